What follows belongs to an exercise in optimizing a design on an open flow for a short achievable clock period and few clock cycles; a production flow would make more cautious choices. In this exercise RTL edits were held to simulation tests only and were not proved equivalent to the original. Order is by start time. A run may have started before the one above it ended, and the first run may already hold edits. Some runs may be left out. An edit can pass the tests and still lose a function that they never use. No activity file was given, so power comes from the tool's default toggle rates.

==> flow/design.v <==
module cie_cpu (
    input  wire        clk,
    input  wire        rst,           
    output wire        mem_req,
    output wire        mem_we,
    output wire [15:0] mem_addr,
    output wire [15:0] mem_wdata,
    input  wire        mem_ready,
    input  wire [15:0] mem_rdata,
    output wire        in_ready,
    input  wire        in_valid,
    input  wire [15:0] in_data,
    output wire        out_valid,
    output wire [15:0] out_data,
    output wire        halted,
    output wire        err,
    output wire [15:0] err_word,
    output wire [15:0] acc,
    output wire [15:0] ix,
    output wire [15:0] pc,
    output wire        flag_e,
    output wire        alu_z,
    output wire        alu_n,
    output wire        alu_c,
    output wire        alu_v
);
    localparam [1:0] PH_FETCH   = 2'd0,
                     PH_DECODE  = 2'd1,
                     PH_EXECUTE = 2'd2,
                     PH_HALT    = 2'd3;
    localparam [2:0] OP_ADD = 3'd0, OP_SUB = 3'd1, OP_CMP = 3'd2, OP_AND = 3'd3,
                     OP_OR  = 3'd4, OP_XOR = 3'd5, OP_LSL = 3'd6, OP_LSR = 3'd7;
    reg [15:0] r_pc, r_mar, r_mdr, r_cir, r_acc, r_ix, r_operand;
    reg        r_e;
    reg        r_z, r_n, r_c, r_v;
    reg        r_err;
    reg [1:0]  phase;
    reg [2:0]  k;
    wire [7:0] opc  = r_cir[15:8];
    wire       lng  = opc[7];
    wire [6:0] base = opc[6:0];
    reg base_known;       
    reg has_long;         
    always @(*) begin
        base_known = (base >= 7'h01) && (base <= 7'h20);
        has_long   = base_known && (base != 7'h06) && !(base >= 7'h0C && base <= 7'h0F)
                     && (base < 7'h1E);
    end
    wire opc_valid = lng ? has_long : base_known;
    wire is_ldm  = (base == 7'h01);
    wire is_ldd  = (base == 7'h02);
    wire is_ldi  = (base == 7'h03);
    wire is_ldx  = (base == 7'h04);
    wire is_ldr  = (base == 7'h05);
    wire is_mov  = (base == 7'h06);
    wire is_sto  = (base == 7'h07);
    wire is_inca = (base == 7'h0C);
    wire is_incx = (base == 7'h0D);
    wire is_deca = (base == 7'h0E);
    wire is_decx = (base == 7'h0F);
    wire is_jmp  = (base == 7'h10);
    wire is_cmi  = (base == 7'h13);
    wire is_jpe  = (base == 7'h14);
    wire is_jpn  = (base == 7'h15);
    wire is_in   = (base == 7'h1E);
    wire is_out  = (base == 7'h1F);
    wire is_end  = (base == 7'h20);
    reg       alu_inst;
    reg       alu_direct;    
    reg [2:0] alu_op;
    always @(*) begin
        alu_inst   = 1'b1;
        alu_direct = 1'b0;
        alu_op     = OP_ADD;
        case (base)
            7'h08: begin alu_op = OP_ADD; end
            7'h09: begin alu_op = OP_ADD; alu_direct = 1'b1; end
            7'h0A: begin alu_op = OP_SUB; end
            7'h0B: begin alu_op = OP_SUB; alu_direct = 1'b1; end
            7'h11: begin alu_op = OP_CMP; end
            7'h12: begin alu_op = OP_CMP; alu_direct = 1'b1; end
            7'h13: begin alu_op = OP_CMP; alu_direct = 1'b1; end    
            7'h16: begin alu_op = OP_AND; end
            7'h17: begin alu_op = OP_AND; alu_direct = 1'b1; end
            7'h18: begin alu_op = OP_OR;  end
            7'h19: begin alu_op = OP_OR;  alu_direct = 1'b1; end
            7'h1A: begin alu_op = OP_XOR; end
            7'h1B: begin alu_op = OP_XOR; alu_direct = 1'b1; end
            7'h1C: begin alu_op = OP_LSL; end
            7'h1D: begin alu_op = OP_LSR; end
            default: alu_inst = 1'b0;
        endcase
    end
    wire mem_load  = is_ldd || is_ldx || is_ldi || (alu_inst && alu_direct);
    wire indirect  = is_ldi || is_cmi;
    wire [2:0] last_k = is_sto ? 3'd2 : mem_load ? (indirect ? 3'd4 : 3'd2) : 3'd0;
    wire [15:0] alu_b = (alu_direct) ? r_mdr : r_operand;
    reg  [15:0] alu_res;
    reg         alu_cy, alu_ov;
    always @(*) begin
        alu_cy = 1'b0;
        alu_ov = 1'b0;
        case (alu_op)
            OP_ADD: begin
                {alu_cy, alu_res} = {1'b0, r_acc} + {1'b0, alu_b};
                alu_ov = (r_acc[15] == alu_b[15]) && (alu_res[15] != r_acc[15]);
            end
            OP_SUB, OP_CMP: begin
                alu_res = r_acc - alu_b;
                alu_cy  = (r_acc < alu_b);
                alu_ov  = (r_acc[15] != alu_b[15]) && (alu_res[15] != r_acc[15]);
            end
            OP_AND:  alu_res = r_acc & alu_b;
            OP_OR:   alu_res = r_acc | alu_b;
            OP_XOR:  alu_res = r_acc ^ alu_b;
            OP_LSL:  alu_res = r_acc << alu_b;
            default: alu_res = r_acc >> alu_b;
        endcase
    end
    wire in_exec   = (phase == PH_EXECUTE);
    wire rd_fetch  = (phase == PH_FETCH)  && (k == 3'd1);
    wire rd_opnd   = (phase == PH_DECODE) && (k == 3'd2);
    wire rd_exec   = in_exec && mem_load && ((k == 3'd1) || (indirect && k == 3'd3));
    wire wr_exec   = in_exec && is_sto && (k == 3'd2);
    assign mem_req   = rd_fetch || rd_opnd || rd_exec || wr_exec;
    assign mem_we    = wr_exec;
    assign mem_addr  = r_mar;
    assign mem_wdata = r_mdr;
    assign in_ready  = in_exec && is_in;
    assign out_valid = in_exec && is_out;
    assign out_data  = r_acc;
    always @(posedge clk) begin
        if (rst) begin
            r_pc      <= 16'd0;
            r_mar     <= 16'd0;
            r_mdr     <= 16'd0;
            r_cir     <= 16'd0;
            r_acc     <= 16'd0;
            r_ix      <= 16'd0;
            r_operand <= 16'd0;
            r_e       <= 1'b0;
            r_z       <= 1'b0;
            r_n       <= 1'b0;
            r_c       <= 1'b0;
            r_v       <= 1'b0;
            r_err     <= 1'b0;
            phase     <= PH_FETCH;
            k         <= 3'd0;
        end else begin
            case (phase)
                PH_FETCH: begin
                    case (k)
                        3'd0: begin r_mar <= r_pc; k <= 3'd1; end
                        3'd1: if (mem_ready) begin r_mdr <= mem_rdata; k <= 3'd2; end
                        3'd2: begin r_pc <= r_pc + 16'd1; k <= 3'd3; end
                        default: begin r_cir <= r_mdr; phase <= PH_DECODE; k <= 3'd0; end
                    endcase
                end
                PH_DECODE: begin
                    case (k)
                        3'd0: begin
                            if (!opc_valid) begin
                                r_err <= 1'b1;
                                phase <= PH_HALT;
                            end else if (lng) begin
                                k <= 3'd1;
                            end else begin
                                r_operand <= {8'd0, r_cir[7:0]};
                                phase     <= PH_EXECUTE;
                                k         <= 3'd0;
                            end
                        end
                        3'd1: begin r_mar <= r_pc; k <= 3'd2; end
                        3'd2: if (mem_ready) begin r_mdr <= mem_rdata; k <= 3'd3; end
                        3'd3: begin r_pc <= r_pc + 16'd1; k <= 3'd4; end
                        default: begin r_operand <= r_mdr; phase <= PH_EXECUTE; k <= 3'd0; end
                    endcase
                end
                PH_EXECUTE: begin
                    if (is_sto) begin
                        case (k)
                            3'd0: r_mar <= r_operand;
                            3'd1: r_mdr <= r_acc;
                            default: ;                       
                        endcase
                    end else if (mem_load) begin
                        case (k)
                            3'd0: r_mar <= is_ldx ? (r_operand + r_ix) : r_operand;
                            3'd1, 3'd3: if (mem_ready) r_mdr <= mem_rdata;
                            3'd2: if (indirect) r_mar <= r_mdr;
                            default: ;
                        endcase
                    end
                    if (k == last_k) begin
                        if (alu_inst) begin
                            r_z <= (alu_res == 16'd0);
                            r_n <= alu_res[15];
                            r_c <= alu_cy;
                            r_v <= alu_ov;
                            if (alu_op == OP_CMP)
                                r_e <= (r_acc == alu_b);
                            else
                                r_acc <= alu_res;
                        end
                        if (is_ldm)             r_acc <= r_operand;
                        if (is_ldd || is_ldx || is_ldi) r_acc <= r_mdr;
                        if (is_ldr)             r_ix  <= r_operand;
                        if (is_mov)             r_ix  <= r_acc;
                        if (is_inca)            r_acc <= r_acc + 16'd1;
                        if (is_deca)            r_acc <= r_acc - 16'd1;
                        if (is_incx)            r_ix  <= r_ix + 16'd1;
                        if (is_decx)            r_ix  <= r_ix - 16'd1;
                        if (is_jmp || (is_jpe && r_e) || (is_jpn && !r_e))
                            r_pc <= r_operand;
                        if (is_in && in_valid)  r_acc <= in_data;
                    end
                    if ((mem_req && !mem_ready) || (is_in && !in_valid)) begin
                    end else if (k == last_k) begin
                        phase <= is_end ? PH_HALT : PH_FETCH;
                        k     <= 3'd0;
                    end else begin
                        k <= k + 3'd1;
                    end
                end
                default: ;   
            endcase
        end
    end
    assign halted   = (phase == PH_HALT);
    assign err      = r_err;
    assign err_word = r_cir;
    assign acc      = r_acc;
    assign ix       = r_ix;
    assign pc       = r_pc;
    assign flag_e   = r_e;
    assign alu_z    = r_z;
    assign alu_n    = r_n;
    assign alu_c    = r_c;
    assign alu_v    = r_v;
endmodule
==> flow/run.sh <==
#!/bin/bash
# synth_recipe.tcl (not shown) runs the flow's synth.tcl, then flattens the netlist and writes it again
# the make line also repeats each setting of config.mk as NAME=value (left out here)
make -C /OpenROAD-flow-scripts/flow DESIGN_CONFIG=/design/flow/config.mk WORK_HOME=/design/flow/orfs CLKGATE_MAP_FILE= SYNTH_SCRIPT=/design/flow/synth_recipe.tcl finish
==> flow/config.mk <==
export PLATFORM = sky130hd
export DESIGN_NAME = cie_cpu
export DESIGN_NICKNAME = cie_cpu
export VERILOG_FILES = /design/flow/design.v
export SDC_FILE = /design/flow/constraint.sdc
export NUM_CORES = 4
export LEC_CHECK = 0
export CAP_MARGIN = 20
export CORE_MARGIN = 2
export CORE_UTILIZATION = 35
export SLEW_MARGIN = 20
==> flow/constraint.sdc <==
create_clock -name core_clock -period 7.0 [get_ports {clk}]
set_input_delay 1.4000 -clock core_clock [delete_from_list [all_inputs] [get_ports {clk}]]
set_output_delay 1.4000 -clock core_clock [all_outputs]
set_load 0.01 [all_outputs]
==> results of run 1 <==
-- stage by stage --
stage          cells  area (sq um)
2_1_floorplan   2043         13900
3_3_place_gp    2585         15700
3_5_place_dp    2585         15700
4_1_cts         2616         16300
5_1_grt         2616         16300
6_report        2616         16300
-- layer usage --
metal / vias to the layer above / wire length [um] / global-route usage [%]
met3: 177 / 5120 / 3.98
met1: 7895 / 26700 / 39.5
met2: 937 / 29500 / 49.7
met4: 0 / 3660 / 17.3
met5: - / 0 / 0
li1: 7557 / - / -
-- registers in the layout (all words and copies together) (netlist names), 2 cells and up, named ones only --
signal and cells:
r_mar 16, r_pc 16, phase 2, r_cir 16, r_operand 16, r_mdr 16, r_acc 16, k 3
r_ix 16
-- placed cells by master, fill, tap and decap left out, types with 17 or more instances in the layout --
cell	count
a311oi_1	18
clkbuf_16	17
ha_1	73
o21ai_0	122
nor2_1	239
clkdlybuf4s50_1	157
inv_1	60
a22oi_1	25
buf_4	48
o22ai_1	20
a211oi_1	63
dfxtp_1	128
and3_1	28
nand3b_1	19
a21oi_1	194
a31oi_1	21
mux2i_1	43
nor3_1	57
xnor2_1	37
nand3_1	82
nand2_1	255
-- power by group through the flow --
stage	registers [uW]	logic, uW	clock network [uW]
detailed placement	1030	2080	0
floorplan	970	1360	0
finish	1020	2140	954
global placement	1030	2080	0
global route	1030	2300	991
CTS	1010	2100	961
-- cell type report --
| type | instances | share of cell area (%) |
|---|---|---|
| Multi-Input combinational cell | 1663 | 63.2 |
| Sequential cell | 128 | 15.7 |
| Timing Repair Buffer | 205 | 11.8 |
| Tap cell | 525 | 4.02 |
| Clock buffer | 22 | 2.96 |
| Inverter | 64 | 1.48 |
| Clock inverter | 9 | 0.804 |
-- how the worst max path moves through the flow --
| stage | start | endpoint |
|---|---|---|
| finish | r_cir[13] | r_acc[14] |
| global route | flop | r_acc[14] |
| CTS | r_cir[13] | r_acc[14] |
| detailed placement | r_cir[13] | r_acc[14] |
| global placement | r_cir[13] | r_acc[14] |
| floorplan | r_cir[14] | r_acc[14] |
-- worst register-to-register path, cell delays in order, from the launching register on --
cell and delay [ns]:
dfxtp_1 0.46, nor3b_4 0.74, mux2_4 0.51, ha_1 0.31, fa_1 0.44, a211oi_1 0.35, o21ai_0 0.25, a41oi_1 0.37
o31a_1 0.24, o21bai_1 0.08, a211o_1 0.30, a32o_1 0.22, o311ai_2 0.11, o21ai_1 0.10, a221o_1 0.35, a221oi_2 0.22
-- logic make-up after synthesis --
logic type,synth area share [%]
AOI/OAI and AO/OA,32.5
xor gates and xnor gates,3.27
and+or+nand+nor,27.0
muxes,4.26
adders and majority gates,6.93
buffers and inverters,7.63
DFF,18.4
==> flow_summary.json, run 1 <==
{
  "status": "no timing/DRC/antenna violations",
  "synth.distinct_cells": 102,
  "crit_required_ns": 7.35,
  "leakage_uw": 0.00582,
  "grt_use_total_pct": 30.7,
  "power.switching_uw": 1950,
  "post_cts.repair.setup_buffers": 0,
  "htree_num_levels": 4,
  "hold_class": "flop to flop",
  "startpoint_type": "flop",
  "ff2ff_setup_slack_ns": 1.88,
  "postSynth.asyncResetShare_pct": 0,
  "ir_worst_vdd_v": 0.000205,
  "netlist_top_cells_area": "dfxtp_1 (18%), a21oi_1 (7.0%), nand2_1 (6.9%)",
  "synth_top_cell_by_area": "dfxtp_1",
  "critPathMaxFanout": 27,
  "finalPower_uw": 4120,
  "clock.fmax_ghz": 0.195,
  "antenna_cells": 0,
  "clk_latency_ns": 0.44,
  "synth-edff-count": 0,
  "period_share_pct": 73.2,
  "cts_resized": 0,
  "slowest_stage": "nor3b_4",
  "combPwrFrac_pct": 52.0,
  "io_buffers": 158,
  "rsz0062_at_grt": "false",
  "holdPathEnd": "r_mar[3]",
  "pre_cts_slack_ns": 1.93,
  "slew_viol_final": 0,
  "core_area_sq_um": 39500,
  "numCtsBuffers": 17,
  "synth_top_area_share_pct": 18.4,
  "synth_ff_type": "dfxtp_1",
  "finalSetupTns_ns": 0,
  "seq_area_sq_um": 2560,
  "final_core_util_pct": 41.3,
  "critical_path_class": "flop to flop",
  "power_frac_seq_pct": 24.8,
  "place.gp.congestion": 0.964,
  "switching_share_pct": 47.2,
  "routed-via-count": 16600,
  "ant_nets": 0,
  "syn_nets": 2155,
  "area_growth_pct": 17.2,
  "drtIter0Drc": 1947,
  "netlist_instances": 2043,
  "synth.most_common_cell": "nand2_1",
  "synth_seq_cells": 128,
  "cellInternalPower_uw": 2170,
  "wl_per_cell_um": 24.8,
  "dr.pass1.iters": 6,
  "clk_pin_slew_ns": 0.06,
  "r2r.worst_path.cells": 15,
  "crit_arrival_ns": 5.47,
  "drt-total-wl_mm": 64.9,
  "die_x_um": 204,
  "layout.nets": 2191,
  "overflow": 0,
  "hold_start": "r_mar[3]",
  "r2r_start": "r_cir[13]",
  "die_area_sq_um": 41400,
  "row_count": 73,
  "ys_seq_area_share_pct": 18.4,
  "path_depth": 15,
  "syn_area_sq_um": 13900,
  "vias_per_cell": 6.33,
  "critical-path-top-delay-family": "compound AO/OA/AOI/OAI gates",
  "powerDensity_nw_per_um2": 252,
  "multi_input_area_sq_um": 10300,
  "hold_slack_ns": 0.450,
  "period_needed_ns": 5.12,
  "grt_pass1_wl_mm": 96.9,
  "relSlewSlack_pct": 17.4,
  "min_path_cells": 2,
  "cts_root_buffer": "clkbuf_16",
  "crit_buf_inv": 0,
  "clockBufferDepth": 2,
  "synth_common_cells": "nand2_1 (255), nor2_1 (240), a21oi_1 (195)",
  "grt_max_degree": 71,
  "drv_cap": 0,
  "cts.sinks": 128,
  "postSynthAreaPerCell_sq_um": 6.82,
  "die_y_um": 204,
  "cp-end-kind": "flop",
  "clkPwrFrac_pct": 23.2,
  "antenna_found_initial": 0,
  "hold_violations": 0,
  "clock_skew_ns": 0.0109,
  "cts.hold.buffers_added": 0,
  "finalWorstSetupSlack_ns": 1.88,
  "place_hpwl_mm": 48.5,
  "first_global_vias": 15400,
  "worst_slew_pin_slew_ns": 1.23,
  "cp_cell_sequence": "nor3b_4, mux2_4, ha_1, fa_1, a211oi_1, o21ai_0, a41oi_1, o31a_1, o21bai_1, a211o_1, a32o_1, o311ai_2, o21ai_1, a221o_1, a221oi_2",
  "drive_above_1_share_pct": 6.65,
  "cts_tree": "built",
  "fillerInstances": 4127,
  "ios": 159,
  "timing.rr.end": "r_acc[14]",
  "setup_viol": 0,
  "slowest_delay_ns": 0.74,
  "start_util_pct": 35.3,
  "drcViolationCount": 0,
  "yosys_warnings": 1
}
Testbench counts, summed over its fixed seeds: cycles 627,876.
==> run 2: changes to the inputs <==
==> flow/design.v (replaced) <==
module cie_cpu (
    input  wire        clk,
    input  wire        rst,           
    output wire        mem_req,
    output wire        mem_we,
    output wire [15:0] mem_addr,
    output wire [15:0] mem_wdata,
    input  wire        mem_ready,
    input  wire [15:0] mem_rdata,
    output wire        in_ready,
    input  wire        in_valid,
    input  wire [15:0] in_data,
    output wire        out_valid,
    output wire [15:0] out_data,
    output wire        halted,
    output wire        err,
    output wire [15:0] err_word,
    output wire [15:0] acc,
    output wire [15:0] ix,
    output wire [15:0] pc,
    output wire        flag_e,
    output wire        alu_z,
    output wire        alu_n,
    output wire        alu_c,
    output wire        alu_v
);
    localparam [2:0] S_FETCH = 3'd0,    
                     S_OPND  = 3'd1,    
                     S_DATA  = 3'd2,    
                     S_IND   = 3'd3,    
                     S_STORE = 3'd4;    
    localparam XL = 0,    
               XR = 1,    
               XA = 2,    
               XS = 3,    
               XC = 4,    
               XN = 5,    
               XO = 6,    
               XE = 7,    
               XSL = 8,   
               XSR = 9,   
               XM = 10,   
               XI = 11,   
               XIN = 12,  
               XF = 13;   
    localparam NX = 14;
    reg [2:0]  st;
    reg        r_req, r_we, r_halt, r_err;
    reg [15:0] r_ar, r_pc, r_ir;
    reg [15:0] r_acc, r_ix;
    reg        r_e, r_z, r_n, r_c, r_v;
    reg [NX-1:0] p_op;          
    reg          p_ind, p_ldx, p_sto, p_jmp, p_jpe, p_jpn, p_mem;
    reg          xv;
    reg [NX-1:0] x_op;
    reg [15:0]   x_b;
    reg          x_out;         
    reg          x_inw;         
    wire [15:0] w   = mem_rdata;
    wire [7:0]  opc = w[15:8];
    wire        lng = opc[7];
    wire [6:0]  bo  = opc[6:0];
    reg          d_valid, d_end, d_imm, d_mem, d_ind, d_ldx, d_sto, d_jmp, d_jpe, d_jpn;
    reg          d_reg;         
    reg [NX-1:0] d_op;
    reg [15:0]   d_regb;        
    always @(*) begin
        d_valid = 1'b1; d_end = 1'b0; d_imm = 1'b0; d_mem = 1'b0; d_ind = 1'b0;
        d_ldx = 1'b0; d_sto = 1'b0; d_jmp = 1'b0; d_jpe = 1'b0; d_jpn = 1'b0;
        d_reg = 1'b0; d_op = {NX{1'b0}}; d_regb = 16'h0001;
        case (bo)
            7'h01: begin d_imm = 1'b1; d_op[XL] = 1'b1; end
            7'h02: begin d_mem = 1'b1; d_op[XL] = 1'b1; end
            7'h03: begin d_mem = 1'b1; d_ind = 1'b1; d_op[XL] = 1'b1; end
            7'h04: begin d_mem = 1'b1; d_ldx = 1'b1; d_op[XL] = 1'b1; end
            7'h05: begin d_imm = 1'b1; d_op[XR] = 1'b1; end
            7'h06: begin d_reg = 1'b1; d_op[XM] = 1'b1; d_valid = !lng; end
            7'h07: begin d_sto = 1'b1; end
            7'h08: begin d_imm = 1'b1; d_op[XA] = 1'b1; d_op[XF] = 1'b1; end
            7'h09: begin d_mem = 1'b1; d_op[XA] = 1'b1; d_op[XF] = 1'b1; end
            7'h0A: begin d_imm = 1'b1; d_op[XS] = 1'b1; d_op[XF] = 1'b1; end
            7'h0B: begin d_mem = 1'b1; d_op[XS] = 1'b1; d_op[XF] = 1'b1; end
            7'h0C: begin d_reg = 1'b1; d_op[XA] = 1'b1; d_valid = !lng; end
            7'h0D: begin d_reg = 1'b1; d_op[XI] = 1'b1; d_valid = !lng; end
            7'h0E: begin d_reg = 1'b1; d_op[XA] = 1'b1; d_regb = 16'hFFFF; d_valid = !lng; end
            7'h0F: begin d_reg = 1'b1; d_op[XI] = 1'b1; d_regb = 16'hFFFF; d_valid = !lng; end
            7'h10: begin d_jmp = 1'b1; end
            7'h11: begin d_imm = 1'b1; d_op[XC] = 1'b1; d_op[XF] = 1'b1; end
            7'h12: begin d_mem = 1'b1; d_op[XC] = 1'b1; d_op[XF] = 1'b1; end
            7'h13: begin d_mem = 1'b1; d_ind = 1'b1; d_op[XC] = 1'b1; d_op[XF] = 1'b1; end
            7'h14: begin d_jpe = 1'b1; end
            7'h15: begin d_jpn = 1'b1; end
            7'h16: begin d_imm = 1'b1; d_op[XN] = 1'b1; d_op[XF] = 1'b1; end
            7'h17: begin d_mem = 1'b1; d_op[XN] = 1'b1; d_op[XF] = 1'b1; end
            7'h18: begin d_imm = 1'b1; d_op[XO] = 1'b1; d_op[XF] = 1'b1; end
            7'h19: begin d_mem = 1'b1; d_op[XO] = 1'b1; d_op[XF] = 1'b1; end
            7'h1A: begin d_imm = 1'b1; d_op[XE] = 1'b1; d_op[XF] = 1'b1; end
            7'h1B: begin d_mem = 1'b1; d_op[XE] = 1'b1; d_op[XF] = 1'b1; end
            7'h1C: begin d_imm = 1'b1; d_op[XSL] = 1'b1; d_op[XF] = 1'b1; end
            7'h1D: begin d_imm = 1'b1; d_op[XSR] = 1'b1; d_op[XF] = 1'b1; end
            7'h1E: begin d_reg = 1'b1; d_op[XIN] = 1'b1; d_valid = !lng; end
            7'h1F: begin d_reg = 1'b1; d_valid = !lng; end           
            7'h20: begin d_end = 1'b1; d_valid = !lng; end
            default: d_valid = 1'b0;
        endcase
    end
    wire d_out = (bo == 7'h1F);
    wire        x_sub  = x_op[XS] | x_op[XC];
    wire [15:0] x_bb   = x_sub ? ~x_b : x_b;
    wire [16:0] x_sum  = {1'b0, r_acc} + {1'b0, x_bb} + {16'd0, x_sub};
    wire [15:0] x_shl  = (|x_b[15:4]) ? 16'd0 : (r_acc << x_b[3:0]);
    wire [15:0] x_shr  = (|x_b[15:4]) ? 16'd0 : (r_acc >> x_b[3:0]);
    wire        x_go   = xv & ~(x_op[XIN] & ~in_valid);
    reg [15:0] x_res;
    always @(*) begin
        x_res = x_sum[15:0];
        if (x_op[XN])  x_res = r_acc & x_b;
        if (x_op[XO])  x_res = r_acc | x_b;
        if (x_op[XE])  x_res = r_acc ^ x_b;
        if (x_op[XSL]) x_res = x_shl;
        if (x_op[XSR]) x_res = x_shr;
    end
    wire x_arith = x_op[XA] | x_op[XS] | x_op[XC];
    wire x_cy    = x_arith & (x_sum[16] ^ x_sub);
    wire x_ov    = x_arith & (r_acc[15] == x_bb[15]) & (x_sum[15] != r_acc[15]);
    wire x_eq    = (r_acc == x_b);
    wire x_wacc = x_op[XL] | x_op[XA] | x_op[XS] | x_op[XN] | x_op[XO] | x_op[XE]
                | x_op[XSL] | x_op[XSR] | x_op[XIN];
    wire x_wix  = x_op[XR] | x_op[XM] | x_op[XI];
    wire [15:0] x_accn = x_op[XL] ? x_b : x_op[XIN] ? in_data : x_res;
    wire [15:0] x_ixn  = x_op[XR] ? x_b : x_op[XM] ? r_acc : (r_ix + x_b);
    wire [15:0] ix_fwd = (xv & x_wix) ? x_ixn : r_ix;
    wire        e_fwd  = (xv & x_op[XC]) ? x_eq : r_e;
    wire mem_stall = r_req & ~mem_ready;
    wire in_stall  = xv & x_op[XIN] & ~in_valid;
    wire adv       = ~r_halt & ~mem_stall & ~in_stall;
    wire [15:0] pc1 = r_pc + 16'd1;
    wire [15:0] w8  = {8'd0, w[7:0]};
    wire [15:0] ax8 = w8 + ix_fwd;
    wire [15:0] axw = w + r_ix;
    always @(posedge clk) begin
        if (rst) begin
            st     <= S_FETCH;
            r_req  <= 1'b1;
            r_we   <= 1'b0;
            r_halt <= 1'b0;
            r_err  <= 1'b0;
            r_ar   <= 16'd0;
            r_pc   <= 16'd0;
            r_ir   <= 16'd0;
            r_acc  <= 16'd0;
            r_ix   <= 16'd0;
            r_e    <= 1'b0;
            r_z    <= 1'b0;
            r_n    <= 1'b0;
            r_c    <= 1'b0;
            r_v    <= 1'b0;
            xv     <= 1'b0;
            x_out  <= 1'b0;
            x_inw  <= 1'b0;
            x_op   <= {NX{1'b0}};
            x_b    <= 16'd0;
            p_op   <= {NX{1'b0}};
            p_ind  <= 1'b0;
            p_ldx  <= 1'b0;
            p_sto  <= 1'b0;
            p_jmp  <= 1'b0;
            p_jpe  <= 1'b0;
            p_jpn  <= 1'b0;
            p_mem  <= 1'b0;
        end else begin
            if (x_go) begin
                if (x_wacc) r_acc <= x_accn;
                if (x_wix)  r_ix  <= x_ixn;
                if (x_op[XF]) begin
                    r_z <= (x_res == 16'd0);
                    r_n <= x_res[15];
                    r_c <= x_cy;
                    r_v <= x_ov;
                end
                if (x_op[XC]) r_e <= x_eq;
            end
            if (x_go) begin
                xv    <= 1'b0;
                x_out <= 1'b0;
                x_inw <= 1'b0;
            end
            if (adv) begin
                r_we <= 1'b0;
                case (st)
                    S_FETCH: begin
                        r_ir  <= w;
                        r_pc  <= pc1;
                        r_ar  <= pc1;
                        p_op  <= d_op;
                        p_ind <= d_ind;
                        p_ldx <= d_ldx;
                        p_sto <= d_sto;
                        p_jmp <= d_jmp;
                        p_jpe <= d_jpe;
                        p_jpn <= d_jpn;
                        p_mem <= d_mem;
                        if (!d_valid) begin
                            r_halt <= 1'b1;
                            r_err  <= 1'b1;
                            r_req  <= 1'b0;
                        end else if (d_end) begin
                            r_halt <= 1'b1;
                            r_req  <= 1'b0;
                        end else if (lng) begin
                            st <= S_OPND;
                        end else if (d_imm) begin
                            xv   <= 1'b1;
                            x_op <= d_op;
                            x_b  <= w8;
                        end else if (d_reg) begin
                            xv    <= 1'b1;
                            x_op  <= d_op;
                            x_b   <= d_regb;
                            x_out <= d_out;
                            x_inw <= d_op[XIN];
                        end else if (d_mem) begin
                            r_ar <= d_ldx ? ax8 : w8;
                            st   <= S_DATA;
                        end else if (d_sto) begin
                            r_ar <= w8;
                            r_we <= 1'b1;
                            st   <= S_STORE;
                        end else if (d_jmp | (d_jpe & e_fwd) | (d_jpn & ~e_fwd)) begin
                            r_pc <= w8;
                            r_ar <= w8;
                        end
                    end
                    S_OPND: begin
                        r_pc <= pc1;
                        r_ar <= pc1;
                        st   <= S_FETCH;
                        if (p_mem) begin
                            r_ar <= p_ldx ? axw : w;
                            st   <= S_DATA;
                        end else if (p_sto) begin
                            r_ar <= w;
                            r_we <= 1'b1;
                            st   <= S_STORE;
                        end else if (p_jmp | (p_jpe & r_e) | (p_jpn & ~r_e)) begin
                            r_pc <= w;
                            r_ar <= w;
                        end else if (!(p_jpe | p_jpn)) begin
                            xv   <= 1'b1;
                            x_op <= p_op;
                            x_b  <= w;
                        end
                    end
                    S_DATA: begin
                        if (p_ind) begin
                            r_ar <= w;
                            st   <= S_IND;
                        end else begin
                            r_ar <= r_pc;
                            st   <= S_FETCH;
                            xv   <= 1'b1;
                            x_op <= p_op;
                            x_b  <= w;
                        end
                    end
                    S_IND: begin
                        r_ar <= r_pc;
                        st   <= S_FETCH;
                        xv   <= 1'b1;
                        x_op <= p_op;
                        x_b  <= w;
                    end
                    default: begin    
                        r_ar <= r_pc;
                        st   <= S_FETCH;
                    end
                endcase
            end
        end
    end
    assign mem_req   = r_req;
    assign mem_we    = r_we & ~rst;       
    assign mem_addr  = r_ar;
    assign mem_wdata = r_acc;
    assign in_ready  = x_inw;
    assign out_valid = x_out;
    assign out_data  = r_acc;
    assign halted   = r_halt;
    assign err      = r_err;
    assign err_word = r_ir;
    assign acc      = r_acc;
    assign ix       = r_ix;
    assign pc       = r_pc;
    assign flag_e   = r_e;
    assign alu_z    = r_z;
    assign alu_n    = r_n;
    assign alu_c    = r_c;
    assign alu_v    = r_v;
endmodule
==> flow_summary.json, run 2 <==
{
  "numCtsBuffers": 17,
  "slowest_delay_ns": 0.45,
  "die_area_sq_um": 42600,
  "final_cell_mix": "nor2_1 (267), a21oi_1 (202), nand2_1 (186)",
  "ys_seq_area_share_pct": 20.4,
  "clkPwrFrac_pct": 35.9,
  "clk_pin_slew_ns": 0.07,
  "grt_pass1_wl_mm": 91.3,
  "period_needed_ns": 4.91,
  "layout.nets": 2167,
  "fillerInstances": 4220,
  "cp-end-kind": "flop",
  "ant_nets": 0,
  "critical_path_class": "flop to flop",
  "cts_root_buffer": "clkbuf_16",
  "syn_area_sq_um": 14300,
  "drtIter0Drc": 1547,
  "syn_nets": 2119,
  "drv_cap": 0,
  "yosys_warnings": 1,
  "overflow": 0,
  "grt_use_total_pct": 28.4,
  "status": "no timing/DRC/antenna violations",
  "netlist_instances": 1991,
  "ir_worst_vdd_v": 0.000189,
  "pre_cts_slack_ns": 1.97,
  "row_count": 74,
  "slowest_stage": "dfxtp_2",
  "synth.distinct_cells": 85,
  "synth.most_common_cell": "nor2_1",
  "hold_violations": 0,
  "vias_per_cell": 6.05,
  "placed_area_sq_um": 16100,
  "clk_latency_ns": 0.46,
  "clock.fmax_ghz": 0.204,
  "drt-total-wl_mm": 60.7,
  "area_growth_pct": 16.7,
  "period_share_pct": 70.1,
  "htree_num_levels": 4,
  "worst_slew_pin_slew_ns": 1.02,
  "dr.pass1.iters": 6,
  "io_buffers": 158,
  "cts_tree": "built",
  "synth_common_cells": "nor2_1 (269), a21oi_1 (203), nand2_1 (187)",
  "core_area_sq_um": 40600,
  "cts_resized": 0,
  "min_path_cells": 2,
  "finalWorstSetupSlack_ns": 2.09,
  "netlist_top_cells_area": "dfxtp_1 (20%), ha_1 (7.7%), a21oi_1 (7.1%)",
  "hold_class": "flop to flop",
  "crit_top_cell": "o21ai_0",
  "slew_viol_final": 0,
  "cellInternalPower_uw": 1700,
  "synth_seq_cells": 146,
  "r2r.worst_path.cells": 17,
  "synth-edff-count": 0,
  "grt_max_degree": 87,
  "final_area_sq_um": 16700,
  "start_util_pct": 35.2,
  "mostFrequentLayoutCell": "nor2_1",
  "first_global_vias": 14600,
  "die_y_um": 206,
  "drive_above_1_share_pct": 7.16,
  "routed-via-count": 15600,
  "antenna_found_initial": 0,
  "critical-path-top-delay-family": "compound AO/OA/AOI/OAI gates",
  "die_x_um": 206,
  "combPwrFrac_pct": 28.9,
  "crit_buf_inv": 0,
  "drcViolationCount": 0,
  "crit_arrival_ns": 5.24,
  "cts.sinks": 146,
  "synth_top_area_share_pct": 20.4,
  "place_hpwl_mm": 44.5,
  "clockBufferDepth": 2,
  "path_depth": 17,
  "cts.hold.buffers_added": 0,
  "powerDensity_nw_per_um2": 159,
  "cp_cell_sequence": "ha_1, fa_1, a211oi_1, nor2_1, o311ai_0, o21ai_0, o21ai_0, ha_1, nand3_1, o211ai_1, or4_1, and3_1, o21ai_0, xor2_1, o22ai_1, a2111oi_0, o21ai_0",
  "power_frac_seq_pct": 35.2,
  "rsz0062_at_grt": "false",
  "postSynth.asyncResetShare_pct": 0,
  "antenna_cells": 0,
  "leakage_uw": 0.00627,
  "place.gp.congestion": 0.963,
  "relSlewSlack_pct": 31.4,
  "setup_viol": 0,
  "synth_ff_type": "dfxtp_1",
  "clock_skew_ns": 0.0105,
  "critPathMaxFanout": 14,
  "ios": 159,
  "synth_top_cell_by_area": "dfxtp_1",
  "wl_per_cell_um": 23.5,
  "startpoint_type": "flop",
  "power.switching_uw": 967,
  "crit_required_ns": 7.33,
  "postSynthAreaPerCell_sq_um": 7.20,
  "finalSetupTns_ns": 0,
  "switching_share_pct": 36.3,
  "post_cts.repair.setup_buffers": 0
}
## run 2: cell count changes after synthesis, moves of 15 or more
cell	change
nand3_1	-31
nor3_1	+15
buf_4	+18
dfxtp_1	+18
o211ai_1	+17
nand2_1	-68
clkbuf_1	-24
nor2_1	+29
a211oi_1	-17
and3_1	-17
## run 2: metrics by stage
| stage | util (%) | hold slack [ns] | instances | power [uW] |
|---|---|---|---|---|
| after floorplan | - | 0.432 | 1991 | 1410 |
| after detailed placement | 39.7 | 0.446 | 2552 | 1710 |
| after global routing | 41.1 | 0.470 | 2584 | 2780 |
| after CTS | 41.1 | 0.456 | 2584 | 2670 |
| after global placement | 39.7 | 0.437 | 2552 | 1710 |
| final | 41.1 | 0.457 | 2584 | 2660 |
## run 2: worst reg2reg max path: stages (launching register included)
cell       delay (ns)
dfxtp_2          0.45
ha_1             0.31
fa_1             0.44
a211oi_1         0.34
nor2_1           0.11
o311ai_0         0.34
o21ai_0          0.21
o21ai_0          0.22
ha_1             0.32
nand3_1          0.11
o211ai_1         0.12
or4_1            0.44
and3_1           0.21
o21ai_0          0.20
xor2_1           0.27
o22ai_1          0.13
a2111oi_0        0.42
o21ai_0          0.14
## run 2: path summary, 6_finish.rpt
path / slack [ns] / to / startpoint
setup reg to reg: 2.09 / r_ar[9] / x_b[0]
hold reg to reg: 0.46 / r_ir[9] / r_ir[9]
setup / recovery: 2.09 / r_ar[9] / x_b[0]
hold / removal: 0.46 / r_ir[9] / r_ir[9]
## run 2: power by group through the flow
| stage | Clock (uW) | Sequential (uW) | Combinational [uW] |
|---|---|---|---|
| 2_1_floorplan | 0 | 938 | 469 |
| 3_3_place_gp | 0 | 954 | 756 |
| 3_5_place_dp | 0 | 954 | 755 |
| 4_1_cts | 974 | 936 | 760 |
| 5_1_grt | 1010 | 943 | 829 |
| 6_report | 956 | 939 | 770 |
## run 2: cell type report
class	count	area [sq um]	share of cell area, %
multi-input cells	1596	10300	61.7
flip-flops and latches	146	2930	17.5
repair buffers	213	1990	11.9
well taps	532	666	3.98
clock buffers	19	433	2.59
inverters	65	244	1.46
clock inverters	13	151	0.905
## run 2: kinds of logic (layout without fill, tap and decap cells)
| group | Yosys count | after routing | synth area share, % |
|---|---|---|---|
| xor gates and xnor gates | 78 | 78 | 4.77 |
| DFF | 146 | 146 | 20.4 |
| and+or+nand+nor | 735 | 735 | 23.7 |
| AOI/OAI and AO/OA | 610 | 610 | 27.5 |
| buffers and inverters | 249 | 310 | 7.88 |
| adders and majority gates | 92 | 92 | 8.24 |
| muxes | 81 | 81 | 7.54 |
## run 2: routing by layer
| layer | GRT usage, % | wire length, um | part of all wire [%] |
|---|---|---|---|
| met1 | 37.0 | 25900 | 43 |
| met2 | 47.2 | 28100 | 46 |
| met3 | 3.72 | 4210 | 6.9 |
| met4 | 11.3 | 2480 | 4.1 |
| met5 | 0 | 0 | 0 |
Testbench counts for the RTL of run 2, summed over its fixed seeds: cycles 135,178.
==> run 3: changes to the inputs <==
==> flow/design.v (replaced) <==
module cie_cpu (
    input  wire        clk,
    input  wire        rst,           
    output wire        mem_req,
    output wire        mem_we,
    output wire [15:0] mem_addr,
    output wire [15:0] mem_wdata,
    input  wire        mem_ready,
    input  wire [15:0] mem_rdata,
    output wire        in_ready,
    input  wire        in_valid,
    input  wire [15:0] in_data,
    output wire        out_valid,
    output wire [15:0] out_data,
    output wire        halted,
    output wire        err,
    output wire [15:0] err_word,
    output wire [15:0] acc,
    output wire [15:0] ix,
    output wire [15:0] pc,
    output wire        flag_e,
    output wire        alu_z,
    output wire        alu_n,
    output wire        alu_c,
    output wire        alu_v
);
    localparam XL  = 0,    
               XR  = 1,    
               XA  = 2,    
               XS  = 3,    
               XC  = 4,    
               XN  = 5,    
               XO  = 6,    
               XE  = 7,    
               XSL = 8,    
               XSR = 9,    
               XM  = 10,   
               XI  = 11,   
               XIN = 12,   
               XF  = 13;   
    localparam NX = 14;
    reg        s_fetch;     
    reg        s_opnd;      
    reg        s_data;      
    reg        s_ind;       
    reg        s_store;     
    reg        s_idx;       
    reg        r_req, r_we, r_halt, r_halt_o, r_err;
    reg [15:0] r_ar, r_pc, r_ir;
    reg [15:0] r_acc, r_ix;
    reg        r_e, r_c, r_v, r_z;
    reg [15:0] r_res;       
    reg [15:0] o_acc, o_ix, o_pc;
    reg [NX-1:0] p_op;
    reg          p_imm, p_mem, p_ind, p_ldx, p_sto, p_jmp, p_jpe, p_jpn;
    reg          xv;
    reg [NX-1:0] x_op;
    reg          x_sub;
    reg [15:0]   x_b;
    reg          x_out;         
    reg          x_inw;         
    wire [15:0] w   = mem_rdata;
    wire        lng = w[15];
    wire [6:0]  bo  = w[14:8];
    reg          d_valid, d_end, d_imm, d_mem, d_ind, d_ldx, d_sto, d_jmp, d_jpe, d_jpn;
    reg          d_reg, d_out, d_sub;
    reg [NX-1:0] d_op;
    reg [15:0]   d_regb;        
    always @(*) begin
        d_valid = 1'b1; d_end = 1'b0; d_imm = 1'b0; d_mem = 1'b0; d_ind = 1'b0;
        d_ldx = 1'b0; d_sto = 1'b0; d_jmp = 1'b0; d_jpe = 1'b0; d_jpn = 1'b0;
        d_reg = 1'b0; d_out = 1'b0; d_sub = 1'b0;
        d_op = {NX{1'b0}}; d_regb = 16'h0001;
        case (bo)
            7'h01: begin d_imm = 1'b1; d_op[XL] = 1'b1; end
            7'h02: begin d_mem = 1'b1; d_op[XL] = 1'b1; end
            7'h03: begin d_mem = 1'b1; d_ind = 1'b1; d_op[XL] = 1'b1; end
            7'h04: begin d_ldx = 1'b1; d_op[XL] = 1'b1; end
            7'h05: begin d_imm = 1'b1; d_op[XR] = 1'b1; end
            7'h06: begin d_reg = 1'b1; d_op[XM] = 1'b1; d_valid = !lng; end
            7'h07: begin d_sto = 1'b1; end
            7'h08: begin d_imm = 1'b1; d_op[XA] = 1'b1; d_op[XF] = 1'b1; end
            7'h09: begin d_mem = 1'b1; d_op[XA] = 1'b1; d_op[XF] = 1'b1; end
            7'h0A: begin d_imm = 1'b1; d_op[XS] = 1'b1; d_op[XF] = 1'b1; d_sub = 1'b1; end
            7'h0B: begin d_mem = 1'b1; d_op[XS] = 1'b1; d_op[XF] = 1'b1; d_sub = 1'b1; end
            7'h0C: begin d_reg = 1'b1; d_op[XA] = 1'b1; d_valid = !lng; end
            7'h0D: begin d_reg = 1'b1; d_op[XI] = 1'b1; d_valid = !lng; end
            7'h0E: begin d_reg = 1'b1; d_op[XA] = 1'b1; d_regb = 16'hFFFF; d_valid = !lng; end
            7'h0F: begin d_reg = 1'b1; d_op[XI] = 1'b1; d_regb = 16'hFFFF; d_valid = !lng; end
            7'h10: begin d_jmp = 1'b1; end
            7'h11: begin d_imm = 1'b1; d_op[XC] = 1'b1; d_op[XF] = 1'b1; d_sub = 1'b1; end
            7'h12: begin d_mem = 1'b1; d_op[XC] = 1'b1; d_op[XF] = 1'b1; d_sub = 1'b1; end
            7'h13: begin d_mem = 1'b1; d_ind = 1'b1; d_op[XC] = 1'b1; d_op[XF] = 1'b1; d_sub = 1'b1; end
            7'h14: begin d_jpe = 1'b1; end
            7'h15: begin d_jpn = 1'b1; end
            7'h16: begin d_imm = 1'b1; d_op[XN] = 1'b1; d_op[XF] = 1'b1; end
            7'h17: begin d_mem = 1'b1; d_op[XN] = 1'b1; d_op[XF] = 1'b1; end
            7'h18: begin d_imm = 1'b1; d_op[XO] = 1'b1; d_op[XF] = 1'b1; end
            7'h19: begin d_mem = 1'b1; d_op[XO] = 1'b1; d_op[XF] = 1'b1; end
            7'h1A: begin d_imm = 1'b1; d_op[XE] = 1'b1; d_op[XF] = 1'b1; end
            7'h1B: begin d_mem = 1'b1; d_op[XE] = 1'b1; d_op[XF] = 1'b1; end
            7'h1C: begin d_imm = 1'b1; d_op[XSL] = 1'b1; d_op[XF] = 1'b1; end
            7'h1D: begin d_imm = 1'b1; d_op[XSR] = 1'b1; d_op[XF] = 1'b1; end
            7'h1E: begin d_reg = 1'b1; d_op[XIN] = 1'b1; d_valid = !lng; end
            7'h1F: begin d_reg = 1'b1; d_out = 1'b1; d_valid = !lng; end
            7'h20: begin d_end = 1'b1; d_valid = !lng; end
            default: d_valid = 1'b0;
        endcase
    end
    wire d_jt = d_jmp | (d_jpe & r_e) | (d_jpn & ~r_e);    
    localparam NE = 16;
    localparam PW = 4;
    reg [NE-1:0] c_v;
    reg [NE-1:0] c_hz;           
    reg [15:0]   c_tag [0:NE-1];
    reg [15:0]   c_dat [0:NE-1];
    reg [PW-1:0] c_ptr;
    reg [15:0]   c_fa;           
    reg [NE-1:0] hit8, hitw, hitr;
    reg [15:0]   dat8, datw;
    integer i;
    always @(*) begin
        dat8 = 16'd0;
        datw = 16'd0;
        for (i = 0; i < NE; i = i + 1) begin
            hit8[i] = c_v[i] & c_hz[i] & (c_tag[i][7:0] == w[7:0]);
            hitw[i] = c_v[i] & (c_tag[i] == w);
            hitr[i] = c_v[i] & (c_tag[i] == c_fa);
            dat8 = dat8 | ({16{hit8[i]}} & c_dat[i]);
            datw = datw | ({16{hitw[i]}} & c_dat[i]);
        end
    end
    wire h8 = |hit8;
    wire hw = |hitw;
    wire hr = |hitr;
    wire [15:0] x_bb  = x_b ^ {16{x_sub}};
    wire [16:0] x_sum = {1'b0, r_acc} + {1'b0, x_bb} + {16'd0, x_sub};
    wire        x_big = |x_b[15:4];
    wire [15:0] x_shl = x_big ? 16'd0 : (r_acc << x_b[3:0]);
    wire [15:0] x_shr = x_big ? 16'd0 : (r_acc >> x_b[3:0]);
    wire        x_go  = xv & ~(x_op[XIN] & ~in_valid);
    wire [15:0] x_res = ({16{x_op[XA] | x_op[XS] | x_op[XC]}} & x_sum[15:0])
                      | ({16{x_op[XN]}}  & (r_acc & x_b))
                      | ({16{x_op[XO]}}  & (r_acc | x_b))
                      | ({16{x_op[XE]}}  & (r_acc ^ x_b))
                      | ({16{x_op[XSL]}} & x_shl)
                      | ({16{x_op[XSR]}} & x_shr);
    wire x_arith = x_op[XA] | x_op[XS] | x_op[XC];
    wire x_cy    = x_arith & (x_sum[16] ^ x_sub);
    wire x_ov    = x_arith & (r_acc[15] == x_bb[15]) & (x_sum[15] != r_acc[15]);
    wire x_eq    = (r_acc == x_b);
    wire x_wacc = x_op[XL] | x_op[XA] | x_op[XS] | x_op[XN] | x_op[XO] | x_op[XE]
                | x_op[XSL] | x_op[XSR] | x_op[XIN];
    wire x_wix  = x_op[XR] | x_op[XM] | x_op[XI];
    wire [15:0] x_accn = ({16{x_op[XL]}}  & x_b)
                       | ({16{x_op[XIN]}} & in_data)
                       | x_res;
    wire [15:0] x_ixn  = x_op[XR] ? x_b : x_op[XM] ? r_acc : (r_ix + x_b);
    wire mem_stall = r_req & ~mem_ready;
    wire in_stall  = xv & x_op[XIN] & ~in_valid;
    wire hz_stall  = s_fetch & xv & ~lng & (d_jpe | d_jpn) & x_op[XC];
    wire adv       = ~r_halt & ~mem_stall & ~in_stall & ~hz_stall;
    wire [15:0] pc1 = r_pc + 16'd1;
    wire [15:0] w8  = {8'd0, w[7:0]};
    wire [15:0] axi = x_b + r_ix;          
    wire f_halt = s_fetch & (~d_valid | d_end);
    wire f_ok   = s_fetch & d_valid & ~d_end;
    wire f_long = f_ok & lng;
    wire f_sh   = f_ok & ~lng;
    wire f_x    = f_sh & (d_imm | d_reg);                   
    wire f_ldx  = f_sh & d_ldx;
    wire f_sto  = f_sh & d_sto;
    wire f_jt   = f_sh & d_jt;
    wire f_jn   = f_sh & (d_jpe | d_jpn) & ~d_jt;
    wire o_jt   = s_opnd & (p_jmp | (p_jpe & r_e) | (p_jpn & ~r_e));   
    wire o_x    = s_opnd & p_imm;
    wire o_ldx  = s_opnd & p_ldx;
    wire o_sto  = s_opnd & p_sto;
    wire o_seq  = s_opnd & ~(p_mem | p_ldx | p_sto) & ~o_jt;   
    wire cu   = (f_sh & d_mem) | (s_opnd & p_mem) | (s_data & p_ind);
    wire hsel = s_fetch ? h8 : hw;
    wire hit  = cu & hsel;
    wire ind1 = s_fetch ? d_ind : (s_opnd & p_ind);           
    wire [15:0] datc = s_fetch ? dat8 : datw;
    wire xv_m    = f_x | o_x | (s_data & ~p_ind) | s_ind;
    wire fetch_m = f_x | (f_sh & (d_jmp | d_jpe | d_jpn)) | o_seq | o_jt |
                   (s_data & ~p_ind) | s_ind | s_store;
    wire data_m  = (f_sh & d_mem) | (s_opnd & p_mem) | s_idx;
    wire ind_m   = s_data & p_ind;
    wire [15:0] ar_m =
          ({16{f_x | f_jn | f_long | o_seq | f_ldx | o_ldx}} & pc1)
        | ({16{(f_sh & d_mem) | f_sto | f_jt}}             & w8)
        | ({16{(s_opnd & (p_mem | p_sto)) | o_jt | (s_data & p_ind)}} & w)
        | ({16{s_idx}}                                     & axi)
        | ({16{(s_data & ~p_ind) | s_ind | s_store}}       & r_pc);
    wire [15:0] ar_h = ind1 ? datc : (s_data ? r_pc : pc1);
    wire        iss     = hit ? ~ind1 : xv_m;
    wire        n_fetch = hit ? ~ind1 : fetch_m;
    wire        n_opnd  = f_long;
    wire        n_data  = ~hit & data_m;
    wire        n_ind   = hit ? ind1 : ind_m;
    wire        n_store = f_sto | o_sto;
    wire        n_idx   = f_ldx | o_ldx;
    wire [15:0] ar_n    = hit ? ar_h : ar_m;
    wire [15:0] pc_n = ~(adv & (s_fetch | s_opnd)) ? r_pc :
                       f_jt ? w8 : o_jt ? w : pc1;
    wire [15:0] b_n =
          ({16{s_fetch & (d_imm | d_ldx)}} & w8)
        | ({16{s_fetch & d_reg}}      & d_regb)
        | ({16{s_fetch & d_mem}}      & dat8)
        | ({16{s_opnd & (p_imm | p_ldx)}} & w)
        | ({16{s_opnd & p_mem}}       & datw)
        | ({16{s_data & p_ind}}       & datw)
        | ({16{(s_data & ~p_ind) | s_ind}} & w);
    wire        c_fill = (s_store | s_data | s_ind) & mem_ready;
    wire [15:0] c_fd   = s_store ? r_acc : w;
    always @(posedge clk)
        if (adv & ~s_store) c_fa <= ar_n;
    always @(posedge clk) begin
        if (rst) begin
            c_v   <= {NE{1'b0}};
            c_ptr <= {PW{1'b0}};
        end else if (c_fill) begin
            if (!hr) c_ptr <= c_ptr + 1'b1;
            for (i = 0; i < NE; i = i + 1)
                if (hr ? hitr[i] : (c_ptr == i)) begin
                    c_v[i]   <= 1'b1;
                    c_hz[i]  <= (c_fa[15:8] == 8'd0);
                    c_tag[i] <= c_fa;
                    c_dat[i] <= c_fd;
                end
        end
    end
    always @(posedge clk) begin
        if (rst) begin
            s_fetch  <= 1'b1;
            s_opnd   <= 1'b0;
            s_data   <= 1'b0;
            s_ind    <= 1'b0;
            s_store  <= 1'b0;
            s_idx    <= 1'b0;
            r_req    <= 1'b1;
            r_we     <= 1'b0;
            r_halt   <= 1'b0;
            r_halt_o <= 1'b0;
            r_err    <= 1'b0;
            r_ar     <= 16'd0;
            r_pc     <= 16'd0;
            r_ir     <= 16'd0;
            r_acc    <= 16'd0;
            r_ix     <= 16'd0;
            o_acc    <= 16'd0;
            o_ix     <= 16'd0;
            o_pc     <= 16'd0;
            r_e      <= 1'b0;
            r_c      <= 1'b0;
            r_v      <= 1'b0;
            r_z      <= 1'b0;
            r_res    <= 16'd1;
            xv       <= 1'b0;
            x_out    <= 1'b0;
            x_inw    <= 1'b0;
            x_op     <= {NX{1'b0}};
            x_sub    <= 1'b0;
            x_b      <= 16'd0;
            p_op     <= {NX{1'b0}};
            p_imm    <= 1'b0;
            p_mem    <= 1'b0;
            p_ind    <= 1'b0;
            p_ldx    <= 1'b0;
            p_sto    <= 1'b0;
            p_jmp    <= 1'b0;
            p_jpe    <= 1'b0;
            p_jpn    <= 1'b0;
        end else begin
            r_halt_o <= r_halt;
            r_z      <= (r_res == 16'd0);
            o_pc     <= pc_n;
            if (x_go) begin
                if (x_wacc) r_acc <= x_accn;
                if (x_wix)  r_ix  <= x_ixn;
                o_acc <= x_wacc ? x_accn : r_acc;
                o_ix  <= x_wix  ? x_ixn  : r_ix;
                if (x_op[XF]) begin
                    r_res <= x_res;
                    r_c   <= x_cy;
                    r_v   <= x_ov;
                end
                if (x_op[XC]) r_e <= x_eq;
                xv    <= 1'b0;
                x_out <= 1'b0;
                x_inw <= 1'b0;
            end
            if (adv) begin
                s_fetch <= n_fetch;
                s_opnd  <= n_opnd;
                s_data  <= n_data;
                s_ind   <= n_ind;
                s_store <= n_store;
                s_idx   <= n_idx;
                r_we    <= n_store;
                r_ar    <= ar_n;
                xv      <= iss;
                x_op    <= s_fetch ? d_op : p_op;
                x_sub   <= s_fetch ? d_sub : p_op[XS] | p_op[XC];
                x_b     <= b_n;
                x_out   <= f_sh & d_out;
                x_inw   <= f_sh & d_op[XIN];
                if (s_fetch | s_opnd)
                    r_pc  <= pc_n;
                if (s_fetch) begin
                    r_ir  <= w;
                    p_op  <= d_op;
                    p_imm <= d_imm;
                    p_mem <= d_mem;
                    p_ind <= d_ind;
                    p_ldx <= d_ldx;
                    p_sto <= d_sto;
                    p_jmp <= d_jmp;
                    p_jpe <= d_jpe;
                    p_jpn <= d_jpn;
                end
                if (f_halt) begin
                    r_halt <= 1'b1;
                    r_err  <= ~d_valid;
                    r_req  <= 1'b0;
                end
            end
        end
    end
    assign mem_req   = r_req;
    assign mem_we    = r_we & ~rst;       
    assign mem_addr  = r_ar;
    assign mem_wdata = o_acc;
    assign in_ready  = x_inw;
    assign out_valid = x_out;
    assign out_data  = o_acc;
    assign halted   = r_halt_o;
    assign err      = r_err;
    assign err_word = r_ir;
    assign acc      = o_acc;
    assign ix       = o_ix;
    assign pc       = o_pc;
    assign flag_e   = r_e;
    assign alu_z    = r_z;
    assign alu_n    = r_res[15];
    assign alu_c    = r_c;
    assign alu_v    = r_v;
endmodule
--- a/flow/config.mk
+++ b/flow/config.mk
@@ -8,4 +8,6 @@
 export CAP_MARGIN = 20
 export CORE_MARGIN = 2
 export CORE_UTILIZATION = 35
+export SETUP_SLACK_MARGIN = 3.5
 export SLEW_MARGIN = 20
+export TNS_END_PERCENT = 100
==> flow_summary.json, run 3 <==
{
  "status": "no timing/DRC/antenna violations",
  "powerDensity_nw_per_um2": 228,
  "final_cell_mix": "edfxtp_1 (544), xnor2_1 (364), nand2_1 (295)",
  "drt-total-wl_mm": 178,
  "synth.most_common_cell": "edfxtp_1",
  "synth.distinct_cells": 102,
  "clockBufferDepth": 3,
  "place_hpwl_mm": 121,
  "syn_area_sq_um": 40800,
  "netlist_instances": 3909,
  "crit_required_ns": 7.53,
  "combPwrFrac_pct": 16.6,
  "slew_viol_final": 0,
  "io_buffers": 158,
  "die_area_sq_um": 119000,
  "ys_seq_area_share_pct": 49.2,
  "layout.nets": 4287,
  "postSynthAreaPerCell_sq_um": 10.4,
  "relSlewSlack_pct": 22.2,
  "dr.pass1.iters": 6,
  "antenna_found_initial": 4,
  "cts.sinks": 732,
  "cts_tree": "built",
  "finalSetupTns_ns": 0,
  "clock_skew_ns": 0.0441,
  "netlist_top_cells_area": "edfxtp_1 (40%), dfxtp_1 (9.2%), xnor2_1 (8.1%)",
  "multi_input_area_sq_um": 20500,
  "drive_above_1_share_pct": 18.3,
  "drcViolationCount": 0,
  "vias_per_cell": 6.20,
  "hold_violations": 0,
  "drtIter0Drc": 5673,
  "postSynth.asyncResetShare_pct": 0,
  "synth_ff_type": "edfxtp_1",
  "routed-via-count": 35800,
  "synth_top_area_share_pct": 40.0,
  "hold_class": "flop to flop",
  "clock.fmax_ghz": 0.274,
  "die_y_um": 345,
  "synth_common_cells": "edfxtp_1 (544), xnor2_1 (379), nand2_1 (304)",
  "worst_slew_pin_slew_ns": 1.17,
  "grt_pass1_wl_mm": 248,
  "switching_share_pct": 28.7,
  "grt_use_total_pct": 28.4,
  "cp-end-kind": "flop",
  "leakage_uw": 0.0172,
  "seq_area_sq_um": 20100,
  "fillerInstances": 10900,
  "setup_viol": 0,
  "ir_worst_vdd_v": 0.000205,
  "hold_slack_ns": 0.455,
  "cellInternalPower_uw": 8260,
  "reg.largest.list": "c_dat (256), c_tag (256)",
  "period_needed_ns": 3.65,
  "ant_nets": 0,
  "grt_max_degree": 67,
  "crit_arrival_ns": 4.17,
  "start_util_pct": 35.2,
  "critPathMaxFanout": 16,
  "place.gp.congestion": 1.02,
  "startpoint_type": "input port",
  "synth_top_cell_by_area": "edfxtp_1",
  "syn_nets": 4015,
  "power_frac_seq_pct": 42.4,
  "wl_per_cell_um": 30.9,
  "core_area_sq_um": 116000,
  "area_growth_pct": 24.5,
  "die_x_um": 345,
  "ff2ff_setup_slack_ns": 3.51,
  "clkPwrFrac_pct": 40.9,
  "cts.hold.buffers_added": 0,
  "numCtsBuffers": 86,
  "clk_latency_ns": 0.70,
  "yosys_warnings": 3,
  "row_count": 125,
  "synth_seq_cells": 732,
  "power.switching_uw": 3320,
  "cts_root_buffer": "clkbuf_16",
  "period_share_pct": 52.1,
  "overflow": 0,
  "ios": 159,
  "critical_path_class": "input port to flop",
  "mostFrequentLayoutCell": "edfxtp_1",
  "synth-edff-count": 544,
  "rsz0062_at_grt": "true",
  "drv_cap": 0,
  "htree_num_levels": 3,
  "first_global_vias": 33300,
  "clk_pin_slew_ns": 0.06
}
## run 3: worst paths after layout
path                                endpoint  cells past startpoint          from
worst min register to register      r_ir[10]                      2      r_ir[10]
worst min-delay path                r_ir[10]                      2      r_ir[10]
worst max register to register  c_tag[2][10]                     14       c_fa[3]
worst max-delay path                r_ar[15]                     13  mem_rdata[5]
## run 3: cell type report
cell class | count | area share, %
antenna | 2 | 0.00985
clock buffer | 107 | 4.51
clock inverter | 53 | 1.29
inverter | 77 | 0.569
multi-input combinational | 2831 | 40.4
sequential | 732 | 39.6
tap | 1524 | 3.75
timing repair buffer | 453 | 9.84
## run 3: logic make-up after synthesis
family | synth area share [%]
AOI/OAI and AO/OA | 13.5
xor gates and xnor gates | 12.4
adders and majority gates | 2.18
buffers and inverters | 4.38
DFF | 49.2
muxes | 2.03
and+or+nand+nor | 16.3
## run 3: repair_timing
action,in CTS,in global routing
setup endpoints to repair,734,613
resized for setup,219,169
setup buffers,83,95
pin swaps,27,55
gates cloned,14,7
## run 3: worst max-delay path, stage by stage
cell and delay (ns):
buf_12 0.14, buf_12 0.18, xnor2_4 0.17, nand2_2 0.14
nor3_4 0.08, buf_4 0.16, nand3_1 0.19, nand4_1 0.13
nor4_1 0.96, a211o_1 0.29, mux2i_2 0.09, nand2_1 0.10
a21oi_2 0.06
## run 3: through the flow
stage	instance area [sq um]	cells	worst slack (ns)	total power, uW	utilization (%)
after floorplan	41300	3909	3.13	5970	-
after global placement	44000	5417	1.71	6580	38.0
after global routing	50800	5777	3.43	11900	43.8
after detailed placement	44000	5418	1.63	6600	38.0
after CTS	49000	5675	3.44	11500	42.3
final	50800	5779	3.35	11600	43.8
## run 3: power by group through the flow
stage | sequential, uW | clock, uW | combinational [uW]
final | 4910 | 4740 | 1920
after global routing | 4910 | 4940 | 2000
after CTS | 4900 | 4780 | 1780
after detailed placement | 5070 | 0 | 1530
after global placement | 5070 | 0 | 1510
after floorplan | 4980 | 0 | 989
## run 3: layer usage
layer	global-route usage [%]	wire (um)	vias to the layer above
met5	0	13	-
met1	39.1	72100	17600
met2	42.4	75700	2555
li1	-	-	15100
met4	12.2	9400	2
met3	7.02	21000	520
Testbench counts for the RTL of run 3, summed over its fixed seeds: cycles 119,151.
==> run 4: changes to the inputs <==
--- a/flow/design.v
+++ b/flow/design.v
@@ -59,9 +59,18 @@
     reg [15:0]   x_b;
     reg          x_out;         
     reg          x_inw;         
+    localparam NI = 32;
+    localparam IB = 5;
+    reg [NI-1:0] ic_v;
+    reg [15-IB:0] ic_tag [0:NI-1];
+    reg [15:0]   ic_d   [0:NI-1];
+    reg [15:0]   q0, q1;
+    reg          q0v, q1v;
+    reg [3:0]    bad;            
     wire [15:0] w   = mem_rdata;
-    wire        lng = w[15];
-    wire [6:0]  bo  = w[14:8];
+    wire [15:0] w0  = s_store ? q0 : mem_rdata;
+    wire        lng = w0[15];
+    wire [6:0]  bo  = w0[14:8];
     reg          d_valid, d_end, d_imm, d_mem, d_ind, d_ldx, d_sto, d_jmp, d_jpe, d_jpn;
     reg          d_reg, d_out, d_sub;
     reg [NX-1:0] d_op;
@@ -107,7 +116,8 @@
             default: d_valid = 1'b0;
         endcase
     end
-    wire d_jt = d_jmp | (d_jpe & r_e) | (d_jpn & ~r_e);    
+    wire e_fwd;
+    wire d_jt = d_jmp | (d_jpe & e_fwd) | (d_jpn & ~e_fwd);    
     localparam NE = 16;
     localparam PW = 4;
     reg [NE-1:0] c_v;
@@ -116,22 +126,30 @@
     reg [15:0]   c_dat [0:NE-1];
     reg [PW-1:0] c_ptr;
     reg [15:0]   c_fa;           
-    reg [NE-1:0] hit8, hitw, hitr;
-    reg [15:0]   dat8, datw;
+    reg [NE-1:0] hit8, hitw, hitq, hitr, smask;
+    reg [15:0]   dat8, datw, datq;
     integer i;
+    always @(*)
+        for (i = 0; i < NE; i = i + 1) begin
+            hitr[i]  = c_v[i] & (c_tag[i] == c_fa);
+            smask[i] = s_store & hitr[i];
+        end
     always @(*) begin
         dat8 = 16'd0;
         datw = 16'd0;
+        datq = 16'd0;
         for (i = 0; i < NE; i = i + 1) begin
-            hit8[i] = c_v[i] & c_hz[i] & (c_tag[i][7:0] == w[7:0]);
+            hit8[i] = c_v[i] & c_hz[i] & ~smask[i] & (c_tag[i][7:0] == w0[7:0]);
+            hitq[i] = c_v[i] & ~smask[i] & (c_tag[i] == q1);
+            datq = datq | ({16{hitq[i]}} & c_dat[i]);
             hitw[i] = c_v[i] & (c_tag[i] == w);
-            hitr[i] = c_v[i] & (c_tag[i] == c_fa);
             dat8 = dat8 | ({16{hit8[i]}} & c_dat[i]);
             datw = datw | ({16{hitw[i]}} & c_dat[i]);
         end
     end
     wire h8 = |hit8;
     wire hw = |hitw;
+    wire hq = |hitq;
     wire hr = |hitr;
     wire [15:0] x_bb  = x_b ^ {16{x_sub}};
     wire [16:0] x_sum = {1'b0, r_acc} + {1'b0, x_bb} + {16'd0, x_sub};
@@ -149,6 +167,7 @@
     wire x_cy    = x_arith & (x_sum[16] ^ x_sub);
     wire x_ov    = x_arith & (r_acc[15] == x_bb[15]) & (x_sum[15] != r_acc[15]);
     wire x_eq    = (r_acc == x_b);
+    assign e_fwd = (xv & x_op[XC]) ? x_eq : r_e;         
     wire x_wacc = x_op[XL] | x_op[XA] | x_op[XS] | x_op[XN] | x_op[XO] | x_op[XE]
                 | x_op[XSL] | x_op[XSR] | x_op[XIN];
     wire x_wix  = x_op[XR] | x_op[XM] | x_op[XI];
@@ -158,64 +177,141 @@
     wire [15:0] x_ixn  = x_op[XR] ? x_b : x_op[XM] ? r_acc : (r_ix + x_b);
     wire mem_stall = r_req & ~mem_ready;
     wire in_stall  = xv & x_op[XIN] & ~in_valid;
-    wire hz_stall  = s_fetch & xv & ~lng & (d_jpe | d_jpn) & x_op[XC];
-    wire adv       = ~r_halt & ~mem_stall & ~in_stall & ~hz_stall;
+    wire adv       = ~r_halt & ~mem_stall & ~in_stall;
     wire [15:0] pc1 = r_pc + 16'd1;
-    wire [15:0] w8  = {8'd0, w[7:0]};
+    wire [15:0] pc2 = r_pc + 16'd2;
+    wire [15:0] pc3 = r_pc + 16'd3;
+    wire [15:0] w8  = {8'd0, w0[7:0]};
     wire [15:0] axi = x_b + r_ix;          
-    wire f_halt = s_fetch & (~d_valid | d_end);
-    wire f_ok   = s_fetch & d_valid & ~d_end;
-    wire f_long = f_ok & lng;
+    wire [15:0] pc4 = r_pc + 16'd4;
+    wire [15:0] pc5 = r_pc + 16'd5;
+    wire q0ok = q0v & ~bad[0];             
+    wire q1ok = q1v & ~(s_store & bad[1]);
+    wire sf   = s_fetch | s_store;
+    wire dq   = s_store & q0ok;
+    wire dec  = s_fetch | dq;
+    wire f_halt = dec & (~d_valid | d_end);
+    wire f_ok   = dec & d_valid & ~d_end;
     wire f_sh   = f_ok & ~lng;
+    wire f_l1   = f_ok & lng & q1ok;                        
+    wire f_lm   = f_ok & lng & ~q1ok;                       
+    wire f_any  = f_sh | f_l1;
+    wire d_jj   = d_jmp | d_jpe | d_jpn;
     wire f_x    = f_sh & (d_imm | d_reg);                   
     wire f_ldx  = f_sh & d_ldx;
-    wire f_sto  = f_sh & d_sto;
     wire f_jt   = f_sh & d_jt;
     wire f_jn   = f_sh & (d_jpe | d_jpn) & ~d_jt;
+    wire l_jt   = f_l1 & d_jt;
+    wire l_seq  = f_l1 & (d_imm | d_ldx | ((d_jpe | d_jpn) & ~d_jt));   
     wire o_jt   = s_opnd & (p_jmp | (p_jpe & r_e) | (p_jpn & ~r_e));   
     wire o_x    = s_opnd & p_imm;
     wire o_ldx  = s_opnd & p_ldx;
     wire o_sto  = s_opnd & p_sto;
     wire o_seq  = s_opnd & ~(p_mem | p_ldx | p_sto) & ~o_jt;   
-    wire cu   = (f_sh & d_mem) | (s_opnd & p_mem) | (s_data & p_ind);
-    wire hsel = s_fetch ? h8 : hw;
-    wire hit  = cu & hsel;
-    wire ind1 = s_fetch ? d_ind : (s_opnd & p_ind);           
-    wire [15:0] datc = s_fetch ? dat8 : datw;
-    wire xv_m    = f_x | o_x | (s_data & ~p_ind) | s_ind;
-    wire fetch_m = f_x | (f_sh & (d_jmp | d_jpe | d_jpn)) | o_seq | o_jt |
-                   (s_data & ~p_ind) | s_ind | s_store;
-    wire data_m  = (f_sh & d_mem) | (s_opnd & p_mem) | s_idx;
+    wire cu    = (f_any & d_mem) | (s_opnd & p_mem) | (s_data & p_ind);
+    wire hsel  = sf ? (lng ? hq : h8) : hw;
+    wire hit   = cu & hsel;
+    wire ind1  = sf ? d_ind : (s_opnd & p_ind);            
+    wire [15:0] datc = sf ? (lng ? datq : dat8) : datw;
+    wire xv_m    = f_x | (f_l1 & d_imm) | o_x | (s_data & ~p_ind) | s_ind;
+    wire fetch_m = f_x | (f_sh & d_jj) | (f_l1 & (d_imm | d_jj)) | o_seq | o_jt |
+                   (s_data & ~p_ind) | s_ind | (s_store & ~dq);
+    wire data_m  = (f_any & d_mem) | (s_opnd & p_mem) | s_idx;
     wire ind_m   = s_data & p_ind;
     wire [15:0] ar_m =
-          ({16{f_x | f_jn | f_long | o_seq | f_ldx | o_ldx}} & pc1)
-        | ({16{(f_sh & d_mem) | f_sto | f_jt}}             & w8)
+          ({16{f_x | f_jn | f_lm | o_seq | f_ldx | o_ldx}} & pc1)
+        | ({16{l_seq}}                                     & pc2)
+        | ({16{(f_sh & (d_mem | d_sto)) | f_jt}}           & w8)
+        | ({16{(f_l1 & (d_mem | d_sto)) | l_jt}}           & q1)
         | ({16{(s_opnd & (p_mem | p_sto)) | o_jt | (s_data & p_ind)}} & w)
         | ({16{s_idx}}                                     & axi)
-        | ({16{(s_data & ~p_ind) | s_ind | s_store}}       & r_pc);
-    wire [15:0] ar_h = ind1 ? datc : (s_data ? r_pc : pc1);
+        | ({16{(s_data & ~p_ind) | s_ind | (s_store & ~dq)}} & r_pc);
+    wire [15:0] ar_h = ind1 ? datc : (s_data ? r_pc : ((sf & lng) ? pc2 : pc1));
     wire        iss     = hit ? ~ind1 : xv_m;
     wire        n_fetch = hit ? ~ind1 : fetch_m;
-    wire        n_opnd  = f_long;
+    wire        n_opnd  = f_lm;
     wire        n_data  = ~hit & data_m;
     wire        n_ind   = hit ? ind1 : ind_m;
-    wire        n_store = f_sto | o_sto;
-    wire        n_idx   = f_ldx | o_ldx;
+    wire        n_store = (f_any & d_sto) | o_sto;
+    wire        n_idx   = (f_any & d_ldx) | o_ldx;
     wire [15:0] ar_n    = hit ? ar_h : ar_m;
-    wire [15:0] pc_n = ~(adv & (s_fetch | s_opnd)) ? r_pc :
-                       f_jt ? w8 : o_jt ? w : pc1;
+    wire k2    = adv & f_l1 & ~d_jt;
+    wire k1    = adv & ((dec & ~f_l1 & ~f_jt) | (s_opnd & ~o_jt));
+    wire taken = adv & (f_jt | l_jt | o_jt);
+    wire [15:0] pc_n = k2 ? pc2 : k1 ? pc1 : ~taken ? r_pc :
+                       f_jt ? w8 : l_jt ? q1 : w;
+    wire [15:0] ia1 = pc1, ia2 = pc2, ia3 = pc3;
+    wire [15:0] ir1 = ic_d[ia1[IB-1:0]],
+                ir2 = ic_d[ia2[IB-1:0]], ir3 = ic_d[ia3[IB-1:0]];
+    wire ih1 = ic_v[ia1[IB-1:0]] & (ic_tag[ia1[IB-1:0]] == ia1[15:IB]);
+    wire ih2 = ic_v[ia2[IB-1:0]] & (ic_tag[ia2[IB-1:0]] == ia2[15:IB]);
+    wire ih3 = ic_v[ia3[IB-1:0]] & (ic_tag[ia3[IB-1:0]] == ia3[15:IB]);
+    wire st_done = s_store & mem_ready;
+    wire iv1 = ih1 & ~(st_done & bad[1]);
+    wire iv2 = ih2 & ~(st_done & bad[2]);
+    wire iv3 = ih3 & ~(st_done & bad[3]);
+    wire        q_mv  = adv & (dec | s_opnd);
+    wire [15:0] q0_n  = f_l1 ? ir2 : ir1;
+    wire [15:0] q1_n  = f_l1 ? ir3 : ir2;
+    wire        q0v_n = ~taken & (f_l1 ? iv2 : iv1);
+    wire        q1v_n = ~taken & (f_l1 ? iv3 : iv2);
+    wire [3:0] bad_n =
+          (f_sh & d_sto) ? {w8 == pc4, w8 == pc3, w8 == pc2, w8 == pc1} :
+          (f_l1 & d_sto) ? {q1 == pc5, q1 == pc4, q1 == pc3, q1 == pc2} :
+                           {w == pc4,  w == pc3,  w == pc2,  w == pc1};
     wire [15:0] b_n =
-          ({16{s_fetch & (d_imm | d_ldx)}} & w8)
-        | ({16{s_fetch & d_reg}}      & d_regb)
-        | ({16{s_fetch & d_mem}}      & dat8)
+          ({16{sf & ~lng & (d_imm | d_ldx)}} & w8)
+        | ({16{sf & d_reg}}           & d_regb)
+        | ({16{sf & ~lng & d_mem}}    & dat8)
+        | ({16{sf & lng & (d_imm | d_ldx)}} & q1)
+        | ({16{sf & lng & d_mem}}     & datq)
         | ({16{s_opnd & (p_imm | p_ldx)}} & w)
         | ({16{s_opnd & p_mem}}       & datw)
         | ({16{s_data & p_ind}}       & datw)
         | ({16{(s_data & ~p_ind) | s_ind}} & w);
+    wire [IB-1:0] fi = c_fa[IB-1:0];
+    reg  fa_ok;                            
+    wire ic_fill = (s_fetch | s_opnd) & mem_ready & fa_ok;
+    reg  [NI-1:0] ic_wt;                   
+    integer e;
+    always @(*)
+        for (e = 0; e < NI; e = e + 1)
+            ic_wt[e] = ic_v[e] & (ic_tag[e] == c_fa[15:IB]) & (fi == e);
+    always @(posedge clk) begin
+        if (rst) begin
+            ic_v <= {NI{1'b0}};
+            fa_ok <= 1'b0;
+            q0v  <= 1'b0;
+            q1v  <= 1'b0;
+        end else begin
+            if (ic_fill) begin
+                ic_v[fi]   <= 1'b1;
+                ic_tag[fi] <= c_fa[15:IB];
+                ic_d[fi]   <= w;
+            end
+            for (e = 0; e < NI; e = e + 1)
+                if (st_done & ic_wt[e])
+                    ic_d[e] <= r_acc;
+            if (q_mv) begin
+                q0v <= q0v_n;
+                q1v <= q1v_n;
+            end else if (st_done) begin
+                q0v <= q0v & ~bad[0];
+                q1v <= q1v & ~bad[1];
+            end
+            if (adv) fa_ok <= 1'b1;
+        end
+        if (q_mv) begin
+            q0 <= q0_n;
+            q1 <= q1_n;
+        end
+        if (adv & n_store)
+            bad <= bad_n;
+    end
     wire        c_fill = (s_store | s_data | s_ind) & mem_ready;
     wire [15:0] c_fd   = s_store ? r_acc : w;
     always @(posedge clk)
-        if (adv & ~s_store) c_fa <= ar_n;
+        if (adv) c_fa <= ar_n;
     always @(posedge clk) begin
         if (rst) begin
             c_v   <= {NE{1'b0}};
@@ -301,15 +397,15 @@
                 r_we    <= n_store;
                 r_ar    <= ar_n;
                 xv      <= iss;
-                x_op    <= s_fetch ? d_op : p_op;
-                x_sub   <= s_fetch ? d_sub : p_op[XS] | p_op[XC];
+                x_op    <= sf ? d_op : p_op;
+                x_sub   <= sf ? d_sub : p_op[XS] | p_op[XC];
                 x_b     <= b_n;
                 x_out   <= f_sh & d_out;
                 x_inw   <= f_sh & d_op[XIN];
-                if (s_fetch | s_opnd)
-                    r_pc  <= pc_n;
-                if (s_fetch) begin
-                    r_ir  <= w;
+                r_pc <= pc_n;
+                if (dec)
+                    r_ir  <= w0;
+                if (sf) begin
                     p_op  <= d_op;
                     p_imm <= d_imm;
                     p_mem <= d_mem;
==> flow_summary.json, run 4 <==
{
  "synth_top_cell_by_area": "edfxtp_1",
  "synth.most_common_cell": "edfxtp_1",
  "postSynth.asyncResetShare_pct": 0,
  "row_count": 207,
  "placed_area_sq_um": 119000,
  "grt_use_total_pct": 35.5,
  "syn_nets": 9478,
  "first_global_vias": 92400,
  "die_x_um": 568,
  "core_area_sq_um": 317000,
  "cts_root_buffer": "clkbuf_16",
  "numCtsBuffers": 198,
  "synth_common_cells": "edfxtp_1 (1444), xnor2_1 (957), mux4_2 (843)",
  "die_area_sq_um": 322000,
  "netlist_top_cells_area": "edfxtp_1 (39%), mux4_2 (17%), xnor2_1 (7.5%)",
  "powerDensity_nw_per_um2": 253,
  "grt_pass1_wl_mm": 795,
  "cts.hold.buffers_added": 0,
  "ant_nets": 0,
  "crit_arrival_ns": 4.82,
  "critical_path_class": "flop to flop",
  "cp-end-kind": "flop",
  "overflow": 0,
  "syn_area_sq_um": 111000,
  "synth_seq_cells": 1667,
  "setup_viol": 0,
  "reg.largest.list": "ic_d (512), ic_tag (352)",
  "leakage_uw": 0.0487,
  "vias_per_cell": 6.95,
  "rsz0062_at_grt": "true",
  "yosys-mux-area-fraction_pct": 19.2,
  "period_share_pct": 58.0,
  "start_util_pct": 35.1,
  "cts_tree": "built",
  "critPathMaxFanout": 7,
  "drt-total-wl_mm": 604,
  "slowest_stage": "or4_4",
  "area_growth_pct": 29.2,
  "worst_slew_pin_slew_ns": 1.08,
  "clock_skew_ns": 0.136,
  "routed-via-count": 101000,
  "relSlewSlack_pct": 27.9,
  "die_y_um": 568,
  "drive_above_1_share_pct": 33.6,
  "drtIter0Drc": 18400,
  "synth-compound-area-share_pct": 10.3,
  "synth-edff-count": 1444,
  "cp_cell_sequence": "buf_12, buf_16, xnor2_2, nand4_1, or4_4, o211a_4, buf_12, a22o_1, a221oi_2, and3_1, nand4_1, o21a_1, a211oi_4, a211oi_1",
  "fillerInstances": 28000,
  "synthAdderAreaFrac_pct": 0.936,
  "final_cell_mix": "edfxtp_1 (1444), xnor2_1 (912), mux4_2 (843)",
  "mostFrequentLayoutCell": "edfxtp_1",
  "synth_top_area_share_pct": 39.0,
  "clock.fmax_ghz": 0.246,
  "clk_latency_ns": 0.98,
  "place_hpwl_mm": 365,
  "status": "no timing/DRC/antenna violations",
  "antenna_found_initial": 59,
  "drcViolationCount": 0,
  "dr.pass1.iters": 14,
  "cts.sinks": 1667,
  "final_area_sq_um": 144000,
  "layout.nets": 10300,
  "clockBufferDepth": 4,
  "slowest_delay_ns": 0.55,
  "htree_num_levels": 4,
  "synth_comb_area_leader": "multiplexers",
  "netlist_instances": 9360,
  "largest_reg_flops": 512,
  "io_buffers": 158,
  "ys_seq_area_share_pct": 43.0,
  "clk_pin_slew_ns": 0.07,
  "synthXorXnorAreaFrac_pct": 12.1,
  "postSynthAreaPerCell_sq_um": 11.9,
  "drv_cap": 0,
  "place.gp.congestion": 1.04,
  "period_needed_ns": 4.06,
  "wl_per_cell_um": 41.6,
  "hold_violations": 0,
  "slew_viol_final": 0,
  "synth_ff_type": "edfxtp_1",
  "synth-simple-area-share_pct": 10.4,
  "yosys_warnings": 3,
  "synth.distinct_cells": 125,
  "crit_required_ns": 7.76,
  "ir_worst_vdd_v": 0.000227,
  "hold_slack_ns": 0.430,
  "ios": 159,
  "finalSetupTns_ns": 0,
  "startpoint_type": "flop",
  "hold_class": "flop to flop",
  "grt_max_degree": 98,
  "top_register": "ic_d"
}
## run 4: cell families (layout without fill, tap and decap cells)
logic type / Yosys count / after routing
buffers and inverters: 1011 / 1931
multiplexers: 1053 / 1053
flip-flops: 1667 / 1667
AO/OA/AOI/OAI: 1725 / 1741
other: 0 / 31
XOR/XNOR: 1541 / 1541
adder cells (fa/ha/maj): 82 / 82
AND/OR/NAND/NOR: 2281 / 2287
## run 4: where the power goes
group          internal [uW]  total, uW  switching (uW)
clock network           6220      10900            4690
logic                   5930      14000            8030
registers              11200      11500             366
total                  23300      36400           13100
## run 4: worst max-delay path: cells and delay by family, from the launching register on
family          cells  cell delay [ns]
xor+xnor            1             0.18
flops               1             0.41
simple gates        4             1.36
buf+inv             3             0.52
compound gates      6             1.35
## run 4: per-layer routing
metal	part of all wire, %	track usage, %
met1	34	44.6
met2	39	48.7
met3	17	14.9
met4	9.6	25.5
met5	0.10	0
## run 4: layout make-up
cell class                 count  area, sq um  area share [%]
sequential                  1667        47900            33.4
antenna                       31         77.6          0.0540
clock buffer                 248         5360            3.73
clock inverter               118         1260           0.877
timing repair buffer        1440        18500            12.8
inverter                     123          536           0.373
multi-input combinational   6704        64900            45.1
tap                         4180         5230            3.64
timing repair inverter         2         10.0         0.00696
## run 4: path summary, 6_finish.rpt
path	start	endpoint	slack, ns	cells after the start
hold / removal	r_res[14]	r_z	0.43	1
setup / recovery	c_fa[9]	x_b[3]	2.94	14
setup reg to reg	c_fa[9]	x_b[3]	2.94	14
hold reg to reg	r_res[14]	r_z	0.43	1
## run 4: stage by stage
| stage | setup WS (ns) | cells | utilization [%] | power (uW) |
|---|---|---|---|---|
| 2_1_floorplan | 3.01 | 9360 | - | 18500 |
| 3_3_place_gp | 1.11 | 13200 | 37.6 | 22100 |
| 3_5_place_dp | 1.22 | 13300 | 37.6 | 22200 |
| 4_1_cts | 3.16 | 14200 | 43.6 | 34700 |
| 5_1_grt | 2.97 | 14500 | 45.3 | 36800 |
| 6_report | 2.94 | 14500 | 45.3 | 36400 |
## run 4: what timing repair did
item                       4_1_cts  5_1_grt
pin swaps                      257      199
cloned                         104       46
setup buffers                  498      212
resized for setup             1069      505
setup endpoints to repair     2085     1069
Testbench counts for the RTL of run 4, summed over its fixed seeds: cycles 94,983.
==> run 5: changes to the inputs <==
--- a/flow/design.v
+++ b/flow/design.v
@@ -45,12 +45,14 @@
     reg        s_ind;       
     reg        s_store;     
     reg        s_idx;       
+    reg        s_storen;    
     reg        r_req, r_we, r_halt, r_halt_o, r_err;
     reg [15:0] r_ar, r_pc, r_ir;
     reg [15:0] r_acc, r_ix;
     reg        r_e, r_c, r_v, r_z;
     reg [15:0] r_res;       
-    reg [15:0] o_acc, o_ix, o_pc;
+    reg [15:0] o_ix, o_pc;
+    reg [15:0] o_accn, e_accn;
     reg [NX-1:0] p_op;
     reg          p_imm, p_mem, p_ind, p_ldx, p_sto, p_jmp, p_jpe, p_jpn;
     reg          xv;
@@ -65,10 +67,11 @@
     reg [15-IB:0] ic_tag [0:NI-1];
     reg [15:0]   ic_d   [0:NI-1];
     reg [15:0]   q0, q1;
+    reg [15:0]   q1n;            
     reg          q0v, q1v;
     reg [3:0]    bad;            
     wire [15:0] w   = mem_rdata;
-    wire [15:0] w0  = s_store ? q0 : mem_rdata;
+    wire [15:0] w0  = s_storen ? mem_rdata : q0;
     wire        lng = w0[15];
     wire [6:0]  bo  = w0[14:8];
     reg          d_valid, d_end, d_imm, d_mem, d_ind, d_ldx, d_sto, d_jmp, d_jpe, d_jpn;
@@ -126,21 +129,19 @@
     reg [15:0]   c_dat [0:NE-1];
     reg [PW-1:0] c_ptr;
     reg [15:0]   c_fa;           
-    reg [NE-1:0] hit8, hitw, hitq, hitr, smask;
+    reg [NE-1:0] hit8, hitw, hitq, hitr;
     reg [15:0]   dat8, datw, datq;
     integer i;
     always @(*)
-        for (i = 0; i < NE; i = i + 1) begin
-            hitr[i]  = c_v[i] & (c_tag[i] == c_fa);
-            smask[i] = s_store & hitr[i];
-        end
+        for (i = 0; i < NE; i = i + 1)
+            hitr[i] = c_v[i] & (c_tag[i] == c_fa);
     always @(*) begin
         dat8 = 16'd0;
         datw = 16'd0;
         datq = 16'd0;
         for (i = 0; i < NE; i = i + 1) begin
-            hit8[i] = c_v[i] & c_hz[i] & ~smask[i] & (c_tag[i][7:0] == w0[7:0]);
-            hitq[i] = c_v[i] & ~smask[i] & (c_tag[i] == q1);
+            hit8[i] = c_v[i] & c_hz[i] & (c_tag[i][7:0] == w0[7:0]);
+            hitq[i] = c_v[i] & ((c_tag[i] ^ q1n) == 16'hFFFF);
             datq = datq | ({16{hitq[i]}} & c_dat[i]);
             hitw[i] = c_v[i] & (c_tag[i] == w);
             dat8 = dat8 | ({16{hit8[i]}} & c_dat[i]);
@@ -150,13 +151,12 @@
     wire h8 = |hit8;
     wire hw = |hitw;
     wire hq = |hitq;
-    wire hr = |hitr;
     wire [15:0] x_bb  = x_b ^ {16{x_sub}};
     wire [16:0] x_sum = {1'b0, r_acc} + {1'b0, x_bb} + {16'd0, x_sub};
     wire        x_big = |x_b[15:4];
     wire [15:0] x_shl = x_big ? 16'd0 : (r_acc << x_b[3:0]);
     wire [15:0] x_shr = x_big ? 16'd0 : (r_acc >> x_b[3:0]);
-    wire        x_go  = xv & ~(x_op[XIN] & ~in_valid);
+    wire        x_go  = xv & ~(x_inw & ~in_valid);
     wire [15:0] x_res = ({16{x_op[XA] | x_op[XS] | x_op[XC]}} & x_sum[15:0])
                       | ({16{x_op[XN]}}  & (r_acc & x_b))
                       | ({16{x_op[XO]}}  & (r_acc | x_b))
@@ -166,7 +166,7 @@
     wire x_arith = x_op[XA] | x_op[XS] | x_op[XC];
     wire x_cy    = x_arith & (x_sum[16] ^ x_sub);
     wire x_ov    = x_arith & (r_acc[15] == x_bb[15]) & (x_sum[15] != r_acc[15]);
-    wire x_eq    = (r_acc == x_b);
+    wire x_eq    = &(e_accn ^ x_b);        
     assign e_fwd = (xv & x_op[XC]) ? x_eq : r_e;         
     wire x_wacc = x_op[XL] | x_op[XA] | x_op[XS] | x_op[XN] | x_op[XO] | x_op[XE]
                 | x_op[XSL] | x_op[XSR] | x_op[XIN];
@@ -176,7 +176,7 @@
                        | x_res;
     wire [15:0] x_ixn  = x_op[XR] ? x_b : x_op[XM] ? r_acc : (r_ix + x_b);
     wire mem_stall = r_req & ~mem_ready;
-    wire in_stall  = xv & x_op[XIN] & ~in_valid;
+    wire in_stall  = x_inw & ~in_valid;    
     wire adv       = ~r_halt & ~mem_stall & ~in_stall;
     wire [15:0] pc1 = r_pc + 16'd1;
     wire [15:0] pc2 = r_pc + 16'd2;
@@ -210,7 +210,8 @@
     wire o_seq  = s_opnd & ~(p_mem | p_ldx | p_sto) & ~o_jt;   
     wire cu    = (f_any & d_mem) | (s_opnd & p_mem) | (s_data & p_ind);
     wire hsel  = sf ? (lng ? hq : h8) : hw;
-    wire hit   = cu & hsel;
+    wire s_key = s_store & (lng ? (q1[3:0] == c_fa[3:0]) : (w0[3:0] == c_fa[3:0]));
+    wire hit   = cu & hsel & ~s_key;
     wire ind1  = sf ? d_ind : (s_opnd & p_ind);            
     wire [15:0] datc = sf ? (lng ? datq : dat8) : datw;
     wire xv_m    = f_x | (f_l1 & d_imm) | o_x | (s_data & ~p_ind) | s_ind;
@@ -255,6 +256,10 @@
     wire [15:0] q1_n  = f_l1 ? ir3 : ir2;
     wire        q0v_n = ~taken & (f_l1 ? iv2 : iv1);
     wire        q1v_n = ~taken & (f_l1 ? iv3 : iv2);
+    wire [15:0] tq  = q1 + 16'd1;
+    wire [15:0] irt = ic_d[tq[IB-1:0]];
+    wire        ivt = ic_v[tq[IB-1:0]] & (ic_tag[tq[IB-1:0]] == tq[15:IB]) &
+                      ~(st_done & (c_fa == tq));
     wire [3:0] bad_n =
           (f_sh & d_sto) ? {w8 == pc4, w8 == pc3, w8 == pc2, w8 == pc1} :
           (f_l1 & d_sto) ? {q1 == pc5, q1 == pc4, q1 == pc3, q1 == pc2} :
@@ -294,7 +299,7 @@
                     ic_d[e] <= r_acc;
             if (q_mv) begin
                 q0v <= q0v_n;
-                q1v <= q1v_n;
+                q1v <= l_jt ? ivt : q1v_n;
             end else if (st_done) begin
                 q0v <= q0v & ~bad[0];
                 q1v <= q1v & ~bad[1];
@@ -303,7 +308,8 @@
         end
         if (q_mv) begin
             q0 <= q0_n;
-            q1 <= q1_n;
+            q1  <= l_jt ? irt : q1_n;
+            q1n <= ~(l_jt ? irt : q1_n);
         end
         if (adv & n_store)
             bad <= bad_n;
@@ -317,9 +323,12 @@
             c_v   <= {NE{1'b0}};
             c_ptr <= {PW{1'b0}};
         end else if (c_fill) begin
-            if (!hr) c_ptr <= c_ptr + 1'b1;
+            c_ptr <= c_ptr + 1'b1;
+            for (i = 0; i < NE; i = i + 1)
+                if (hitr[i] & (c_ptr != i))
+                    c_v[i] <= 1'b0;
             for (i = 0; i < NE; i = i + 1)
-                if (hr ? hitr[i] : (c_ptr == i)) begin
+                if (c_ptr == i) begin
                     c_v[i]   <= 1'b1;
                     c_hz[i]  <= (c_fa[15:8] == 8'd0);
                     c_tag[i] <= c_fa;
@@ -335,6 +344,7 @@
             s_ind    <= 1'b0;
             s_store  <= 1'b0;
             s_idx    <= 1'b0;
+            s_storen <= 1'b1;
             r_req    <= 1'b1;
             r_we     <= 1'b0;
             r_halt   <= 1'b0;
@@ -345,7 +355,8 @@
             r_ir     <= 16'd0;
             r_acc    <= 16'd0;
             r_ix     <= 16'd0;
-            o_acc    <= 16'd0;
+            o_accn   <= 16'hFFFF;
+            e_accn   <= 16'hFFFF;
             o_ix     <= 16'd0;
             o_pc     <= 16'd0;
             r_e      <= 1'b0;
@@ -375,7 +386,8 @@
             if (x_go) begin
                 if (x_wacc) r_acc <= x_accn;
                 if (x_wix)  r_ix  <= x_ixn;
-                o_acc <= x_wacc ? x_accn : r_acc;
+                o_accn <= ~(x_wacc ? x_accn : r_acc);
+                if (x_wacc) e_accn <= ~x_accn;
                 o_ix  <= x_wix  ? x_ixn  : r_ix;
                 if (x_op[XF]) begin
                     r_res <= x_res;
@@ -394,6 +406,7 @@
                 s_ind   <= n_ind;
                 s_store <= n_store;
                 s_idx   <= n_idx;
+                s_storen <= ~n_store;
                 r_we    <= n_store;
                 r_ar    <= ar_n;
                 xv      <= iss;
@@ -427,14 +440,14 @@
     assign mem_req   = r_req;
     assign mem_we    = r_we & ~rst;       
     assign mem_addr  = r_ar;
-    assign mem_wdata = o_acc;
+    assign mem_wdata = ~o_accn;
     assign in_ready  = x_inw;
     assign out_valid = x_out;
-    assign out_data  = o_acc;
+    assign out_data  = ~o_accn;
     assign halted   = r_halt_o;
     assign err      = r_err;
     assign err_word = r_ir;
-    assign acc      = o_acc;
+    assign acc      = ~o_accn;
     assign ix       = o_ix;
     assign pc       = o_pc;
     assign flag_e   = r_e;
==> flow/flow/run.sh (new file) <==
#!/bin/bash
# Layout flow: the standard flow, with the port buffers inserted as
# sky130_fd_sc_hd__buf_4 cells instead of the resizer's default choice.
set -euo pipefail
cd "$(dirname "$0")/.."
bash standard.sh synth > flow_synth.log 2>&1
BUFFER_PORTS_ARGS="-buffer_cell sky130_fd_sc_hd__buf_4" \
  bash standard.sh "BUFFER_PORTS_ARGS=-buffer_cell sky130_fd_sc_hd__buf_4" finish > flow_layout.log 2>&1
==> flow/standard.sh (new file) <==
#!/bin/bash
# synth_recipe.tcl (not shown) runs the flow's synth.tcl, then flattens the netlist and writes it again
# the make line also repeats each setting of config.mk as NAME=value (left out here)
make -C /OpenROAD-flow-scripts/flow DESIGN_CONFIG=/design/flow/config.mk WORK_HOME=/design/flow/orfs CLKGATE_MAP_FILE= SYNTH_SCRIPT=/design/flow/synth_recipe.tcl "${@:-finish}"
removed: flow/run.sh
==> flow_summary.json, run 5 <==
{
  "status": "no timing/DRC/antenna violations",
  "slew_viol_final": 0,
  "synth_top_cell_by_area": "edfxtp_1",
  "setup_viol": 0,
  "die_area_sq_um": 348000,
  "synth_seq_cells": 1716,
  "overflow": 0,
  "syn_area_sq_um": 120000,
  "period_share_pct": 60.7,
  "postSynth.asyncResetShare_pct": 0,
  "clock_skew_ns": 0.0785,
  "ant_nets": 0,
  "grt_use_total_pct": 35.2,
  "routed-via-count": 107000,
  "dr.pass1.iters": 8,
  "io_buffers": 158,
  "die_y_um": 590,
  "reg.largest.list": "ic_d (512), ic_tag (352)",
  "r2r_start": "r_pc[4]",
  "place_hpwl_mm": 396,
  "die_x_um": 590,
  "cts.hold.buffers_added": 0,
  "clk_pin_slew_ns": 0.07,
  "slowest_delay_ns": 0.77,
  "netlist_instances": 10100,
  "crit_arrival_ns": 4.98,
  "hold_violations": 0,
  "ios": 159,
  "hold_start": "r_res[14]",
  "powerDensity_nw_per_um2": 257,
  "synth.most_common_cell": "edfxtp_1",
  "vias_per_cell": 7.01,
  "crit_buf_inv": 3,
  "grt_pass1_wl_mm": 850,
  "clockBufferDepth": 4,
  "ir_worst_vdd_v": 0.000242,
  "clk_latency_ns": 0.98,
  "synth_top_area_share_pct": 36.5,
  "r2r.worst_path.cells": 13,
  "drive_above_1_share_pct": 32.2,
  "relSlewSlack_pct": 20.5,
  "drt-total-wl_mm": 636,
  "final_cell_mix": "edfxtp_1 (1460), mux4_2 (1121), xnor2_1 (950)",
  "holdPathEnd": "r_z",
  "globalRouteMet3Util_pct": 14.5,
  "hold_slack_ns": 0.426,
  "period_needed_ns": 4.25,
  "min_path_cells": 1,
  "top_register": "ic_d",
  "critical-path-top-delay-family": "simple AND/OR/NAND/NOR gates",
  "netlist_top_cells_area": "edfxtp_1 (37%), mux4_2 (21%), xnor2_1 (7.2%)",
  "cts_tree": "built",
  "synth-edff-count": 1460,
  "rsz0062_at_grt": "true",
  "largest_reg_flops": 512,
  "ff2ff_setup_slack_ns": 2.75,
  "worst_slew_pin_slew_ns": 1.18,
  "syn_nets": 10200,
  "grt_max_degree": 97,
  "layout.nets": 10600,
  "crit_required_ns": 7.73,
  "antenna_found_initial": 40,
  "mostFrequentLayoutCell": "edfxtp_1",
  "synth_ff_type": "edfxtp_1",
  "clock.fmax_ghz": 0.235,
  "critPathMaxFanout": 11,
  "postSynthAreaPerCell_sq_um": 11.9,
  "area_growth_pct": 22.8,
  "crit_top_cell": "buf_4",
  "wl_per_cell_um": 41.6,
  "place.gp.congestion": 1.06,
  "row_count": 215,
  "critical_path_class": "flop to flop",
  "finalSetupTns_ns": 0,
  "grt-busiest-layer": "met2",
  "hold_class": "flop to flop",
  "numCtsBuffers": 201,
  "core_area_sq_um": 342000,
  "seq_area_sq_um": 49000,
  "synth_common_cells": "edfxtp_1 (1460), mux4_2 (1120), xnor2_1 (984)",
  "cts.sinks": 1716,
  "yosys_warnings": 3,
  "multi_input_area_sq_um": 70800,
  "start_util_pct": 35.1,
  "htree_num_levels": 4,
  "synth.distinct_cells": 109,
  "drv_cap": 0,
  "cp-end-kind": "flop",
  "cp_cell_sequence": "buf_4, and3_2, nand4_1, or2_2, xnor2_1, buf_4, mux2i_2, o21ai_1, nand2_1, o21ai_0, a31oi_1, mux2i_1, buf_4",
  "cts_root_buffer": "clkbuf_16",
  "first_global_vias": 100000,
  "slowest_stage": "dfxtp_2",
  "fillerInstances": 31200,
  "leakage_uw": 0.0490,
  "finalPower_uw": 37800,
  "timing.rr.end": "c_fa[14]",
  "ys_seq_area_share_pct": 40.8,
  "drtIter0Drc": 19500,
  "final_core_util_pct": 43.1,
  "drcViolationCount": 0,
  "startpoint_type": "flop",
  "use_met1_pct": 42.9,
  "met2_usage_pct": 49.4
}
[run 5: cell count changes in the layout (fill, tap and decap cells not counted), moves of 38 or more]
cell,previous run,this run
buf_12,243,171
nand2_1,768,919
nand4_1,205,311
a22o_1,100,182
nor4_1,130,67
clkdlybuf4s50_1,110,0
mux2_2,95,51
dfxtp_1,168,237
mux4_2,843,1121
a22oi_1,168,71
xnor2_1,912,950
a221oi_1,78,148
buf_4,686,734
[run 5: report_power, final]
group          internal (uW)  total, uW  switching (uW)  leakage [uW]
sequential             11500      11900             385        0.0153
clock                   6260      11200            4920       0.00325
combinational           6040      14800            8710        0.0304
[run 5: per-layer routing]
layer | vias up | wire [um]
li1 | 40100 | -
met1 | 53000 | 211000
met2 | 10700 | 257000
met3 | 3018 | 104000
met4 | 32 | 64200
met5 | - | 305
[run 5: kinds of logic after synthesis]
family                     share of synthesized area [%]
AOI/OAI and AO/OA                                   9.76
xor gates and xnor gates                            11.7
adders and majority gates                          0.878
buffers and inverters                               3.90
DFF                                                 40.8
muxes                                               22.9
and+or+nand+nor                                     10.1
[run 5: through the flow]
stage | area, sq um | std cells | setup slack, ns
global placement | 128000 | 14300 | 1.14
floorplan | 122000 | 10100 | 2.88
detailed placement | 128000 | 14300 | 1.22
CTS | 144000 | 15100 | 2.92
global route | 147000 | 15200 | 2.74
finish | 147000 | 15300 | 2.75
[run 5: repair_timing]
item,in CTS,in global routing
pin swaps,156,141
endpoints found under the setup margin,1241,648
setup buffers,391,122
cloned,64,17
gates resized for setup,843,339
[run 5: worst max-delay path by stage]
stage                             start  endpoint  slack [ns]  cells after the start
after global routing              q1[0]       q1v        2.74                     12
after floorplan            mem_rdata[9]  o_pc[12]        2.88                     12
after CTS                         q1[0]       q1v        2.92                     12
after detailed placement  mem_rdata[14]  c_fa[11]        1.22                     13
final                           r_pc[4]  c_fa[14]        2.75                     13
after global placement    mem_rdata[14]  c_fa[11]        1.14                     13
[run 5: layout make-up]
type,count,share of cell area (%)
Multi-Input combinational cell,7245,48.1
Inverter,139,0.372
Tap cell,4557,3.87
Timing Repair Buffer,1209,9.80
Sequential cell,1716,33.3
Clock inverter,123,0.909
Antenna cell,31,0.0526
Clock buffer,243,3.66
Testbench counts for the RTL of run 5, summed over its fixed seeds: cycles 94,970.
==> run 6: changes to the inputs <==
==> flow/run.sh (new file) <==
#!/bin/bash
# synth_recipe.tcl (not shown) runs the flow's synth.tcl, then flattens the netlist and writes it again
# the make line also repeats each setting of config.mk as NAME=value (left out here)
make -C /OpenROAD-flow-scripts/flow DESIGN_CONFIG=/design/flow/config.mk WORK_HOME=/design/flow/orfs CLKGATE_MAP_FILE= SYNTH_SCRIPT=/design/flow/synth_recipe.tcl finish
removed: flow/flow/run.sh
removed: flow/standard.sh
==> flow_summary.json, run 6 <==
{
  "status": "no timing/DRC/antenna violations",
  "worst_slew_pin_slew_ns": 1.17,
  "hold_violations": 0,
  "grt_use_total_pct": 33.8,
  "grt_pass1_wl_mm": 824,
  "io_buffers": 158,
  "synth_top_cell_by_area": "edfxtp_1",
  "row_count": 215,
  "netlist_top_cells_area": "edfxtp_1 (37%), mux4_2 (21%), xnor2_1 (7.2%)",
  "ios": 159,
  "dr.pass1.iters": 10,
  "drcViolationCount": 0,
  "cts.sinks": 1716,
  "ir_worst_vdd_v": 0.000259,
  "layout.nets": 10600,
  "cellInternalPower_uw": 23400,
  "syn_area_sq_um": 120000,
  "clk_pin_slew_ns": 0.06,
  "clk_latency_ns": 1.00,
  "pre_cts_slack_ns": 1.16,
  "clockBufferDepth": 4,
  "clock.fmax_ghz": 0.244,
  "grt_max_degree": 104,
  "slew_viol_final": 0,
  "slowest_delay_ns": 0.61,
  "place_hpwl_mm": 390,
  "postSynthAreaPerCell_sq_um": 11.9,
  "combPwrFrac_pct": 39.1,
  "leakage_uw": 0.0487,
  "fillerInstances": 31100,
  "finalSetupTns_ns": 0,
  "setup_viol": 0,
  "period_share_pct": 58.5,
  "switching_share_pct": 37.0,
  "postSynth.asyncResetShare_pct": 0,
  "start_util_pct": 35.1,
  "hold_start": "r_res[14]",
  "numCtsBuffers": 199,
  "drtIter0Drc": 18800,
  "synth.most_common_cell": "edfxtp_1",
  "hold_class": "flop to flop",
  "cts_root_buffer": "clkbuf_16",
  "clock_skew_ns": 0.0926,
  "period_needed_ns": 4.09,
  "crit_start": "r_pc[1]",
  "power_frac_seq_pct": 32.0,
  "powerDensity_nw_per_um2": 252,
  "cp_cell_sequence": "clkinvlp_4, ha_4, buf_12, buf_4, buf_12, mux4_2, mux4_2, mux2i_1, xnor2_1, nand4_1, nor4_1, o21ai_0, a211oi_2",
  "core_area_sq_um": 342000,
  "synth_ff_type": "edfxtp_1",
  "r2r_start": "r_pc[1]",
  "drive_above_1_share_pct": 31.2,
  "startpoint_type": "flop",
  "synth_top_area_share_pct": 36.5,
  "drv_cap": 0,
  "antenna_found_initial": 33,
  "crit_arrival_ns": 4.97,
  "place.gp.congestion": 1.07,
  "mostFrequentLayoutCell": "edfxtp_1",
  "yosys_warnings": 3,
  "crit_required_ns": 7.87,
  "critPathMaxFanout": 14,
  "slowest_stage": "mux2i_1",
  "drt-total-wl_mm": 618,
  "first_global_vias": 99100,
  "reg.largest.list": "ic_d (512), ic_tag (352)",
  "htree_num_levels": 4,
  "cts_tree": "built",
  "relSlewSlack_pct": 22.0,
  "die_x_um": 590,
  "rsz0062_at_grt": "true",
  "multi_input_area_sq_um": 71200,
  "vias_per_cell": 6.96,
  "syn_nets": 10200,
  "routed-via-count": 106000,
  "area_growth_pct": 22.9,
  "ant_nets": 0,
  "critical_path_class": "flop to flop",
  "top_register": "ic_d",
  "seq_area_sq_um": 49000,
  "cts.hold.buffers_added": 0,
  "synth_common_cells": "edfxtp_1 (1460), mux4_2 (1120), xnor2_1 (984)",
  "synth-edff-count": 1460,
  "wl_per_cell_um": 40.5,
  "synth.distinct_cells": 109,
  "synth_seq_cells": 1716,
  "finalWorstSetupSlack_ns": 2.91,
  "ys_seq_area_share_pct": 40.8,
  "largest_reg_flops": 512,
  "power.switching_uw": 13700,
  "overflow": 0,
  "die_y_um": 590,
  "final_cell_mix": "edfxtp_1 (1460), mux4_2 (1121), xnor2_1 (941)",
  "clkPwrFrac_pct": 28.9,
  "cp-end-kind": "flop",
  "die_area_sq_um": 348000,
  "netlist_instances": 10100
}
## run 6: kinds of logic (layout without fill, tap and decap cells)
| logic type | Yosys count | count (layout) | synth area share, % |
|---|---|---|---|
| compound gates | 1759 | 1762 | 9.76 |
| xor+xnor | 1594 | 1594 | 11.7 |
| fa+ha+maj | 83 | 83 | 0.878 |
| buf+inv | 1139 | 1708 | 3.90 |
| flops | 1716 | 1716 | 40.8 |
| mux | 1331 | 1331 | 22.9 |
| other cells | 0 | 37 | 0 |
| simple gates | 2471 | 2480 | 10.1 |
## run 6: layout make-up
| class | count | share of cell area (%) |
|---|---|---|
| Multi-Input combinational cell | 7250 | 48.3 |
| Sequential cell | 1716 | 33.2 |
| Timing Repair Buffer | 1215 | 9.87 |
| Tap cell | 4557 | 3.87 |
| Clock buffer | 234 | 3.58 |
| Clock inverter | 120 | 0.762 |
| Inverter | 139 | 0.367 |
| Antenna cell | 37 | 0.0628 |
## run 6: power groups by stage
stage	sequential, uW	combinational (uW)	clock [uW]
after global routing	11900	14600	11100
after floorplan	12000	7800	0
after global placement	12300	11600	0
final	11900	14500	10700
after detailed placement	12300	11700	0
after CTS	11900	13400	10700
## run 6: worst max-delay path: cells and delay by family (launching register included)
family	cells	cell delay, ns
mux	3	1.55
compound gates	2	0.40
buf+inv	4	0.67
fa+ha+maj	1	0.31
simple gates	2	0.42
xor+xnor	1	0.19
flops	1	0.44
## run 6: what timing repair did
action	in CTS	in global routing
cloned	54	24
pin swaps	131	171
setup endpoints to repair	2070	753
setup buffers	359	176
gates resized for setup	767	448
## run 6: path summary, 6_finish.rpt
kind | to | slack (ns) | cells past startpoint
worst min register to register | r_z | 0.44 | 1
worst max-delay path | q1v | 2.91 | 13
worst max register to register | q1v | 2.91 | 13
worst min-delay path | r_z | 0.44 | 1
## run 6: through the flow
step	power [uW]	cells	hold WS [ns]	cell area [sq um]	utilization (%)
after global placement	23900	14300	0.426	128000	37.5
after CTS	36000	15000	0.433	143000	41.9
final	37100	15300	0.436	147000	43.1
after floorplan	19800	10100	0.398	122000	-
after detailed placement	24000	14300	0.427	128000	37.5
after global routing	37600	15200	0.445	147000	43.1
## run 6: metal layers
layer | GRT usage, % | share of wire [%] | vias up
met3 | 13.1 | 16 | 2798
met5 | 0.178 | 0.065 | -
met4 | 26.0 | 9.8 | 24
met2 | 47.9 | 41 | 10600
li1 | - | - | 40100
met1 | 41.4 | 33 | 52700

static timing again, ports no longer ideal:
Ports are ideal in the flow. The routed layouts listed here were re-timed in OpenROAD. Step 1: set_driving_cell puts a clkbuf_16 on clk and a buf_2 on each other input, an assumption about the parent block. Step 2 adds t to the input delays and takes it off the output delays; t is the mean of the earliest and latest rising clock arrival at the registers after step 1. Input paths then give back, and output paths get back, about the clock's delay inside the block. a / b / c = no drivers / after step 1 / after step 2; a / b = the first two.
run	t, ns	slack for setup (ns)	worst setup path at the end
run 1	0.486	1.878 / 1.878 / 1.878	register to register
run 2	0.500	2.091 / 2.091 / 1.852	input to register
run 3	0.751	3.354 / 3.325 / 2.574	input to register
run 4	1.009	2.938 / 2.938 / 2.048	input to register
run 5	1.042	2.751 / 2.751 / 1.798	input to register
run 6	1.058	2.908 / 2.908 / 2.064	input to register
After both steps every run listed still meets setup and hold. For run 5, which loses most, drivers alone change the setup slack by 0.000 ns; drivers and shift together by -0.953 ns.
